From an optimization exercise on the open Yosys and OpenROAD flow, aimed at small area; shortcuts taken in it are not production practice. At most, simulation tests tie the RTL to the original design; equivalence was not proved. Runs are listed by start time; runs that overlapped did not see each other's results, and the first one shown may already differ from the original design. Not every run is shown, and edits may drop behaviour that the tests do not exercise. The RTL of run 1 was laid out without a check of its function. The clock port is modelled as an ideal driver; clocking choices that lean on that would not hold on a real chip.

**flow/design.v**
```verilog
module rbc #(
    parameter integer P_BUSY_GUARD     = 4,    
    parameter integer P_TSETTLE_MIN_MS = 10    
) (
    input  wire        clk,
    input  wire        rst_n,
    input  wire        ms_tick,
    input  wire        host_sel,
    input  wire        host_we,
    input  wire [8:0]  host_addr,
    input  wire [31:0] host_wdata,
    output reg  [31:0] host_rdata,
    output wire        host_berr,
    output wire        nss_o,
    output wire        sck_o,
    output wire        sck_oe,
    output wire        mosi_o,
    output wire        mosi_oe,
    input  wire        miso_i,
    input  wire        busy_i,
    input  wire        dio1_i,
    output wire        nrst_oe,
    output wire        irq_radio_o,
    output wire        irq_ctl_o,
    output wire        crit_o
);
    localparam [3:0] PH_IDLE    = 4'd0,
                     PH_XPRE    = 4'd1,
                     PH_XSEL    = 4'd2,
                     PH_XSHIFT  = 4'd3,
                     PH_XGUARD  = 4'd4,
                     PH_XPOST   = 4'd5,
                     PH_RLOW    = 4'd6,
                     PH_RREL    = 4'd7,
                     PH_RSETTLE = 4'd8,
                     PH_FATAL   = 4'd15;
    localparam [1:0] KIND_NONE  = 2'd0,
                     KIND_XFER  = 2'd1,
                     KIND_RESET = 2'd2,
                     KIND_WAKE  = 2'd3;
    localparam [1:0] RS_UNINIT   = 2'd0,
                     RS_MIDRESET = 2'd1,
                     RS_AWAKE    = 2'd2,
                     RS_ASLEEP   = 2'd3;
    localparam [2:0] ERR_NONE     = 3'd0,
                     ERR_OP       = 3'd1,
                     ERR_INFLIGHT = 3'd2,
                     ERR_STATE    = 3'd3,
                     ERR_SIZE     = 3'd4,
                     ERR_HIZ      = 3'd5,
                     ERR_FATAL    = 3'd6,
                     ERR_LOCK     = 3'd7;
    localparam [5:0] R_CMD      = 6'd0,
                     R_ADDR     = 6'd1,
                     R_STATUS   = 6'd2,
                     R_IRQEN    = 6'd3,
                     R_PINCTL   = 6'd4,
                     R_TRST_LOW = 6'd5,
                     R_TRST_REL = 6'd6,
                     R_TSETTLE  = 6'd7,
                     R_BUSY_TMO = 6'd8,
                     R_SCKDIV   = 6'd9,
                     R_WAKECFG  = 6'd10,
                     R_RXSTAT   = 6'd11;
    localparam integer GCW = (P_BUSY_GUARD > 1) ? $clog2(P_BUSY_GUARD) : 1;
    localparam [GCW-1:0] GC_LAST = P_BUSY_GUARD - 1;
    localparam [15:0] TSETTLE_MIN = P_TSETTLE_MIN_MS;
    reg        busy_s1, busy_s2;
    reg        dio_s1, dio_s2, dio_s3;
    reg [3:0]  ph;
    reg [1:0]  kind;
    reg [7:0]  d_opc;
    reg        d_dir;
    reg        d_hasaddr;
    reg        d_sleep;
    reg [8:0]  d_size;
    reg [8:0]  bi;
    reg [2:0]  bit_idx;
    reg [7:0]  hc;
    reg [7:0]  rb;
    reg [16:0] dc;
    reg [GCW-1:0] gc;
    reg        nss_q, sck_q, mosi_q, nrst_q;
    reg [31:0] cmdlast;
    reg [15:0] addr;
    reg        done, err, fatal, irqpend;
    reg [2:0]  errcode;
    reg [1:0]  fatalcause;
    reg [1:0]  rstate;
    reg [3:0]  irqen;           
    reg        hiz;
    reg [15:0] trst_low, trst_rel, tsettle, busy_tmo;
    reg [7:0]  sckdiv;
    reg [7:0]  wake_opc;
    reg [8:0]  wake_size;
    reg [7:0]  rxstat;
    reg [7:0]  dbuf [0:255];
    wire busyeng = (ph != PH_IDLE);
    wire crit    = (ph != PH_IDLE) && (ph != PH_FATAL);
    wire in_reset_seq = (ph == PH_RLOW) || (ph == PH_RREL) || (ph == PH_RSETTLE);
    assign crit_o      = crit;
    assign nss_o       = nss_q;
    assign sck_o       = sck_q;
    assign mosi_o      = mosi_q;
    assign nrst_oe     = nrst_q;
    assign sck_oe      = ~hiz;
    assign mosi_oe     = ~hiz;
    assign irq_radio_o = irqpend & irqen[0] & ~crit;
    assign irq_ctl_o   = (done & irqen[1]) | (err & irqen[2]) | (fatal & irqen[3]);
    wire       h_misaligned = (host_addr[1:0] != 2'b00);
    wire       h_reserved   = (host_addr >= 9'h030) && (host_addr <= 9'h0FC);
    wire       h_ok         = rst_n & host_sel & ~h_misaligned & ~h_reserved;
    wire       h_wr         = h_ok & host_we;
    wire       h_is_dbuf    = host_addr[8];
    wire [5:0] h_word       = host_addr[7:2];
    assign host_berr = rst_n & host_sel & (h_misaligned | h_reserved);
    wire wr_reg    = h_wr & ~h_is_dbuf;
    wire wr_cmd    = wr_reg & (h_word == R_CMD);
    wire wr_status = wr_reg & (h_word == R_STATUS);
    wire wr_irqen  = wr_reg & (h_word == R_IRQEN);
    wire wr_dbuf   = h_wr & h_is_dbuf;
    wire wr_lockable = wr_dbuf |
                       (wr_reg & ((h_word == R_ADDR)     || (h_word == R_PINCTL)   ||
                                  (h_word == R_TRST_LOW) || (h_word == R_TRST_REL) ||
                                  (h_word == R_TSETTLE)  || (h_word == R_BUSY_TMO) ||
                                  (h_word == R_SCKDIV)   || (h_word == R_WAKECFG)));
    wire lock_refuse = wr_lockable & busyeng;
    wire cfg_write   = wr_lockable & ~busyeng;
    wire [3:0] c_op    = host_wdata[3:0];
    wire [8:0] c_size  = host_wdata[28:20];
    wire       c_resv  = (host_wdata[7:4] != 4'd0) || host_wdata[19] ||
                         (host_wdata[31:29] != 3'd0);
    wire       c_illegal = c_resv || !((c_op == 4'h1) || (c_op == 4'h2) || (c_op == 4'h3));
    reg [2:0] c_code;
    always @* begin
        if (fatal)
            c_code = ERR_FATAL;
        else if (busyeng)
            c_code = ERR_INFLIGHT;
        else if (c_illegal)
            c_code = ERR_OP;
        else if (((c_op == 4'h1) || (c_op == 4'h3)) && hiz)
            c_code = ERR_HIZ;
        else if ((c_op == 4'h1) && (rstate != RS_AWAKE))
            c_code = ERR_STATE;
        else if ((c_op == 4'h3) && (rstate != RS_ASLEEP))
            c_code = ERR_STATE;
        else if ((c_op == 4'h1) && (c_size > 9'd256))
            c_code = ERR_SIZE;
        else
            c_code = ERR_NONE;
    end
    wire       cmd_refuse  = wr_cmd & (c_code != ERR_NONE);
    wire       cmd_accept  = wr_cmd & (c_code == ERR_NONE);
    wire       refuse      = cmd_refuse | lock_refuse;
    wire [2:0] refuse_code = cmd_refuse ? c_code : ERR_LOCK;
    wire [8:0] hdr_len   = d_hasaddr ? 9'd3 : 9'd1;           
    wire [8:0] frame_len = hdr_len + d_size;                   
    wire [8:0] bi_next   = bi + 9'd1;
    wire [8:0] k_cur     = bi - hdr_len;                       
    wire [8:0] k_next    = bi_next - hdr_len;
    wire       last_byte = (bi == frame_len - 9'd1);
    reg [7:0] fb_cur, fb_next;
    always @* begin
        if (bi == 9'd0)
            fb_cur = d_opc;
        else if (d_hasaddr && (bi == 9'd1))
            fb_cur = addr[15:8];
        else if (d_hasaddr && (bi == 9'd2))
            fb_cur = addr[7:0];
        else if (!d_dir)
            fb_cur = dbuf[k_cur[7:0]];
        else
            fb_cur = 8'h00;
    end
    always @* begin
        if (d_hasaddr && (bi_next == 9'd1))
            fb_next = addr[15:8];
        else if (d_hasaddr && (bi_next == 9'd2))
            fb_next = addr[7:0];
        else if (!d_dir)
            fb_next = dbuf[k_next[7:0]];
        else
            fb_next = 8'h00;
    end
    reg [7:0] rb_new;
    integer i;
    always @* begin
        for (i = 0; i < 8; i = i + 1)
            rb_new[i] = (bit_idx == i) ? miso_i : rb[i];
    end
    wire half_end      = (ph == PH_XSHIFT) && (hc == sckdiv);
    wire bit_sampled   = half_end && sck_q;
    wire byte_received = bit_sampled && (bit_idx == 3'd0);
    wire rx_to_dbuf    = byte_received && d_dir && (bi >= hdr_len);
    wire rx_to_rxstat  = byte_received && (bi == 9'd0);
    wire [16:0] dc_inc     = (dc == 17'h1FFFF) ? dc : dc + 17'd1;
    wire        bw_timeout = (busy_tmo != 16'd0) && (dc == {1'b0, busy_tmo});
    always @(posedge clk) begin
        if (rst_n) begin
            if (wr_dbuf && !busyeng) begin
                dbuf[{h_word, 2'd0}] <= host_wdata[7:0];
                dbuf[{h_word, 2'd1}] <= host_wdata[15:8];
                dbuf[{h_word, 2'd2}] <= host_wdata[23:16];
                dbuf[{h_word, 2'd3}] <= host_wdata[31:24];
            end
            if (rx_to_dbuf)
                dbuf[k_cur[7:0]] <= rb_new;
        end
    end
    always @(posedge clk) begin
        if (!rst_n) begin
            busy_s1    <= 1'b0;
            busy_s2    <= 1'b0;
            dio_s1     <= 1'b0;
            dio_s2     <= 1'b0;
            dio_s3     <= 1'b0;
            ph         <= PH_IDLE;
            kind       <= KIND_NONE;
            d_opc      <= 8'h00;
            d_dir      <= 1'b0;
            d_hasaddr  <= 1'b0;
            d_sleep    <= 1'b0;
            d_size     <= 9'd0;
            bi         <= 9'd0;
            bit_idx    <= 3'd0;
            hc         <= 8'd0;
            rb         <= 8'h00;
            dc         <= 17'd0;
            gc         <= {GCW{1'b0}};
            nss_q      <= 1'b1;
            sck_q      <= 1'b0;
            mosi_q     <= 1'b0;
            nrst_q     <= 1'b0;
            cmdlast    <= 32'h0;
            addr       <= 16'h0;
            done       <= 1'b0;
            err        <= 1'b0;
            errcode    <= ERR_NONE;
            fatal      <= 1'b0;
            fatalcause <= 2'd0;
            irqpend    <= 1'b0;
            rstate     <= RS_UNINIT;
            irqen      <= 4'h0;
            hiz        <= 1'b0;
            trst_low   <= 16'd20;
            trst_rel   <= 16'd20;
            tsettle    <= TSETTLE_MIN;
            busy_tmo   <= 16'd0;
            sckdiv     <= 8'd3;
            wake_opc   <= 8'hC0;
            wake_size  <= 9'd1;
            rxstat     <= 8'h00;
        end else begin
            busy_s1 <= busy_i;
            busy_s2 <= busy_s1;
            dio_s1  <= dio1_i;
            dio_s2  <= dio_s1;
            dio_s3  <= dio_s2;
            if (cfg_write && !h_is_dbuf) begin
                case (h_word)
                    R_ADDR:     addr     <= host_wdata[15:0];
                    R_PINCTL:   hiz      <= host_wdata[0];
                    R_TRST_LOW: trst_low <= (host_wdata[15:0] < 16'd20) ? 16'd20 : host_wdata[15:0];
                    R_TRST_REL: trst_rel <= (host_wdata[15:0] < 16'd20) ? 16'd20 : host_wdata[15:0];
                    R_TSETTLE:  tsettle  <= (host_wdata[15:0] < TSETTLE_MIN) ? TSETTLE_MIN : host_wdata[15:0];
                    R_BUSY_TMO: busy_tmo <= host_wdata[15:0];
                    R_SCKDIV:   sckdiv   <= host_wdata[7:0];
                    R_WAKECFG: begin
                        wake_opc  <= host_wdata[7:0];
                        wake_size <= (host_wdata[24:16] > 9'd256) ? 9'd256 : host_wdata[24:16];
                    end
                    default: ;
                endcase
            end
            if (wr_irqen)
                irqen <= host_wdata[3:0];
            if (wr_status) begin
                if (host_wdata[1]) done <= 1'b0;
                if (host_wdata[2]) begin
                    err     <= 1'b0;
                    errcode <= ERR_NONE;
                end
                if (host_wdata[4]) irqpend <= 1'b0;
            end
            if (refuse) begin
                if (!err) errcode <= refuse_code;
                err <= 1'b1;
            end
            if (cmd_accept) begin
                cmdlast <= host_wdata;
                done    <= 1'b0;
                case (c_op)
                    4'h1: begin  
                        d_opc     <= host_wdata[15:8];
                        d_dir     <= host_wdata[16];
                        d_hasaddr <= host_wdata[17];
                        d_sleep   <= host_wdata[18];
                        d_size    <= host_wdata[28:20];
                        kind      <= KIND_XFER;
                        dc        <= 17'd0;
                        ph        <= PH_XPRE;
                    end
                    4'h3: begin  
                        d_opc     <= wake_opc;
                        d_dir     <= 1'b1;
                        d_hasaddr <= 1'b0;
                        d_sleep   <= 1'b0;
                        d_size    <= wake_size;
                        kind      <= KIND_WAKE;
                        nss_q     <= 1'b0;
                        sck_q     <= 1'b0;
                        mosi_q    <= wake_opc[7];
                        hc        <= 8'd0;
                        bi        <= 9'd0;
                        bit_idx   <= 3'd7;
                        rb        <= 8'h00;
                        ph        <= PH_XSEL;
                    end
                    default: begin  
                        kind    <= KIND_RESET;
                        rstate  <= RS_MIDRESET;
                        irqpend <= 1'b0;
                        nrst_q  <= 1'b1;
                        dc      <= 17'd0;
                        ph      <= PH_RLOW;
                    end
                endcase
            end
            case (ph)
                PH_XPRE: begin
                    if (!busy_s2) begin
                        nss_q   <= 1'b0;
                        sck_q   <= 1'b0;
                        mosi_q  <= d_opc[7];
                        hc      <= 8'd0;
                        bi      <= 9'd0;
                        bit_idx <= 3'd7;
                        rb      <= 8'h00;
                        ph      <= PH_XSEL;
                    end else if (ms_tick) begin
                        if (bw_timeout) begin
                            ph         <= PH_FATAL;
                            fatal      <= 1'b1;
                            fatalcause <= 2'd1;
                        end else begin
                            dc <= dc_inc;
                        end
                    end
                end
                PH_XSEL: begin
                    if (hc == sckdiv) begin
                        hc    <= 8'd0;
                        sck_q <= 1'b1;
                        ph    <= PH_XSHIFT;
                    end else begin
                        hc <= hc + 8'd1;
                    end
                end
                PH_XSHIFT: begin
                    if (hc != sckdiv) begin
                        hc <= hc + 8'd1;
                    end else begin
                        hc <= 8'd0;
                        if (sck_q) begin
                            rb    <= rb_new;
                            sck_q <= 1'b0;
                            if (bit_idx != 3'd0)
                                mosi_q <= fb_cur[bit_idx - 3'd1];
                            else begin
                                if (rx_to_rxstat)
                                    rxstat <= rb_new;
                                if (!last_byte)
                                    mosi_q <= fb_next[7];
                                else
                                    mosi_q <= 1'b0;
                            end
                        end else begin
                            if (bit_idx != 3'd0) begin
                                bit_idx <= bit_idx - 3'd1;
                                sck_q   <= 1'b1;
                            end else if (!last_byte) begin
                                bi      <= bi_next;
                                bit_idx <= 3'd7;
                                rb      <= 8'h00;
                                sck_q   <= 1'b1;
                            end else begin
                                nss_q <= 1'b1;
                                gc    <= {GCW{1'b0}};
                                ph    <= PH_XGUARD;
                            end
                        end
                    end
                end
                PH_XGUARD: begin
                    if (gc == GC_LAST) begin
                        if ((kind == KIND_XFER) && d_sleep) begin
                            ph     <= PH_IDLE;
                            done   <= 1'b1;
                            rstate <= RS_ASLEEP;
                            kind   <= KIND_NONE;
                        end else begin
                            dc <= 17'd0;
                            ph <= PH_XPOST;
                        end
                    end else begin
                        gc <= gc + 1'b1;
                    end
                end
                PH_XPOST: begin
                    if (!busy_s2) begin
                        ph   <= PH_IDLE;
                        done <= 1'b1;
                        if (kind == KIND_WAKE)
                            rstate <= RS_AWAKE;
                        kind <= KIND_NONE;
                    end else if (ms_tick) begin
                        if (bw_timeout) begin
                            ph         <= PH_FATAL;
                            fatal      <= 1'b1;
                            fatalcause <= (kind == KIND_WAKE) ? 2'd3 : 2'd2;
                        end else begin
                            dc <= dc_inc;
                        end
                    end
                end
                PH_RLOW: begin
                    if (ms_tick) begin
                        if (dc == {1'b0, trst_low}) begin
                            nrst_q <= 1'b0;
                            dc     <= 17'd0;
                            ph     <= PH_RREL;
                        end else begin
                            dc <= dc + 17'd1;
                        end
                    end
                end
                PH_RREL: begin
                    if (ms_tick) begin
                        if (dc == {1'b0, trst_rel}) begin
                            dc <= 17'd0;
                            ph <= PH_RSETTLE;
                        end else begin
                            dc <= dc + 17'd1;
                        end
                    end
                end
                PH_RSETTLE: begin
                    if (ms_tick) begin
                        if (dc == {1'b0, tsettle}) begin
                            ph     <= PH_IDLE;
                            done   <= 1'b1;
                            rstate <= RS_AWAKE;
                            kind   <= KIND_NONE;
                        end else begin
                            dc <= dc + 17'd1;
                        end
                    end
                end
                default: ;  
            endcase
            if (dio_s2 && !dio_s3 && irqen[0] && !in_reset_seq)
                irqpend <= 1'b1;
        end
    end
    wire [31:0] status_word = {12'h000, ph, 1'b0, errcode, fatalcause, rstate,
                               crit, dio_s2, busy_s2, irqpend, fatal, err, done, busyeng};
    always @* begin
        if (h_is_dbuf) begin
            host_rdata = {dbuf[{h_word, 2'd3}], dbuf[{h_word, 2'd2}],
                          dbuf[{h_word, 2'd1}], dbuf[{h_word, 2'd0}]};
        end else begin
            case (h_word)
                R_CMD:      host_rdata = cmdlast;
                R_ADDR:     host_rdata = {16'h0000, addr};
                R_STATUS:   host_rdata = status_word;
                R_IRQEN:    host_rdata = {28'h0, irqen};
                R_PINCTL:   host_rdata = {31'h0, hiz};
                R_TRST_LOW: host_rdata = {16'h0000, trst_low};
                R_TRST_REL: host_rdata = {16'h0000, trst_rel};
                R_TSETTLE:  host_rdata = {16'h0000, tsettle};
                R_BUSY_TMO: host_rdata = {16'h0000, busy_tmo};
                R_SCKDIV:   host_rdata = {24'h0, sckdiv};
                R_WAKECFG:  host_rdata = {7'h00, wake_size, 8'h00, wake_opc};
                R_RXSTAT:   host_rdata = {24'h0, rxstat};
                default:    host_rdata = 32'h0;
            endcase
        end
    end
endmodule
```
**flow/constraint.sdc**
```tcl
create_clock -name core_clock -period 10.0 [get_ports {clk}]
set_input_delay 2.0000 -clock core_clock [delete_from_list [all_inputs] [get_ports {clk}]]
set_output_delay 2.0000 -clock core_clock [all_outputs]
set_load 0.01 [all_outputs]
```
**flow/run.sh**
```bash
#!/bin/bash
# synth_recipe.tcl (not shown) runs the flow's synth.tcl, then flattens the netlist and writes it again
# the make line also repeats each setting of config.mk as NAME=value (left out here)
make -C /OpenROAD-flow-scripts/flow DESIGN_CONFIG=/design/flow/config.mk WORK_HOME=/design/flow/orfs CLKGATE_MAP_FILE= SYNTH_SCRIPT=/design/flow/synth_recipe.tcl finish
```
**flow/config.mk**
```make
export PLATFORM = sky130hd
export DESIGN_NAME = rbc
export DESIGN_NICKNAME = rbc
export VERILOG_FILES = /design/flow/design.v
export SDC_FILE = /design/flow/constraint.sdc
export NUM_CORES = 4
export LEC_CHECK = 0
export CAP_MARGIN = 35
export CORE_MARGIN = 2
export CORE_UTILIZATION = 40
export SLEW_MARGIN = 35
```
==> results of run 1 <==
==> Yosys cell counts (39+ instances only) <==
library cell,number
nand2_1,1277
nor4_1,40
xor2_1,69
mux4_2,1279
nor2_1,208
clkbuf_1,688
o21ai_0,361
nand2_2,94
a22oi_1,117
buf_4,80
edfxtp_1,2048
mux2_1,200
nand3_1,119
mux2i_1,60
nor3_1,46
mux2_2,1604
a21oi_1,261
and3_1,39
dfxtp_1,243
buf_1,99
buf_2,114
==> placed cells by master, fill, tap and decap left out, types with 116 or more instances in the layout <==
cell type	n
mux4_2	1279
a22oi_1	116
nor2_1	196
nand3_1	119
mux2_1	200
nand2_1	1277
edfxtp_1	2048
dfxtp_1	242
o21ai_0	351
a21oi_1	258
mux2_2	1597
clkbuf_16	286
buf_4	287
==> metal layers <==
layer / global-route usage / vias up
met5: 0.00780 / -
met3: 0.176 / 2093
met1: 0.518 / 54264
met4: 0.261 / 56
li1: - / 37655
met2: 0.574 / 10186
==> metrics by stage <==
| stage | cells | worst slack (ps) | hold slack (ps) |
|---|---|---|---|
| finish | 14139 | 1330 | 438 |
| floorplan | 9620 | 3120 | 412 |
| detailed placement | 13560 | 1490 | 423 |
| CTS | 14067 | 1480 | 445 |
| global placement | 13550 | 1520 | 426 |
| global route | 14088 | 1250 | 461 |
==> critical path: stages <==
cell	delay [ps]
clkdlybuf4s50_1	890
inv_8	780
buf_4	480
mux4_2	740
mux4_2	560
nand2_1	320
o21ai_0	250
clkdlybuf4s50_1	540
==> worst max-delay path by stage <==
stage,from,endpoint,cells past startpoint
after floorplan,host_addr[2],host_rdata[21],9
after global placement,host_addr[4],host_rdata[21],8
after detailed placement,host_addr[4],host_rdata[21],8
after CTS,host_addr[4],host_rdata[21],8
after global routing,host_addr[4],host_rdata[21],8
final,host_addr[4],host_rdata[21],8
==> sequential cells by signal (all words and copies together), names as in the netlist, 3 cells and up <==
signal and cells:
dbuf 2048, cmdlast 32, dc 17, addr 16, busy_tmo 16, trst_low 16
trst_rel 16, tsettle 16, bi 9, d_size 9, wake_size 9, d_opc 8
hc 8, rb 8, rxstat 8, sckdiv 8, wake_opc 8, irqen 4
ph 4, bit_idx 3, errcode 3
==> final cells by class <==
cell class,instances,area share
Multi-Input combinational cell,6308,0.440
Sequential cell,2291,0.436
Clock buffer,350,0.0495
Tap cell,4536,0.0373
Timing Repair Buffer,401,0.0248
Clock inverter,157,0.0102
Antenna cell,67,0.00110
Inverter,29,0.000798
==> cells by family after synthesis <==
family / count (synthesis)
fa+ha+maj: 23
flops: 2291
mux: 3143
simple gates: 2024
buf+inv: 1021
compound gates: 1008
xor+xnor: 110
==> run notes, run 1 <==
----------------------------------------------------
[Final layout]
  Syn-to-layout area delta ... 11.0%
  Proportion of layout cells with a drive suffix above 1 ... 0.406
  Post-layout utilization of the core ... 0.447
  Total area of multi-input combinational cells ... 66,900 µm²
  Fill cell total of the finished layout ... 30,100
  Layout Cell Area excl Fill ... 152,000 µm²
  Reg area ... 66,400 µm²
  Final nets ... 9,385

[GRT]
  Number of global-route vias before repair ... 96,322
  Maximum number of pins on one net before global-route repair ... 147
  Global Route Usage Sum ... 0.410
  First-pass GRT wire length ... 947,000 µm
  Initial antenna violation count ... 110
  Global route total overflow ... 0

[Floorplan]
  Die outline area ... 347,000 µm²
  # IOs ... 91
  Initial cell density of the core ... 0.403
  Std-Cell Rows ... 214
  Core ar. ... 340,000 µm²
  DIE WIDTH ... 589 µm
  Die Y ... 589 µm

[Synthesis]
  Number of flops mapped to enable cells by yosys ... 2,048
  Combinational family with the most area after synthesis ... multiplexers
  Complex-gate fraction of the synthesized area ... 0.0450
  Cell accounting for the most synthesized area ... edfxtp_1
  Synthesized net count ... 9,692
  Part of the Yosys area used for sequential elements ... 0.484
  Post-synthesis register bit count ... 2,291
  Post-synthesis simple-gate area fraction ... 0.0664
  Flip-flop cell with the highest count after synthesis ... edfxtp_1
  Mux share of post-synthesis cell area ... 0.363
  Adder and majority cell fraction of the synthesized area ... 0.00216
  Synthesized area ... 137,000 µm²
  Dominant cells by area after synthesis ... edfxtp_1 45%, mux4_2 21%, mux2_2 13%
  Number of distinct library cell variants in the gate-level netlist after synthesis ... 90
  Async SR Flop Fraction ... 0
  Warning count from the yosys run ... 1
  Xor and xnor fraction of the mapped netlist area ... 0.00739
  Post-synthesis instance total ... 9,620
  Synthesized area per cell ... 14.2 µm²
  Fraction of synthesized cell area taken by the top area cell type ... 0.449

[Drt]
  Via count ... 104,254
  Total wirelength of the detailed-routed design ... 726,000 µm
  Post-detailed-route wirelength per cell ... 51.3 µm
  Highest routing layer actually used ... met5
  Routed met3 length ... 114,000 µm
  Antenna Nets Post-Route ... 0
  Violation count after the first detailed-routing iteration ... 20,993
  Detailed-route wire length on metal 1 ... 256,000 µm
  Routed via count divided by cell count ... 7.37
  First-pass iteration count of the detailed router ... 8
  # DRC ... 0
  Sum of met2 wire segment lengths after detailed routing ... 299,000 µm

[Timing]
  Sum Neg Setup Slack ... 0 ps
  Relative slew margins ... 0.194
  Number of failing setup endpoints in the final timing report ... 0
  Shortest clock period the worst path allows after layout ... 8670 ps
  Count of endpoints failing hold in the final timing report ... 0
  Slew of the pin with the lowest slew margin ... 1210 ps
  Final worst-path cycle share ... 0.867
  Count of final max-slew check failures ... 0
  Post-route clock skew ... 52.2 ps
  Highest achievable clock rate ... 115 MHz
  RSZ-0062 raised after global routing ... no

[Job]
  Max-capacitance violation count ... 0

[Clocking]
  Htree depth ... 5
  Register clock-pin slew on the reported worst setup and hold paths ... 60 ps
  CTS tree ... done
  Postcts setup bufs ... 0
  Resized Gates After CTS ... 0
  Number of clock sinks seen by CTS ... 2,291
  Clock buffer count from CTS ... 282
  Clock Tree Buf Depth ... 4
  Insertion delay to the later sink of the worst-skew pair ... 980 ps
  Count of hold-fix buffers inserted at cts ... 0
  CTS root buf ... clkbuf_16

[Placement]
  Detailed placement HPWL ... 513,000 µm
  IO Port Bufs ... 90
  Cell area after placement ... 143,000 µm²
  Placer Congestion ... 1.07

[Setup path]
  Sort of element at the start of the critical path ... input pin
  Critical Path End Type ... output pin
  Required time at the endpoint of the critical path ... 8000 ps
  Worst Reg2Reg Path Length in Cells ... 13
  Reg2reg start ... bi[0]
  CP Class ... input pin to output pin
  Worst reg2reg endpoint ... mosi_q
  Worst endpoint data arrival time ... 6670 ps
  Flop-to-flop setup slack ... 2680 ps
  Crit Path Max Fanout ... 55

[Hold path]
  Launch point of the worst hold path ... busy_s1
  Endpoint of the worst hold-timing path ... busy_s2
  Cell count of the worst hold path ... 1
  Hold/Removal Path Class ... flip-flop to flip-flop

[Status]
  Outcome ... finished clean

----------------------------------------------------
Power of run 1 is not shown: the default activity estimate is doubtful for this run.
==> inputs of run 2 (changes only) <==
--- a/flow/design.v
+++ b/flow/design.v
@@ -36,6 +36,2 @@
                      PH_FATAL   = 4'd15;
-    localparam [1:0] KIND_NONE  = 2'd0,
-                     KIND_XFER  = 2'd1,
-                     KIND_RESET = 2'd2,
-                     KIND_WAKE  = 2'd3;
     localparam [1:0] RS_UNINIT   = 2'd0,
@@ -64,4 +60,3 @@
                      R_RXSTAT   = 6'd11;
-    localparam integer GCW = (P_BUSY_GUARD > 1) ? $clog2(P_BUSY_GUARD) : 1;
-    localparam [GCW-1:0] GC_LAST = P_BUSY_GUARD - 1;
+    localparam [7:0]  GC_LAST     = P_BUSY_GUARD - 1;
     localparam [15:0] TSETTLE_MIN = P_TSETTLE_MIN_MS;
@@ -70,18 +65,14 @@
     reg [3:0]  ph;
-    reg [1:0]  kind;
-    reg [7:0]  d_opc;
-    reg        d_dir;
-    reg        d_hasaddr;
-    reg        d_sleep;
-    reg [8:0]  d_size;
     reg [8:0]  bi;
     reg [2:0]  bit_idx;
-    reg [7:0]  hc;
-    reg [7:0]  rb;
-    reg [16:0] dc;
-    reg [GCW-1:0] gc;
+    reg [7:0]  hc;              
+    reg [7:0]  sr;              
+    reg [15:0] dc;
     reg        nss_q, sck_q, mosi_q, nrst_q;
-    reg [31:0] cmdlast;
+    reg [1:0]  cl_op;
+    reg [7:0]  cl_opc;
+    reg [2:0]  cl_flags;        
+    reg [8:0]  cl_size;
     reg [15:0] addr;
-    reg        done, err, fatal, irqpend;
+    reg        done, err, irqpend;
     reg [2:0]  errcode;
@@ -96,5 +87,6 @@
     reg [7:0]  rxstat;
-    reg [7:0]  dbuf [0:255];
+    reg [2047:0] dbuf;
     wire busyeng = (ph != PH_IDLE);
-    wire crit    = (ph != PH_IDLE) && (ph != PH_FATAL);
+    wire fatal   = (ph == PH_FATAL);
+    wire crit    = busyeng && !fatal;
     wire in_reset_seq = (ph == PH_RLOW) || (ph == PH_RREL) || (ph == PH_RSETTLE);
@@ -109,4 +101,11 @@
     assign irq_ctl_o   = (done & irqen[1]) | (err & irqen[2]) | (fatal & irqen[3]);
+    wire       k_wake    = (cl_op == 2'd3);
+    wire       k_xfer    = (cl_op == 2'd1);
+    wire [7:0] d_opc     = k_wake ? wake_opc  : cl_opc;
+    wire       d_dir     = k_wake | cl_flags[0];
+    wire       d_hasaddr = ~k_wake & cl_flags[1];
+    wire       d_sleep   = k_xfer & cl_flags[2];
+    wire [8:0] d_size    = k_wake ? wake_size : cl_size;
     wire       h_misaligned = (host_addr[1:0] != 2'b00);
-    wire       h_reserved   = (host_addr >= 9'h030) && (host_addr <= 9'h0FC);
+    wire       h_reserved   = ~host_addr[8] & (host_addr[7:2] >= 6'd12);
     wire       h_ok         = rst_n & host_sel & ~h_misaligned & ~h_reserved;
@@ -157,27 +156,58 @@
     wire [8:0] hdr_len   = d_hasaddr ? 9'd3 : 9'd1;           
-    wire [8:0] frame_len = hdr_len + d_size;                   
     wire [8:0] bi_next   = bi + 9'd1;
-    wire [8:0] k_cur     = bi - hdr_len;                       
-    wire [8:0] k_next    = bi_next - hdr_len;
-    wire       last_byte = (bi == frame_len - 9'd1);
-    reg [7:0] fb_cur, fb_next;
+    wire       last_byte = (bi_next == hdr_len + d_size);
+    wire [7:0] e_k = bi[7:0] - hdr_len[7:0] + {7'd0, ~d_dir};
+    wire half_end      = (ph == PH_XSHIFT) && (hc == sckdiv);
+    wire bit_sampled   = half_end && sck_q;
+    wire byte_received = bit_sampled && (bit_idx == 3'd0);
+    wire rx_to_dbuf    = byte_received && d_dir && (bi >= hdr_len);
+    wire rx_to_rxstat  = byte_received && (bi == 9'd0);
+    wire [7:0] rx_byte = {sr[6:0], miso_i};
+    wire [5:0] m_word = busyeng ? e_k[7:2] : h_word;
+    reg [63:0] m_sel;
+    integer w;
     always @* begin
-        if (bi == 9'd0)
-            fb_cur = d_opc;
-        else if (d_hasaddr && (bi == 9'd1))
-            fb_cur = addr[15:8];
-        else if (d_hasaddr && (bi == 9'd2))
-            fb_cur = addr[7:0];
-        else if (!d_dir)
-            fb_cur = dbuf[k_cur[7:0]];
-        else
-            fb_cur = 8'h00;
+        for (w = 0; w < 64; w = w + 1)
+            m_sel[w] = (m_word == w);
+    end
+    reg [31:0] m_rd;
+    always @* begin
+        m_rd = 32'h0;
+        for (w = 0; w < 64; w = w + 1)
+            m_rd = m_rd | ({32{m_sel[w]}} & dbuf[32*w +: 32]);
+    end
+    wire [3:0] lane_we = busyeng ? ({4{rst_n & rx_to_dbuf}} & (4'b0001 << e_k[1:0]))
+                                 : {4{wr_dbuf}};
+    wire [7:0] lane_d0 = busyeng ? rx_byte : host_wdata[7:0];
+    wire [7:0] lane_d1 = busyeng ? rx_byte : host_wdata[15:8];
+    wire [7:0] lane_d2 = busyeng ? rx_byte : host_wdata[23:16];
+    wire [7:0] lane_d3 = busyeng ? rx_byte : host_wdata[31:24];
+    genvar gw;
+    generate
+        for (gw = 0; gw < 64; gw = gw + 1) begin : g_dbuf
+            always @(posedge clk) begin
+                if (m_sel[gw] && lane_we[0]) dbuf[32*gw +  0 +: 8] <= lane_d0;
+                if (m_sel[gw] && lane_we[1]) dbuf[32*gw +  8 +: 8] <= lane_d1;
+                if (m_sel[gw] && lane_we[2]) dbuf[32*gw + 16 +: 8] <= lane_d2;
+                if (m_sel[gw] && lane_we[3]) dbuf[32*gw + 24 +: 8] <= lane_d3;
+            end
+        end
+    endgenerate
+    reg [7:0] m_byte;
+    always @* begin
+        case (e_k[1:0])
+            2'd0: m_byte = m_rd[7:0];
+            2'd1: m_byte = m_rd[15:8];
+            2'd2: m_byte = m_rd[23:16];
+            default: m_byte = m_rd[31:24];
+        endcase
     end
+    reg [7:0] fb_next;
     always @* begin
-        if (d_hasaddr && (bi_next == 9'd1))
+        if (d_hasaddr && (bi == 9'd0))
             fb_next = addr[15:8];
-        else if (d_hasaddr && (bi_next == 9'd2))
+        else if (d_hasaddr && (bi == 9'd1))
             fb_next = addr[7:0];
         else if (!d_dir)
-            fb_next = dbuf[k_next[7:0]];
+            fb_next = m_byte;
         else
@@ -185,27 +215,4 @@
     end
-    reg [7:0] rb_new;
-    integer i;
-    always @* begin
-        for (i = 0; i < 8; i = i + 1)
-            rb_new[i] = (bit_idx == i) ? miso_i : rb[i];
-    end
-    wire half_end      = (ph == PH_XSHIFT) && (hc == sckdiv);
-    wire bit_sampled   = half_end && sck_q;
-    wire byte_received = bit_sampled && (bit_idx == 3'd0);
-    wire rx_to_dbuf    = byte_received && d_dir && (bi >= hdr_len);
-    wire rx_to_rxstat  = byte_received && (bi == 9'd0);
-    wire [16:0] dc_inc     = (dc == 17'h1FFFF) ? dc : dc + 17'd1;
-    wire        bw_timeout = (busy_tmo != 16'd0) && (dc == {1'b0, busy_tmo});
-    always @(posedge clk) begin
-        if (rst_n) begin
-            if (wr_dbuf && !busyeng) begin
-                dbuf[{h_word, 2'd0}] <= host_wdata[7:0];
-                dbuf[{h_word, 2'd1}] <= host_wdata[15:8];
-                dbuf[{h_word, 2'd2}] <= host_wdata[23:16];
-                dbuf[{h_word, 2'd3}] <= host_wdata[31:24];
-            end
-            if (rx_to_dbuf)
-                dbuf[k_cur[7:0]] <= rb_new;
-        end
-    end
+    wire [15:0] dc_inc     = dc + 16'd1;
+    wire        bw_timeout = (busy_tmo != 16'd0) && (dc == busy_tmo);
     always @(posedge clk) begin
@@ -218,8 +225,2 @@
             ph         <= PH_IDLE;
-            kind       <= KIND_NONE;
-            d_opc      <= 8'h00;
-            d_dir      <= 1'b0;
-            d_hasaddr  <= 1'b0;
-            d_sleep    <= 1'b0;
-            d_size     <= 9'd0;
             bi         <= 9'd0;
@@ -227,5 +228,4 @@
             hc         <= 8'd0;
-            rb         <= 8'h00;
-            dc         <= 17'd0;
-            gc         <= {GCW{1'b0}};
+            sr         <= 8'h00;
+            dc         <= 16'd0;
             nss_q      <= 1'b1;
@@ -234,3 +234,6 @@
             nrst_q     <= 1'b0;
-            cmdlast    <= 32'h0;
+            cl_op      <= 2'd0;
+            cl_opc     <= 8'h00;
+            cl_flags   <= 3'd0;
+            cl_size    <= 9'd0;
             addr       <= 16'h0;
@@ -239,3 +242,2 @@
             errcode    <= ERR_NONE;
-            fatal      <= 1'b0;
             fatalcause <= 2'd0;
@@ -290,3 +292,6 @@
             if (cmd_accept) begin
-                cmdlast <= host_wdata;
+                cl_op    <= host_wdata[1:0];
+                cl_opc   <= host_wdata[15:8];
+                cl_flags <= host_wdata[18:16];
+                cl_size  <= host_wdata[28:20];
                 done    <= 1'b0;
@@ -294,29 +299,16 @@
                     4'h1: begin  
-                        d_opc     <= host_wdata[15:8];
-                        d_dir     <= host_wdata[16];
-                        d_hasaddr <= host_wdata[17];
-                        d_sleep   <= host_wdata[18];
-                        d_size    <= host_wdata[28:20];
-                        kind      <= KIND_XFER;
-                        dc        <= 17'd0;
-                        ph        <= PH_XPRE;
+                        dc <= 16'd0;
+                        ph <= PH_XPRE;
                     end
                     4'h3: begin  
-                        d_opc     <= wake_opc;
-                        d_dir     <= 1'b1;
-                        d_hasaddr <= 1'b0;
-                        d_sleep   <= 1'b0;
-                        d_size    <= wake_size;
-                        kind      <= KIND_WAKE;
-                        nss_q     <= 1'b0;
-                        sck_q     <= 1'b0;
-                        mosi_q    <= wake_opc[7];
-                        hc        <= 8'd0;
-                        bi        <= 9'd0;
-                        bit_idx   <= 3'd7;
-                        rb        <= 8'h00;
-                        ph        <= PH_XSEL;
+                        nss_q   <= 1'b0;
+                        sck_q   <= 1'b0;
+                        mosi_q  <= wake_opc[7];
+                        sr      <= wake_opc;
+                        hc      <= 8'd0;
+                        bi      <= 9'd0;
+                        bit_idx <= 3'd7;
+                        ph      <= PH_XSEL;
                     end
                     default: begin  
-                        kind    <= KIND_RESET;
                         rstate  <= RS_MIDRESET;
@@ -324,3 +316,3 @@
                         nrst_q  <= 1'b1;
-                        dc      <= 17'd0;
+                        dc      <= 16'd0;
                         ph      <= PH_RLOW;
@@ -335,2 +327,3 @@
                         mosi_q  <= d_opc[7];
+                        sr      <= d_opc;
                         hc      <= 8'd0;
@@ -338,3 +331,2 @@
                         bit_idx <= 3'd7;
-                        rb      <= 8'h00;
                         ph      <= PH_XSEL;
@@ -343,3 +335,2 @@
                             ph         <= PH_FATAL;
-                            fatal      <= 1'b1;
                             fatalcause <= 2'd1;
@@ -365,9 +356,9 @@
                         if (sck_q) begin
-                            rb    <= rb_new;
+                            sr    <= rx_byte;
                             sck_q <= 1'b0;
                             if (bit_idx != 3'd0)
-                                mosi_q <= fb_cur[bit_idx - 3'd1];
+                                mosi_q <= sr[6];
                             else begin
                                 if (rx_to_rxstat)
-                                    rxstat <= rb_new;
+                                    rxstat <= rx_byte;
                                 if (!last_byte)
@@ -384,3 +375,3 @@
                                 bit_idx <= 3'd7;
-                                rb      <= 8'h00;
+                                sr      <= fb_next;
                                 sck_q   <= 1'b1;
@@ -388,3 +379,2 @@
                                 nss_q <= 1'b1;
-                                gc    <= {GCW{1'b0}};
                                 ph    <= PH_XGUARD;
@@ -395,4 +385,4 @@
                 PH_XGUARD: begin
-                    if (gc == GC_LAST) begin
-                        if ((kind == KIND_XFER) && d_sleep) begin
+                    if (hc[1:0] == GC_LAST[1:0]) begin
+                        if (d_sleep) begin
                             ph     <= PH_IDLE;
@@ -400,5 +390,4 @@
                             rstate <= RS_ASLEEP;
-                            kind   <= KIND_NONE;
                         end else begin
-                            dc <= 17'd0;
+                            dc <= 16'd0;
                             ph <= PH_XPOST;
@@ -406,3 +395,3 @@
                     end else begin
-                        gc <= gc + 1'b1;
+                        hc <= hc + 8'd1;
                     end
@@ -413,5 +402,4 @@
                         done <= 1'b1;
-                        if (kind == KIND_WAKE)
+                        if (k_wake)
                             rstate <= RS_AWAKE;
-                        kind <= KIND_NONE;
                     end else if (ms_tick) begin
@@ -419,4 +407,3 @@
                             ph         <= PH_FATAL;
-                            fatal      <= 1'b1;
-                            fatalcause <= (kind == KIND_WAKE) ? 2'd3 : 2'd2;
+                            fatalcause <= k_wake ? 2'd3 : 2'd2;
                         end else begin
@@ -428,8 +415,8 @@
                     if (ms_tick) begin
-                        if (dc == {1'b0, trst_low}) begin
+                        if (dc == trst_low) begin
                             nrst_q <= 1'b0;
-                            dc     <= 17'd0;
+                            dc     <= 16'd0;
                             ph     <= PH_RREL;
                         end else begin
-                            dc <= dc + 17'd1;
+                            dc <= dc_inc;
                         end
@@ -439,7 +426,7 @@
                     if (ms_tick) begin
-                        if (dc == {1'b0, trst_rel}) begin
-                            dc <= 17'd0;
+                        if (dc == trst_rel) begin
+                            dc <= 16'd0;
                             ph <= PH_RSETTLE;
                         end else begin
-                            dc <= dc + 17'd1;
+                            dc <= dc_inc;
                         end
@@ -449,3 +436,3 @@
                     if (ms_tick) begin
-                        if (dc == {1'b0, tsettle}) begin
+                        if (dc == tsettle) begin
                             ph     <= PH_IDLE;
@@ -453,5 +440,4 @@
                             rstate <= RS_AWAKE;
-                            kind   <= KIND_NONE;
                         end else begin
-                            dc <= dc + 17'd1;
+                            dc <= dc_inc;
                         end
@@ -469,19 +455,18 @@
         if (h_is_dbuf) begin
-            host_rdata = {dbuf[{h_word, 2'd3}], dbuf[{h_word, 2'd2}],
-                          dbuf[{h_word, 2'd1}], dbuf[{h_word, 2'd0}]};
+            host_rdata = m_rd;
         end else begin
-            case (h_word)
-                R_CMD:      host_rdata = cmdlast;
-                R_ADDR:     host_rdata = {16'h0000, addr};
-                R_STATUS:   host_rdata = status_word;
-                R_IRQEN:    host_rdata = {28'h0, irqen};
-                R_PINCTL:   host_rdata = {31'h0, hiz};
-                R_TRST_LOW: host_rdata = {16'h0000, trst_low};
-                R_TRST_REL: host_rdata = {16'h0000, trst_rel};
-                R_TSETTLE:  host_rdata = {16'h0000, tsettle};
-                R_BUSY_TMO: host_rdata = {16'h0000, busy_tmo};
-                R_SCKDIV:   host_rdata = {24'h0, sckdiv};
-                R_WAKECFG:  host_rdata = {7'h00, wake_size, 8'h00, wake_opc};
-                R_RXSTAT:   host_rdata = {24'h0, rxstat};
-                default:    host_rdata = 32'h0;
+            case (h_word[3:0])
+                4'd0:  host_rdata = {3'h0, cl_size, 1'b0, cl_flags, cl_opc, 6'h00, cl_op};
+                4'd1:  host_rdata = {16'h0000, addr};
+                4'd2:  host_rdata = status_word;
+                4'd3:  host_rdata = {28'h0, irqen};
+                4'd4:  host_rdata = {31'h0, hiz};
+                4'd5:  host_rdata = {16'h0000, trst_low};
+                4'd6:  host_rdata = {16'h0000, trst_rel};
+                4'd7:  host_rdata = {16'h0000, tsettle};
+                4'd8:  host_rdata = {16'h0000, busy_tmo};
+                4'd9:  host_rdata = {24'h0, sckdiv};
+                4'd10: host_rdata = {7'h00, wake_size, 8'h00, wake_opc};
+                4'd11: host_rdata = {24'h0, rxstat};
+                default: host_rdata = 32'h0;
             endcase
==> run 2 against run 1 <==
Compared with the run above:
- the layout now fails its checks (setup timing)
- clock-buffer cell count fell by 90
- worst hold slack better by 4.1 ps
- synthesized cell count fell by 31%
- wire length down 42%
- critical path depth rose by 8
- utilization rose by 2.2 points
- final cell count decreased by 28%
- maximum frequency down 13%
- critical path type is now flip-flop to output pin
==> run notes, run 2 <==
----------------------------------------------------
[Status]
  Outcome ... complete, but fails checks
  Failing layout criteria ..... setup timing

[Setup path]
  Crit path max-delay cell type ... or4_1
  Sort of element at the start of the critical path ... flip-flop
  Sequence of cells on the critical path ... nand2_1 -> nand2_1 -> ha_1 -> ha_1 -> and3b_1 -> or4_1 -> a32o_4 -> o21ai_2 -> nor2_4 -> buf_4 -> a2111oi_0 -> a41oi_1 -> a2111oi_4 -> nand4_1 -> mux2_2 -> clkdlybuf4s50_1
  Crit Path Max Fanout ... 15
  Required time at the endpoint of the critical path ... 8000 ps
  Worst Reg2Reg Path Length in Cells ... 17
  Worst endpoint data arrival time ... 8010 ps
  Largest stage delay on the critical path ... 750 ps
  CP Class ... flip-flop to output pin
  Critical Path End Type ... output pin

[Synthesis]
  Synthesized net count ... 6,678
  Library cell with the highest instance count after synthesis ... edfxtp_1
  Post-synthesis instance total ... 6,599
  Flip-flop cell with the highest count after synthesis ... edfxtp_1
  Dominant cells by area after synthesis ... edfxtp_1 67%, dfxtp_1 4.5%, a22oi_1 2.9%
  Cell accounting for the most synthesized area ... edfxtp_1
  Top cells by count, synth ... 2,048 x edfxtp_1, 640 x nand2_1, 415 x nor2_1, 362 x a22oi_1, 286 x clkbuf_1
  Warning count from the yosys run ... 1
  Number of distinct library cell variants in the gate-level netlist after synthesis ... 102
  Post-synthesis register bit count ... 2,254
  Async SR Flop Fraction ... 0
  Synthesized area ... 92,200 µm²
  Synthesized area per cell ... 14.0 µm²
  Fraction of synthesized cell area taken by the top area cell type ... 0.667
  Part of the Yosys area used for sequential elements ... 0.712
  Number of flops mapped to enable cells by yosys ... 2,048

[Timing]
  Slew of the pin with the lowest slew margin ... 1140 ps
  Highest achievable clock rate ... 99.9 MHz
  Shortest clock period the worst path allows after layout ... 10,010 ps
  Setup ws final ... -5.23 ps
  Relative slew margins ... 0.239
  Final worst-path cycle share ... 1.00
  Post-route clock skew ... 81.1 ps
  Count of endpoints failing hold in the final timing report ... 0
  Count of final max-slew check failures ... 0
  Sum Neg Setup Slack ... -5.23 ps
  Number of failing setup endpoints in the final timing report ... 1
  RSZ-0062 raised after global routing ... no

[Hold path]
  Hold/Removal Path Class ... flip-flop to flip-flop
  Cell count of the worst hold path ... 1

[GRT]
  Initial antenna violation count ... 30
  Global Route Usage Sum ... 0.349
  Global route total overflow ... 0
  Maximum number of pins on one net before global-route repair ... 113
  First-pass GRT wire length ... 564,000 µm
  Number of global-route vias before repair ... 64,977

[Clocking]
  CTS root buf ... clkbuf_16
  Clock Tree Buf Depth ... 3
  CTS tree ... done
  Register clock-pin slew on the reported worst setup and hold paths ... 60 ps
  Htree depth ... 4
  Clock buffer count from CTS ... 221
  Number of clock sinks seen by CTS ... 2,254
  Insertion delay to the later sink of the worst-skew pair ... 940 ps

[Drt]
  Routed met3 length ... 67,300 µm
  Highest routing layer actually used ... met5
  Routed via count divided by cell count ... 6.98
  Violation count after the first detailed-routing iteration ... 15,320
  First-pass iteration count of the detailed router ... 8
  # DRC ... 0
  Sum of met2 wire segment lengths after detailed routing ... 177,000 µm
  Total wirelength of the detailed-routed design ... 422,000 µm
  Via count ... 70,692
  Antenna Nets Post-Route ... 0
  Post-detailed-route wirelength per cell ... 41.7 µm
  Detailed-route wire length on metal 1 ... 146,000 µm

[Final layout]
  Most used cells in the layout excluding fill and tap cells ... 2,048 x edfxtp_1, 604 x nand2_1, 400 x buf_4
  Number of flip-flops under the largest register name ... 2,048
  Final nets ... 6,961
  Most common cell after layout, fill and taps aside ... edfxtp_1
  Largest register by flop count ... dbuf
  Proportion of layout cells with a drive suffix above 1 ... 0.164
  Layout Cell Area excl Fill ... 108,000 µm²
  Syn-to-layout area delta ... 16.8%
  Number of standard cells in the final layout excluding fillers ... 10,122

[Job]
  Max-capacitance violation count ... 0

[Floorplan]
  Std-Cell Rows ... 176
  Initial cell density of the core ... 0.402
  Core ar. ... 229,000 µm²
  Die Y ... 484 µm
  # IOs ... 91
  Die outline area ... 234,000 µm²
  DIE WIDTH ... 484 µm

[Placement]
  Detailed placement HPWL ... 278,000 µm
  Placer Congestion ... 1.03
  Cell area after placement ... 99,800 µm²
  IO Port Bufs ... 90
  Number of cells in the design after placement ... 9,676

----------------------------------------------------
-- run 2: cell types whose count changed after synthesis, sizes merged, moves of 63 or more --
cell,previous run,this run
a21boi,7,134
a21oi,261,160
nor2,213,423
nand2,1392,640
o21ai,363,159
a222oi,13,121
buf,303,194
nand3,120,247
a32o,2,65
mux4,1279,0
clkbuf,689,289
and3,39,225
mux2,1804,36
a22oi,117,362
-- run 2: cell families after synthesis --
group | share of synthesized area
buf+inv | 0.0243
fa+ha+maj | 0.00423
flops | 0.712
xor+xnor | 0.00923
compound gates | 0.138
simple gates | 0.102
mux | 0.0103
-- run 2: routing by layer --
metal,vias to the layer above,track usage
li1,26856,-
met1,35462,0.443
met2,6854,0.500
met3,1487,0.137
met4,33,0.213
met5,-,0.0100
-- run 2: critical path, delay by kind of cell, from the launching register on --
family	cells	cell delay, ps
muxes	1	460
DFF	1	610
adders and majority gates	2	620
buffers and inverters	2	760
and+or+nand+nor	6	1820
AOI/OAI and AO/OA	5	2790
-- run 2: timing repair --
item | 4_1_cts | 5_1_grt
hold buffers | 0 | 0
endpoints found under the setup margin | 0 | 9
gates resized for setup | 0 | 11
setup buffers | 0 | 3
-- run 2: layout make-up --
class	count	area, µm²
repair buffers	543	4910
inverters	42	159
diodes	23	57.6
clock buffers	260	5720
fillers	19943	122000
flip-flops and latches	2254	65600
multi-input cells	3820	25500
clock inverters	154	1830
well taps	3026	3790
-- run 2: final timing paths --
kind / from / to / slack [ps]
max: cl_op[0] / host_rdata[2] / -5
min: dio_s1 / dio_s2 / 440
max reg2reg: cl_op[0] / sr[5] / 2970
min reg2reg: dio_s1 / dio_s2 / 440
-- run 2: stage by stage --
| step | setup slack [ps] | utilization | hold WS, ps |
|---|---|---|---|
| 5_1_grt | 11.8 | 0.469 | 461 |
| 3_5_place_dp | 687 | 0.435 | 424 |
| 6_report | -5.23 | 0.469 | 442 |
| 4_1_cts | 119 | 0.468 | 447 |
| 2_1_floorplan | 3370 | - | 412 |
| 3_3_place_gp | 376 | 0.432 | 427 |
Power of run 2 is not shown: the default activity estimate is doubtful for this run.
==> inputs of run 3 (changes only) <==
--- a/flow/design.v
+++ b/flow/design.v
@@ -1 +1,13 @@
+module rbc_aoi222 (input wire a1, a2, b1, b2, c1, c2, output wire y);
+    assign y = ~((a1 & a2) | (b1 & b2) | (c1 & c2));
+endmodule
+module rbc_nand2 (input wire a, b, output wire y);
+    assign y = ~(a & b);
+endmodule
+module rbc_aoi22 (input wire a1, a2, b1, b2, output wire y);
+    assign y = ~((a1 & a2) | (b1 & b2));
+endmodule
+module rbc_nor2 (input wire a, b, output wire y);
+    assign y = ~(a | b);
+endmodule
 module rbc #(
@@ -11,3 +23,3 @@
     input  wire [31:0] host_wdata,
-    output reg  [31:0] host_rdata,
+    output wire [31:0] host_rdata,
     output wire        host_berr,
@@ -66,2 +78,3 @@
     reg [8:0]  bi;
+    reg [7:0]  e_k;             
     reg [2:0]  bit_idx;
@@ -70,3 +83,3 @@
     reg [15:0] dc;
-    reg        nss_q, sck_q, mosi_q, nrst_q;
+    reg        sck_q, mosi_q;
     reg [1:0]  cl_op;
@@ -93,6 +106,6 @@
     assign crit_o      = crit;
-    assign nss_o       = nss_q;
+    assign nss_o       = ~((ph == PH_XSEL) || (ph == PH_XSHIFT));
     assign sck_o       = sck_q;
     assign mosi_o      = mosi_q;
-    assign nrst_oe     = nrst_q;
+    assign nrst_oe     = (ph == PH_RLOW);
     assign sck_oe      = ~hiz;
@@ -127,2 +140,4 @@
     wire cfg_write   = wr_lockable & ~busyeng;
+    wire [15:0] w_min     = (h_word == R_TSETTLE) ? TSETTLE_MIN : 16'd20;
+    wire [15:0] w_clamped = (host_wdata[15:0] < w_min) ? w_min : host_wdata[15:0];
     wire [3:0] c_op    = host_wdata[3:0];
@@ -158,3 +173,4 @@
     wire       last_byte = (bi_next == hdr_len + d_size);
-    wire [7:0] e_k = bi[7:0] - hdr_len[7:0] + {7'd0, ~d_dir};
+    wire [7:0] e_k_first = d_dir ? (d_hasaddr ? 8'hFD : 8'hFF)
+                                 : (d_hasaddr ? 8'hFE : 8'h00);
     wire half_end      = (ph == PH_XSHIFT) && (hc == sckdiv);
@@ -172,22 +188,28 @@
     end
-    reg [31:0] m_rd;
-    always @* begin
-        m_rd = 32'h0;
-        for (w = 0; w < 64; w = w + 1)
-            m_rd = m_rd | ({32{m_sel[w]}} & dbuf[32*w +: 32]);
-    end
+    wire [31:0] m_rd;
+    genvar gb, gg, gl;
+    generate
+        for (gb = 0; gb < 32; gb = gb + 1) begin : g_rd
+            wire [21:0] part;
+            for (gg = 0; gg < 21; gg = gg + 1) begin : g_grp
+                rbc_aoi222 u_aoi (
+                    .a1(m_sel[3*gg]),     .a2(dbuf[32*(3*gg)     + gb]),
+                    .b1(m_sel[3*gg + 1]), .b2(dbuf[32*(3*gg + 1) + gb]),
+                    .c1(m_sel[3*gg + 2]), .c2(dbuf[32*(3*gg + 2) + gb]),
+                    .y(part[gg]));
+            end
+            rbc_nand2 u_last (.a(m_sel[63]), .b(dbuf[32*63 + gb]), .y(part[21]));
+            assign m_rd[gb] = ~&part;
+        end
+    endgenerate
     wire [3:0] lane_we = busyeng ? ({4{rst_n & rx_to_dbuf}} & (4'b0001 << e_k[1:0]))
                                  : {4{wr_dbuf}};
-    wire [7:0] lane_d0 = busyeng ? rx_byte : host_wdata[7:0];
-    wire [7:0] lane_d1 = busyeng ? rx_byte : host_wdata[15:8];
-    wire [7:0] lane_d2 = busyeng ? rx_byte : host_wdata[23:16];
-    wire [7:0] lane_d3 = busyeng ? rx_byte : host_wdata[31:24];
-    genvar gw;
+    wire [31:0] lane_d = busyeng ? {4{rx_byte}} : host_wdata;
     generate
-        for (gw = 0; gw < 64; gw = gw + 1) begin : g_dbuf
-            always @(posedge clk) begin
-                if (m_sel[gw] && lane_we[0]) dbuf[32*gw +  0 +: 8] <= lane_d0;
-                if (m_sel[gw] && lane_we[1]) dbuf[32*gw +  8 +: 8] <= lane_d1;
-                if (m_sel[gw] && lane_we[2]) dbuf[32*gw + 16 +: 8] <= lane_d2;
-                if (m_sel[gw] && lane_we[3]) dbuf[32*gw + 24 +: 8] <= lane_d3;
+        for (gg = 0; gg < 64; gg = gg + 1) begin : g_dbuf
+            for (gl = 0; gl < 4; gl = gl + 1) begin : g_lane
+                wire en;
+                rbc_nor2 u_en (.a(~m_sel[gg]), .b(~lane_we[gl]), .y(en));
+                always @(posedge clk)
+                    if (en) dbuf[32*gg + 8*gl +: 8] <= lane_d[8*gl +: 8];
             end
@@ -216,3 +238,13 @@
     wire [15:0] dc_inc     = dc + 16'd1;
-    wire        bw_timeout = (busy_tmo != 16'd0) && (dc == busy_tmo);
+    reg  [15:0] dc_target;
+    always @* begin
+        case (ph)
+            PH_RLOW: dc_target = trst_low;
+            PH_RREL: dc_target = trst_rel;
+            PH_RSETTLE: dc_target = tsettle;
+            default: dc_target = busy_tmo;
+        endcase
+    end
+    wire        dc_hit     = (dc == dc_target);
+    wire        bw_timeout = (busy_tmo != 16'd0) && dc_hit;
     always @(posedge clk) begin
@@ -225,11 +257,4 @@
             ph         <= PH_IDLE;
-            bi         <= 9'd0;
-            bit_idx    <= 3'd0;
-            hc         <= 8'd0;
-            sr         <= 8'h00;
-            dc         <= 16'd0;
-            nss_q      <= 1'b1;
             sck_q      <= 1'b0;
             mosi_q     <= 1'b0;
-            nrst_q     <= 1'b0;
             cl_op      <= 2'd0;
@@ -265,5 +290,5 @@
                     R_PINCTL:   hiz      <= host_wdata[0];
-                    R_TRST_LOW: trst_low <= (host_wdata[15:0] < 16'd20) ? 16'd20 : host_wdata[15:0];
-                    R_TRST_REL: trst_rel <= (host_wdata[15:0] < 16'd20) ? 16'd20 : host_wdata[15:0];
-                    R_TSETTLE:  tsettle  <= (host_wdata[15:0] < TSETTLE_MIN) ? TSETTLE_MIN : host_wdata[15:0];
+                    R_TRST_LOW: trst_low <= w_clamped;
+                    R_TRST_REL: trst_rel <= w_clamped;
+                    R_TSETTLE:  tsettle  <= w_clamped;
                     R_BUSY_TMO: busy_tmo <= host_wdata[15:0];
@@ -303,3 +328,2 @@
                     4'h3: begin  
-                        nss_q   <= 1'b0;
                         sck_q   <= 1'b0;
@@ -309,2 +333,3 @@
                         bi      <= 9'd0;
+                        e_k     <= 8'hFF;       
                         bit_idx <= 3'd7;
@@ -315,3 +340,2 @@
                         irqpend <= 1'b0;
-                        nrst_q  <= 1'b1;
                         dc      <= 16'd0;
@@ -324,3 +348,2 @@
                     if (!busy_s2) begin
-                        nss_q   <= 1'b0;
                         sck_q   <= 1'b0;
@@ -330,2 +353,3 @@
                         bi      <= 9'd0;
+                        e_k     <= e_k_first;
                         bit_idx <= 3'd7;
@@ -374,2 +398,3 @@
                                 bi      <= bi_next;
+                                e_k     <= e_k + 8'd1;
                                 bit_idx <= 3'd7;
@@ -378,3 +403,2 @@
                             end else begin
-                                nss_q <= 1'b1;
                                 ph    <= PH_XGUARD;
@@ -415,4 +439,3 @@
                     if (ms_tick) begin
-                        if (dc == trst_low) begin
-                            nrst_q <= 1'b0;
+                        if (dc_hit) begin
                             dc     <= 16'd0;
@@ -426,3 +449,3 @@
                     if (ms_tick) begin
-                        if (dc == trst_rel) begin
+                        if (dc_hit) begin
                             dc <= 16'd0;
@@ -436,3 +459,3 @@
                     if (ms_tick) begin
-                        if (dc == tsettle) begin
+                        if (dc_hit) begin
                             ph     <= PH_IDLE;
@@ -453,23 +476,140 @@
                                crit, dio_s2, busy_s2, irqpend, fatal, err, done, busyeng};
-    always @* begin
-        if (h_is_dbuf) begin
-            host_rdata = m_rd;
-        end else begin
-            case (h_word[3:0])
-                4'd0:  host_rdata = {3'h0, cl_size, 1'b0, cl_flags, cl_opc, 6'h00, cl_op};
-                4'd1:  host_rdata = {16'h0000, addr};
-                4'd2:  host_rdata = status_word;
-                4'd3:  host_rdata = {28'h0, irqen};
-                4'd4:  host_rdata = {31'h0, hiz};
-                4'd5:  host_rdata = {16'h0000, trst_low};
-                4'd6:  host_rdata = {16'h0000, trst_rel};
-                4'd7:  host_rdata = {16'h0000, tsettle};
-                4'd8:  host_rdata = {16'h0000, busy_tmo};
-                4'd9:  host_rdata = {24'h0, sckdiv};
-                4'd10: host_rdata = {7'h00, wake_size, 8'h00, wake_opc};
-                4'd11: host_rdata = {24'h0, rxstat};
-                default: host_rdata = 32'h0;
-            endcase
-        end
-    end
+    wire [11:0] r_sel;
+    assign r_sel[0] = ~h_is_dbuf & (h_word[3:0] == 4'd0);
+    assign r_sel[1] = ~h_is_dbuf & (h_word[3:0] == 4'd1);
+    assign r_sel[2] = ~h_is_dbuf & (h_word[3:0] == 4'd2);
+    assign r_sel[3] = ~h_is_dbuf & (h_word[3:0] == 4'd3);
+    assign r_sel[4] = ~h_is_dbuf & (h_word[3:0] == 4'd4);
+    assign r_sel[5] = ~h_is_dbuf & (h_word[3:0] == 4'd5);
+    assign r_sel[6] = ~h_is_dbuf & (h_word[3:0] == 4'd6);
+    assign r_sel[7] = ~h_is_dbuf & (h_word[3:0] == 4'd7);
+    assign r_sel[8] = ~h_is_dbuf & (h_word[3:0] == 4'd8);
+    assign r_sel[9] = ~h_is_dbuf & (h_word[3:0] == 4'd9);
+    assign r_sel[10] = ~h_is_dbuf & (h_word[3:0] == 4'd10);
+    assign r_sel[11] = ~h_is_dbuf & (h_word[3:0] == 4'd11);
+    wire [3:0] rp_0;
+    rbc_aoi222 u_rd0_0 (.a1(r_sel[0]), .a2(cl_op[0]), .b1(r_sel[1]), .b2(addr[0]), .c1(r_sel[2]), .c2(busyeng), .y(rp_0[0]));
+    rbc_aoi222 u_rd0_1 (.a1(r_sel[3]), .a2(irqen[0]), .b1(r_sel[4]), .b2(hiz), .c1(r_sel[5]), .c2(trst_low[0]), .y(rp_0[1]));
+    rbc_aoi222 u_rd0_2 (.a1(r_sel[6]), .a2(trst_rel[0]), .b1(r_sel[7]), .b2(tsettle[0]), .c1(r_sel[8]), .c2(busy_tmo[0]), .y(rp_0[2]));
+    rbc_aoi222 u_rd0_3 (.a1(r_sel[9]), .a2(sckdiv[0]), .b1(r_sel[10]), .b2(wake_opc[0]), .c1(r_sel[11]), .c2(rxstat[0]), .y(rp_0[3]));
+    assign host_rdata[0] = (h_is_dbuf & m_rd[0]) | ~&rp_0;
+    wire [3:0] rp_1;
+    rbc_aoi222 u_rd1_0 (.a1(r_sel[0]), .a2(cl_op[1]), .b1(r_sel[1]), .b2(addr[1]), .c1(r_sel[2]), .c2(done), .y(rp_1[0]));
+    rbc_aoi222 u_rd1_1 (.a1(r_sel[3]), .a2(irqen[1]), .b1(r_sel[5]), .b2(trst_low[1]), .c1(r_sel[6]), .c2(trst_rel[1]), .y(rp_1[1]));
+    rbc_aoi222 u_rd1_2 (.a1(r_sel[7]), .a2(tsettle[1]), .b1(r_sel[8]), .b2(busy_tmo[1]), .c1(r_sel[9]), .c2(sckdiv[1]), .y(rp_1[2]));
+    rbc_aoi22 u_rd1_3 (.a1(r_sel[10]), .a2(wake_opc[1]), .b1(r_sel[11]), .b2(rxstat[1]), .y(rp_1[3]));
+    assign host_rdata[1] = (h_is_dbuf & m_rd[1]) | ~&rp_1;
+    wire [3:0] rp_2;
+    rbc_aoi222 u_rd2_0 (.a1(r_sel[1]), .a2(addr[2]), .b1(r_sel[2]), .b2(err), .c1(r_sel[3]), .c2(irqen[2]), .y(rp_2[0]));
+    rbc_aoi222 u_rd2_1 (.a1(r_sel[5]), .a2(trst_low[2]), .b1(r_sel[6]), .b2(trst_rel[2]), .c1(r_sel[7]), .c2(tsettle[2]), .y(rp_2[1]));
+    rbc_aoi222 u_rd2_2 (.a1(r_sel[8]), .a2(busy_tmo[2]), .b1(r_sel[9]), .b2(sckdiv[2]), .c1(r_sel[10]), .c2(wake_opc[2]), .y(rp_2[2]));
+    rbc_nand2 u_rd2_3 (.a(r_sel[11]), .b(rxstat[2]), .y(rp_2[3]));
+    assign host_rdata[2] = (h_is_dbuf & m_rd[2]) | ~&rp_2;
+    wire [3:0] rp_3;
+    rbc_aoi222 u_rd3_0 (.a1(r_sel[1]), .a2(addr[3]), .b1(r_sel[2]), .b2(fatal), .c1(r_sel[3]), .c2(irqen[3]), .y(rp_3[0]));
+    rbc_aoi222 u_rd3_1 (.a1(r_sel[5]), .a2(trst_low[3]), .b1(r_sel[6]), .b2(trst_rel[3]), .c1(r_sel[7]), .c2(tsettle[3]), .y(rp_3[1]));
+    rbc_aoi222 u_rd3_2 (.a1(r_sel[8]), .a2(busy_tmo[3]), .b1(r_sel[9]), .b2(sckdiv[3]), .c1(r_sel[10]), .c2(wake_opc[3]), .y(rp_3[2]));
+    rbc_nand2 u_rd3_3 (.a(r_sel[11]), .b(rxstat[3]), .y(rp_3[3]));
+    assign host_rdata[3] = (h_is_dbuf & m_rd[3]) | ~&rp_3;
+    wire [2:0] rp_4;
+    rbc_aoi222 u_rd4_0 (.a1(r_sel[1]), .a2(addr[4]), .b1(r_sel[2]), .b2(irqpend), .c1(r_sel[5]), .c2(trst_low[4]), .y(rp_4[0]));
+    rbc_aoi222 u_rd4_1 (.a1(r_sel[6]), .a2(trst_rel[4]), .b1(r_sel[7]), .b2(tsettle[4]), .c1(r_sel[8]), .c2(busy_tmo[4]), .y(rp_4[1]));
+    rbc_aoi222 u_rd4_2 (.a1(r_sel[9]), .a2(sckdiv[4]), .b1(r_sel[10]), .b2(wake_opc[4]), .c1(r_sel[11]), .c2(rxstat[4]), .y(rp_4[2]));
+    assign host_rdata[4] = (h_is_dbuf & m_rd[4]) | ~&rp_4;
+    wire [2:0] rp_5;
+    rbc_aoi222 u_rd5_0 (.a1(r_sel[1]), .a2(addr[5]), .b1(r_sel[2]), .b2(busy_s2), .c1(r_sel[5]), .c2(trst_low[5]), .y(rp_5[0]));
+    rbc_aoi222 u_rd5_1 (.a1(r_sel[6]), .a2(trst_rel[5]), .b1(r_sel[7]), .b2(tsettle[5]), .c1(r_sel[8]), .c2(busy_tmo[5]), .y(rp_5[1]));
+    rbc_aoi222 u_rd5_2 (.a1(r_sel[9]), .a2(sckdiv[5]), .b1(r_sel[10]), .b2(wake_opc[5]), .c1(r_sel[11]), .c2(rxstat[5]), .y(rp_5[2]));
+    assign host_rdata[5] = (h_is_dbuf & m_rd[5]) | ~&rp_5;
+    wire [2:0] rp_6;
+    rbc_aoi222 u_rd6_0 (.a1(r_sel[1]), .a2(addr[6]), .b1(r_sel[2]), .b2(dio_s2), .c1(r_sel[5]), .c2(trst_low[6]), .y(rp_6[0]));
+    rbc_aoi222 u_rd6_1 (.a1(r_sel[6]), .a2(trst_rel[6]), .b1(r_sel[7]), .b2(tsettle[6]), .c1(r_sel[8]), .c2(busy_tmo[6]), .y(rp_6[1]));
+    rbc_aoi222 u_rd6_2 (.a1(r_sel[9]), .a2(sckdiv[6]), .b1(r_sel[10]), .b2(wake_opc[6]), .c1(r_sel[11]), .c2(rxstat[6]), .y(rp_6[2]));
+    assign host_rdata[6] = (h_is_dbuf & m_rd[6]) | ~&rp_6;
+    wire [2:0] rp_7;
+    rbc_aoi222 u_rd7_0 (.a1(r_sel[1]), .a2(addr[7]), .b1(r_sel[2]), .b2(crit), .c1(r_sel[5]), .c2(trst_low[7]), .y(rp_7[0]));
+    rbc_aoi222 u_rd7_1 (.a1(r_sel[6]), .a2(trst_rel[7]), .b1(r_sel[7]), .b2(tsettle[7]), .c1(r_sel[8]), .c2(busy_tmo[7]), .y(rp_7[1]));
+    rbc_aoi222 u_rd7_2 (.a1(r_sel[9]), .a2(sckdiv[7]), .b1(r_sel[10]), .b2(wake_opc[7]), .c1(r_sel[11]), .c2(rxstat[7]), .y(rp_7[2]));
+    assign host_rdata[7] = (h_is_dbuf & m_rd[7]) | ~&rp_7;
+    wire [2:0] rp_8;
+    rbc_aoi222 u_rd8_0 (.a1(r_sel[0]), .a2(cl_opc[0]), .b1(r_sel[1]), .b2(addr[8]), .c1(r_sel[2]), .c2(rstate[0]), .y(rp_8[0]));
+    rbc_aoi222 u_rd8_1 (.a1(r_sel[5]), .a2(trst_low[8]), .b1(r_sel[6]), .b2(trst_rel[8]), .c1(r_sel[7]), .c2(tsettle[8]), .y(rp_8[1]));
+    rbc_nand2 u_rd8_2 (.a(r_sel[8]), .b(busy_tmo[8]), .y(rp_8[2]));
+    assign host_rdata[8] = (h_is_dbuf & m_rd[8]) | ~&rp_8;
+    wire [2:0] rp_9;
+    rbc_aoi222 u_rd9_0 (.a1(r_sel[0]), .a2(cl_opc[1]), .b1(r_sel[1]), .b2(addr[9]), .c1(r_sel[2]), .c2(rstate[1]), .y(rp_9[0]));
+    rbc_aoi222 u_rd9_1 (.a1(r_sel[5]), .a2(trst_low[9]), .b1(r_sel[6]), .b2(trst_rel[9]), .c1(r_sel[7]), .c2(tsettle[9]), .y(rp_9[1]));
+    rbc_nand2 u_rd9_2 (.a(r_sel[8]), .b(busy_tmo[9]), .y(rp_9[2]));
+    assign host_rdata[9] = (h_is_dbuf & m_rd[9]) | ~&rp_9;
+    wire [2:0] rp_10;
+    rbc_aoi222 u_rd10_0 (.a1(r_sel[0]), .a2(cl_opc[2]), .b1(r_sel[1]), .b2(addr[10]), .c1(r_sel[2]), .c2(fatalcause[0]), .y(rp_10[0]));
+    rbc_aoi222 u_rd10_1 (.a1(r_sel[5]), .a2(trst_low[10]), .b1(r_sel[6]), .b2(trst_rel[10]), .c1(r_sel[7]), .c2(tsettle[10]), .y(rp_10[1]));
+    rbc_nand2 u_rd10_2 (.a(r_sel[8]), .b(busy_tmo[10]), .y(rp_10[2]));
+    assign host_rdata[10] = (h_is_dbuf & m_rd[10]) | ~&rp_10;
+    wire [2:0] rp_11;
+    rbc_aoi222 u_rd11_0 (.a1(r_sel[0]), .a2(cl_opc[3]), .b1(r_sel[1]), .b2(addr[11]), .c1(r_sel[2]), .c2(fatalcause[1]), .y(rp_11[0]));
+    rbc_aoi222 u_rd11_1 (.a1(r_sel[5]), .a2(trst_low[11]), .b1(r_sel[6]), .b2(trst_rel[11]), .c1(r_sel[7]), .c2(tsettle[11]), .y(rp_11[1]));
+    rbc_nand2 u_rd11_2 (.a(r_sel[8]), .b(busy_tmo[11]), .y(rp_11[2]));
+    assign host_rdata[11] = (h_is_dbuf & m_rd[11]) | ~&rp_11;
+    wire [2:0] rp_12;
+    rbc_aoi222 u_rd12_0 (.a1(r_sel[0]), .a2(cl_opc[4]), .b1(r_sel[1]), .b2(addr[12]), .c1(r_sel[2]), .c2(errcode[0]), .y(rp_12[0]));
+    rbc_aoi222 u_rd12_1 (.a1(r_sel[5]), .a2(trst_low[12]), .b1(r_sel[6]), .b2(trst_rel[12]), .c1(r_sel[7]), .c2(tsettle[12]), .y(rp_12[1]));
+    rbc_nand2 u_rd12_2 (.a(r_sel[8]), .b(busy_tmo[12]), .y(rp_12[2]));
+    assign host_rdata[12] = (h_is_dbuf & m_rd[12]) | ~&rp_12;
+    wire [2:0] rp_13;
+    rbc_aoi222 u_rd13_0 (.a1(r_sel[0]), .a2(cl_opc[5]), .b1(r_sel[1]), .b2(addr[13]), .c1(r_sel[2]), .c2(errcode[1]), .y(rp_13[0]));
+    rbc_aoi222 u_rd13_1 (.a1(r_sel[5]), .a2(trst_low[13]), .b1(r_sel[6]), .b2(trst_rel[13]), .c1(r_sel[7]), .c2(tsettle[13]), .y(rp_13[1]));
+    rbc_nand2 u_rd13_2 (.a(r_sel[8]), .b(busy_tmo[13]), .y(rp_13[2]));
+    assign host_rdata[13] = (h_is_dbuf & m_rd[13]) | ~&rp_13;
+    wire [2:0] rp_14;
+    rbc_aoi222 u_rd14_0 (.a1(r_sel[0]), .a2(cl_opc[6]), .b1(r_sel[1]), .b2(addr[14]), .c1(r_sel[2]), .c2(errcode[2]), .y(rp_14[0]));
+    rbc_aoi222 u_rd14_1 (.a1(r_sel[5]), .a2(trst_low[14]), .b1(r_sel[6]), .b2(trst_rel[14]), .c1(r_sel[7]), .c2(tsettle[14]), .y(rp_14[1]));
+    rbc_nand2 u_rd14_2 (.a(r_sel[8]), .b(busy_tmo[14]), .y(rp_14[2]));
+    assign host_rdata[14] = (h_is_dbuf & m_rd[14]) | ~&rp_14;
+    wire [1:0] rp_15;
+    rbc_aoi222 u_rd15_0 (.a1(r_sel[0]), .a2(cl_opc[7]), .b1(r_sel[1]), .b2(addr[15]), .c1(r_sel[5]), .c2(trst_low[15]), .y(rp_15[0]));
+    rbc_aoi222 u_rd15_1 (.a1(r_sel[6]), .a2(trst_rel[15]), .b1(r_sel[7]), .b2(tsettle[15]), .c1(r_sel[8]), .c2(busy_tmo[15]), .y(rp_15[1]));
+    assign host_rdata[15] = (h_is_dbuf & m_rd[15]) | ~&rp_15;
+    wire [0:0] rp_16;
+    rbc_aoi222 u_rd16_0 (.a1(r_sel[0]), .a2(cl_flags[0]), .b1(r_sel[2]), .b2(ph[0]), .c1(r_sel[10]), .c2(wake_size[0]), .y(rp_16[0]));
+    assign host_rdata[16] = (h_is_dbuf & m_rd[16]) | ~&rp_16;
+    wire [0:0] rp_17;
+    rbc_aoi222 u_rd17_0 (.a1(r_sel[0]), .a2(cl_flags[1]), .b1(r_sel[2]), .b2(ph[1]), .c1(r_sel[10]), .c2(wake_size[1]), .y(rp_17[0]));
+    assign host_rdata[17] = (h_is_dbuf & m_rd[17]) | ~&rp_17;
+    wire [0:0] rp_18;
+    rbc_aoi222 u_rd18_0 (.a1(r_sel[0]), .a2(cl_flags[2]), .b1(r_sel[2]), .b2(ph[2]), .c1(r_sel[10]), .c2(wake_size[2]), .y(rp_18[0]));
+    assign host_rdata[18] = (h_is_dbuf & m_rd[18]) | ~&rp_18;
+    wire [0:0] rp_19;
+    rbc_aoi22 u_rd19_0 (.a1(r_sel[2]), .a2(ph[3]), .b1(r_sel[10]), .b2(wake_size[3]), .y(rp_19[0]));
+    assign host_rdata[19] = (h_is_dbuf & m_rd[19]) | ~&rp_19;
+    wire [0:0] rp_20;
+    rbc_aoi22 u_rd20_0 (.a1(r_sel[0]), .a2(cl_size[0]), .b1(r_sel[10]), .b2(wake_size[4]), .y(rp_20[0]));
+    assign host_rdata[20] = (h_is_dbuf & m_rd[20]) | ~&rp_20;
+    wire [0:0] rp_21;
+    rbc_aoi22 u_rd21_0 (.a1(r_sel[0]), .a2(cl_size[1]), .b1(r_sel[10]), .b2(wake_size[5]), .y(rp_21[0]));
+    assign host_rdata[21] = (h_is_dbuf & m_rd[21]) | ~&rp_21;
+    wire [0:0] rp_22;
+    rbc_aoi22 u_rd22_0 (.a1(r_sel[0]), .a2(cl_size[2]), .b1(r_sel[10]), .b2(wake_size[6]), .y(rp_22[0]));
+    assign host_rdata[22] = (h_is_dbuf & m_rd[22]) | ~&rp_22;
+    wire [0:0] rp_23;
+    rbc_aoi22 u_rd23_0 (.a1(r_sel[0]), .a2(cl_size[3]), .b1(r_sel[10]), .b2(wake_size[7]), .y(rp_23[0]));
+    assign host_rdata[23] = (h_is_dbuf & m_rd[23]) | ~&rp_23;
+    wire [0:0] rp_24;
+    rbc_aoi22 u_rd24_0 (.a1(r_sel[0]), .a2(cl_size[4]), .b1(r_sel[10]), .b2(wake_size[8]), .y(rp_24[0]));
+    assign host_rdata[24] = (h_is_dbuf & m_rd[24]) | ~&rp_24;
+    wire [0:0] rp_25;
+    rbc_nand2 u_rd25_0 (.a(r_sel[0]), .b(cl_size[5]), .y(rp_25[0]));
+    assign host_rdata[25] = (h_is_dbuf & m_rd[25]) | ~&rp_25;
+    wire [0:0] rp_26;
+    rbc_nand2 u_rd26_0 (.a(r_sel[0]), .b(cl_size[6]), .y(rp_26[0]));
+    assign host_rdata[26] = (h_is_dbuf & m_rd[26]) | ~&rp_26;
+    wire [0:0] rp_27;
+    rbc_nand2 u_rd27_0 (.a(r_sel[0]), .b(cl_size[7]), .y(rp_27[0]));
+    assign host_rdata[27] = (h_is_dbuf & m_rd[27]) | ~&rp_27;
+    wire [0:0] rp_28;
+    rbc_nand2 u_rd28_0 (.a(r_sel[0]), .b(cl_size[8]), .y(rp_28[0]));
+    assign host_rdata[28] = (h_is_dbuf & m_rd[28]) | ~&rp_28;
+    assign host_rdata[29] = h_is_dbuf & m_rd[29];
+    assign host_rdata[30] = h_is_dbuf & m_rd[30];
+    assign host_rdata[31] = h_is_dbuf & m_rd[31];
 endmodule
--- a/flow/config.mk
+++ b/flow/config.mk
@@ -7,5 +7,10 @@
 export LEC_CHECK = 0
-export CAP_MARGIN = 35
+export CAP_MARGIN = 20
 export CORE_MARGIN = 2
-export CORE_UTILIZATION = 40
-export SLEW_MARGIN = 35
+export CORE_UTILIZATION = 45
+export CTS_CLUSTER_DIAMETER = 50
+export CTS_CLUSTER_SIZE = 24
+export SETUP_SLACK_MARGIN = 0.3
+export SLEW_MARGIN = 20
+export SYNTH_HIERARCHICAL = 1
+export SYNTH_MINIMUM_KEEP_SIZE = 0
==> run 3 against run 2 <==
Compared with the run above:
- now clean on timing, DRC and antenna
- critical path depth did not move
- flip-flop and latch count grew 6
- utilization increased by 4.8 points
- cell area decreased by 9.7%
- maximum frequency rose by 3.1%
- sequential share of layout area up 7.2 points
- die area shrank 18%
- via count is 22% lower
- largest cell class unchanged
==> run notes, run 3 <==
----------------------------------------------------
[Status]
  Outcome ... finished clean

[Setup path]
  Worst Reg2Reg Path Length in Cells ... 23
  Sort of element at the start of the critical path ... input pin
  Flop-to-flop setup slack ... 2840 ps
  CP Class ... input pin to output pin
  Crit path max-delay cell type ... nor2_1
  Worst reg2reg endpoint ... sr[1]
  Sequence of cells on the critical path ... clkdlybuf4s50_1 -> nand3_1 -> o21a_1 -> nor2_1 -> nand2_1 -> inv_1 -> buf_4 -> a222oi_1 -> nand4_1 -> nor4_1 -> buf_4 -> nand4_1 -> buf_4 -> nand2_1 -> nand2_1 -> clkdlybuf4s50_1
  Critical Path End Type ... output pin
  Crit path buffers/inverters ... 6
  Largest stage delay on the critical path ... 990 ps
  Reg2reg start ... ph[1]
  Worst endpoint data arrival time ... 7710 ps
  Family with the most delay on the worst path ... buffers and inverters
  Required time at the endpoint of the critical path ... 8000 ps
  Crit Path Max Fanout ... 18

[Placement]
  IO Port Bufs ... 90
  Detailed placement HPWL ... 182,000 µm
  Placer Congestion ... 0.982

[Timing]
  Post-route clock skew ... 35.6 ps
  Final worst-path cycle share ... 0.971
  Shortest clock period the worst path allows after layout ... 9710 ps
  Slew of the pin with the lowest slew margin ... 1280 ps
  Highest achievable clock rate ... 103 MHz
  Number of failing setup endpoints in the final timing report ... 0
  Sum Neg Setup Slack ... 0 ps
  Relative slew margins ... 0.144
  Count of final max-slew check failures ... 0
  Count of endpoints failing hold in the final timing report ... 0
  RSZ-0062 raised after global routing ... no

[Synthesis]
  Dominant cells by area after synthesis ... edfxtp_1 74%, a222oi_1 8.5%, dfxtp_1 3.8%
  Async SR Flop Fraction ... 0
  Warning count from the yosys run ... 7
  Synthesized net count ... 5,251
  Synthesized area ... 85,300 µm²
  Post-synthesis register bit count ... 2,260
  Number of distinct library cell variants in the gate-level netlist after synthesis ... 86
  Post-synthesis instance total ... 5,184
  Synthesized area per cell ... 16.4 µm²
  Part of the Yosys area used for sequential elements ... 0.777
  Top cells by count, synth ... 2,099 x edfxtp_1, 725 x a222oi_1, 573 x nand2_1, 384 x nor2_1, 188 x nand4_1
  Library cell with the highest instance count after synthesis ... edfxtp_1
  Number of flops mapped to enable cells by yosys ... 2,099
  Flip-flop cell with the highest count after synthesis ... edfxtp_1
  Cell accounting for the most synthesized area ... edfxtp_1
  Fraction of synthesized cell area taken by the top area cell type ... 0.739

[Clocking]
  CTS tree ... done
  Number of clock sinks seen by CTS ... 2,260
  Clock buffer count from CTS ... 172
  Clock Tree Buf Depth ... 3
  Postcts setup bufs ... 0
  CTS root buf ... clkbuf_16
  Insertion delay to the later sink of the worst-skew pair ... 860 ps
  Register clock-pin slew on the reported worst setup and hold paths ... 70 ps
  Htree depth ... 4

[Final layout]
  Most common cell after layout, fill and taps aside ... edfxtp_1
  Final nets ... 5,662
  Proportion of layout cells with a drive suffix above 1 ... 0.114
  Most used cells in the layout excluding fill and tap cells ... 2,099 x edfxtp_1, 725 x a222oi_1, 542 x nand2_1
  Number of flip-flops under the largest register name ... 2,048
  Syn-to-layout area delta ... 14.0%
  Largest register by flop count ... dbuf

[GRT]
  Global route total overflow ... 0
  Global Route Usage Sum ... 0.275
  First-pass GRT wire length ... 382,000 µm
  Initial antenna violation count ... 9
  Maximum number of pins on one net before global-route repair ... 83
  Number of global-route vias before repair ... 51,354

[Floorplan]
  Std-Cell Rows ... 159
  Die Y ... 439 µm
  Die outline area ... 193,000 µm²
  Core ar. ... 188,000 µm²
  # IOs ... 91
  DIE WIDTH ... 439 µm
  Initial cell density of the core ... 0.454

[Drt]
  Violation count after the first detailed-routing iteration ... 11,521
  Via count ... 55,013
  Antenna Nets Post-Route ... 0
  First-pass iteration count of the detailed router ... 9
  Post-detailed-route wirelength per cell ... 32.8 µm
  Routed via count divided by cell count ... 6.68
  Total wirelength of the detailed-routed design ... 270,000 µm
  # DRC ... 0

[Job]
  Max-capacitance violation count ... 0

[Hold path]
  Cell count of the worst hold path ... 1
  Launch point of the worst hold path ... dio_s1
  Endpoint of the worst hold-timing path ... dio_s2
  Hold/Removal Path Class ... flip-flop to flip-flop

----------------------------------------------------
==> run 3: layout make-up <==
cell class                 count  area (µm²)
antenna                        3        7.51
clock buffer                 191        4530
clock inverter               128        1550
fill                       15363       90800
inverter                      95         360
multi-input combinational   2704       18300
sequential                  2260       66300
tap                         2495        3120
timing repair buffer         362        3060
==> run 3: cells by family (layout without fill, tap and decap cells) <==
logic type	count (synthesis)	count (layout)	share of synthesized area
flops	2260	2260	0.777
simple gates	1467	1467	0.0805
compound gates	1149	1149	0.121
buf+inv	220	776	0.0104
mux	38	38	0.00449
xor+xnor	32	32	0.00361
fa+ha+maj	18	18	0.00273
other cells	0	3	0
==> run 3: routing by layer <==
layer  vias to the layer above  GRT usage  share of wire
li1                      22913          -              -
met1                     28002      0.397           0.40
met2                      3662      0.412           0.45
met3                       434     0.0607           0.12
met4                         2     0.0954          0.037
met5                         -          0       0.000048
==> run 3: Yosys stat by module (local to each module, per instance) <==
module | cells inside | copies in the design | cell area (µm²) | flip-flops and latches
rbc_nor2 | 1 | 256 | 3.75 | 0
rbc | 4160 | 1 | 76900 | 2260
rbc_nand2 | 1 | 45 | 3.75 | 0
rbc_aoi22 | 1 | 7 | 12.5 | 0
rbc_aoi222 | 1 | 716 | 10.0 | 0
==> run 3: worst max path at each step <==
stage,from,to,cells after the start
floorplan,host_addr[6],host_rdata[11],11
CTS,host_addr[4],host_rdata[11],14
global placement,host_addr[4],host_rdata[14],14
global route,host_addr[4],host_rdata[21],16
finish,host_addr[5],host_rdata[21],16
detailed placement,host_addr[4],host_rdata[14],14
==> run 3: timing repair <==
item                                    CTS  global route
resized for setup                         1             5
endpoints found under the setup margin    1            14
hold buffers                              0             0
pin swaps                                 0             0
cloned                                    0             0
==> run 3: stage by stage <==
stage               hold slack [ps]  cells  setup slack [ps]   util  instance area [µm²]
global route                    453   8235               339  0.517                97200
finish                          429   8238               295  0.517                97200
floorplan                       412   5184              3780      -                85300
CTS                             432   8235               354  0.517                97200
global placement                420   7914               238  0.484                91100
detailed placement              423   7916               234  0.484                91100
Power of run 3 is not shown: the default activity estimate is doubtful for this run.
==> inputs of run 4 (changes only) <==
--- a/flow/design.v
+++ b/flow/design.v
@@ -77,2 +77,3 @@
     reg [3:0]  ph;
+    reg        busy_q;
     reg [8:0]  bi;
@@ -101,3 +102,3 @@
     reg [2047:0] dbuf;
-    wire busyeng = (ph != PH_IDLE);
+    wire busyeng = busy_q;      
     wire fatal   = (ph == PH_FATAL);
@@ -257,2 +258,3 @@
             ph         <= PH_IDLE;
+            busy_q     <= 1'b0;
             sck_q      <= 1'b0;
@@ -317,2 +319,3 @@
             if (cmd_accept) begin
+                busy_q   <= 1'b1;
                 cl_op    <= host_wdata[1:0];
@@ -412,2 +415,3 @@
                             ph     <= PH_IDLE;
+                            busy_q <= 1'b0;
                             done   <= 1'b1;
@@ -425,2 +429,3 @@
                         ph   <= PH_IDLE;
+                        busy_q <= 1'b0;
                         done <= 1'b1;
@@ -461,2 +466,3 @@
                             ph     <= PH_IDLE;
+                            busy_q <= 1'b0;
                             done   <= 1'b1;
--- a/flow/config.mk
+++ b/flow/config.mk
@@ -7,9 +7,9 @@
 export LEC_CHECK = 0
-export CAP_MARGIN = 20
+export CAP_MARGIN = 5
 export CORE_MARGIN = 2
 export CORE_UTILIZATION = 45
-export CTS_CLUSTER_DIAMETER = 50
-export CTS_CLUSTER_SIZE = 24
-export SETUP_SLACK_MARGIN = 0.3
-export SLEW_MARGIN = 20
+export CTS_CLUSTER_DIAMETER = 80
+export CTS_CLUSTER_SIZE = 28
+export SETUP_SLACK_MARGIN = 0.2
+export SLEW_MARGIN = 5
 export SYNTH_HIERARCHICAL = 1
==> run 4 against run 3 <==
Compared with the run above:
- critical endpoint is now host_rdata[8]
- maximum frequency fell by 1.0%
- via count down 0.49%
- cell area decreased by 2.1%
- global-route usage increased by 0.49 points
- clock-buffer cell count fell by 73
- clock skew increased by 6.6 ps
- sequential share of layout area increased by 1.5 points
- register-to-register slack better by 360 ps
==> run notes, run 4 <==
----------------------------------------------------
[Final layout]
  Largest register by flop count ... dbuf
  Post-layout utilization of the core ... 0.507
  Proportion of layout cells with a drive suffix above 1 ... 0.102
  Syn-to-layout area delta ... 12.0%
  Most used cells in the layout excluding fill and tap cells ... 2,099 x edfxtp_1, 725 x a222oi_1, 482 x nand2_1
  Number of flip-flops under the largest register name ... 2,048
  Final nets ... 5,596
  Fill cell total of the finished layout ... 15,543
  Most common cell after layout, fill and taps aside ... edfxtp_1

[Synthesis]
  Post-synthesis register bit count ... 2,261
  Synthesized area per cell ... 16.5 µm²
  Flip-flop cell with the highest count after synthesis ... edfxtp_1
  Async SR Flop Fraction ... 0
  Part of the Yosys area used for sequential elements ... 0.780
  Number of flops mapped to enable cells by yosys ... 2,099
  Post-synthesis instance total ... 5,158
  Synthesized net count ... 5,225
  Fraction of synthesized cell area taken by the top area cell type ... 0.741
  Top cells by count, synth ... 2,099 x edfxtp_1, 725 x a222oi_1, 482 x nand2_1, 360 x nor2_1, 185 x nand4_1
  Library cell with the highest instance count after synthesis ... edfxtp_1
  Cell accounting for the most synthesized area ... edfxtp_1
  Synthesized area ... 85,000 µm²
  Warning count from the yosys run ... 7
  Dominant cells by area after synthesis ... edfxtp_1 74%, a222oi_1 8.5%, dfxtp_1 3.8%
  Number of distinct library cell variants in the gate-level netlist after synthesis ... 84

[Setup path]
  Sequence of cells on the critical path ... clkdlybuf4s50_1 -> or2_2 -> o22ai_1 -> and2_1 -> nand2_1 -> inv_1 -> buf_4 -> a222oi_1 -> nand4_1 -> nor4_1 -> buf_4 -> nand4_1 -> nand2_1 -> nand4_1 -> clkdlybuf4s50_1
  CP Class ... input pin to output pin
  Worst endpoint data arrival time ... 7800 ps
  Required time at the endpoint of the critical path ... 8000 ps
  Largest stage delay on the critical path ... 990 ps
  Sort of element at the start of the critical path ... input pin
  Critical Path End Type ... output pin
  Cell type with the highest occurrence count on the critical path ... nand4_1
  Crit path max-delay cell type ... nor4_1
  Worst Reg2Reg Path Length in Cells ... 15
  Crit Path Max Fanout ... 19

[Drt]
  Via count ... 54,745
  Violation count after the first detailed-routing iteration ... 11,046
  Post-detailed-route wirelength per cell ... 34.0 µm
  Total wirelength of the detailed-routed design ... 276,000 µm
  Detailed-route wire length on metal 1 ... 109,000 µm
  Highest routing layer actually used ... met5
  Routed met3 length ... 34,600 µm
  Routed via count divided by cell count ... 6.75
  Sum of met2 wire segment lengths after detailed routing ... 121,000 µm
  Antenna Nets Post-Route ... 0
  # DRC ... 0
  First-pass iteration count of the detailed router ... 20

[Clocking]
  Count of hold-fix buffers inserted at cts ... 0
  Number of clock sinks seen by CTS ... 2,261
  Register clock-pin slew on the reported worst setup and hold paths ... 90 ps
  Clock buffer count from CTS ... 111
  Resized Gates After CTS ... 0
  Clock Tree Buf Depth ... 3
  Postcts setup bufs ... 0
  Insertion delay to the later sink of the worst-skew pair ... 820 ps
  CTS tree ... done
  Htree depth ... 3
  CTS root buf ... clkbuf_16

[Placement]
  Detailed placement HPWL ... 189,000 µm
  Placer Congestion ... 0.978
  IO Port Bufs ... 90

[Timing]
  Slew of the pin with the lowest slew margin ... 1440 ps
  RSZ-0062 raised after global routing ... no
  Relative slew margins ... 0.0338
  Post-route clock skew ... 42.2 ps
  Highest achievable clock rate ... 102 MHz
  Count of endpoints failing hold in the final timing report ... 0
  Sum Neg Setup Slack ... 0 ps
  Shortest clock period the worst path allows after layout ... 9800 ps
  Number of failing setup endpoints in the final timing report ... 0
  Count of final max-slew check failures ... 0
  Final worst-path cycle share ... 0.980

[Floorplan]
  Die Y ... 439 µm
  Std-Cell Rows ... 159
  DIE WIDTH ... 439 µm
  Die outline area ... 192,000 µm²
  Core ar. ... 188,000 µm²
  # IOs ... 91
  Initial cell density of the core ... 0.453

[Hold path]
  Hold/Removal Path Class ... flip-flop to flip-flop
  Cell count of the worst hold path ... 1

[GRT]
  Maximum number of pins on one net before global-route repair ... 85
  Number of global-route vias before repair ... 50,846
  First-pass GRT wire length ... 385,000 µm
  Global route total overflow ... 0
  Initial antenna violation count ... 10
  Global Route Usage Sum ... 0.280

[Status]
  Outcome ... finished clean

[Job]
  Max-capacitance violation count ... 0

----------------------------------------------------
## run 4: cell types whose count changed after synthesis, moves of 15 or more
cell / delta
and2_1: +15
a21oi_1: +108
clkbuf_1: +18
nand3_1: +16
o21ai_0: +45
a21boi_0: -113
nor2b_1: -25
inv_1: +37
buf_2: -17
nor3b_1: -15
nand2_1: -91
nor2_1: -24
## run 4: area by class of cell
| type | instances | area, µm² | area share |
|---|---|---|---|
| tap | 2495 | 3120 | 0.0328 |
| timing repair buffer | 385 | 3150 | 0.0331 |
| clock inverter | 78 | 1110 | 0.0117 |
| inverter | 131 | 494 | 0.00519 |
| clock buffer | 118 | 2800 | 0.0295 |
| multi-input combinational | 2639 | 18200 | 0.191 |
| antenna | 3 | 7.51 | 0.0000789 |
| sequential | 2261 | 66300 | 0.696 |
## run 4: logic make-up after synthesis
logic type                 share of synthesized area
muxes                                        0.00655
AOI/OAI and AO/OA                              0.120
xor gates and xnor gates                     0.00443
and+or+nand+nor                               0.0744
adders and majority gates                    0.00274
buffers and inverters                         0.0120
DFF                                            0.780
## run 4: worst max-delay path: cells and delay by family
| family | cells | cell delay, ps |
|---|---|---|
| AO/OA/AOI/OAI | 2 | 770 |
| buffers and inverters | 5 | 2100 |
| AND/OR/NAND/NOR | 8 | 2910 |
## run 4: per-layer routing
layer | global-route usage | vias to the layer above
met4 | 0.0934 | 4
li1 | - | 22668
met3 | 0.0706 | 467
met2 | 0.414 | 3676
met1 | 0.405 | 27930
met5 | 0 | -
## run 4: metrics by stage
step | hold WS [ps] | cells | worst slack (ps) | area, µm²
floorplan | 412 | 5158 | 3420 | 85000
global placement | 423 | 7911 | 455 | 91200
detailed placement | 427 | 7911 | 424 | 91200
CTS | 449 | 8107 | 418 | 95200
global route | 463 | 8109 | 221 | 95200
finish | 444 | 8110 | 196 | 95200
## run 4: path summary, 6_finish.rpt
check | end | slack [ps] | start
max | host_rdata[8] | 200 | host_addr[2]
min | busy_s2 | 440 | busy_s1
max reg2reg | sr[6] | 3200 | busy_q
min reg2reg | busy_s2 | 440 | busy_s1
## run 4: modules after synthesis, one instance, submodules excluded
module      cells  flops+latches  area [µm²]
rbc          4134           2261       76600
rbc_aoi22       1              0        12.5
rbc_aoi222      1              0        10.0
rbc_nand2       1              0        3.75
rbc_nor2        1              0        3.75
Power of run 4 is not shown: the default activity estimate is doubtful for this run.
==> inputs of run 5 (changes only) <==
--- a/flow/design.v
+++ b/flow/design.v
@@ -78,4 +78,4 @@
     reg        busy_q;
-    reg [8:0]  bi;
-    reg [7:0]  e_k;             
+    reg [1:0]  hp;              
+    reg [8:0]  e_k;             
     reg [2:0]  bit_idx;
@@ -171,7 +171,6 @@
     wire [2:0] refuse_code = cmd_refuse ? c_code : ERR_LOCK;
-    wire [8:0] hdr_len   = d_hasaddr ? 9'd3 : 9'd1;           
-    wire [8:0] bi_next   = bi + 9'd1;
-    wire       last_byte = (bi_next == hdr_len + d_size);
-    wire [7:0] e_k_first = d_dir ? (d_hasaddr ? 8'hFD : 8'hFF)
-                                 : (d_hasaddr ? 8'hFE : 8'h00);
+    wire [8:0] e_k_first = d_dir ? (d_hasaddr ? 9'h1FD : 9'h1FF)
+                                 : (d_hasaddr ? 9'h1FE : 9'h000);
+    wire [8:0] e_k_last  = d_size - {8'd0, d_dir};
+    wire       last_byte = (e_k == e_k_last);
     wire half_end      = (ph == PH_XSHIFT) && (hc == sckdiv);
@@ -179,4 +178,4 @@
     wire byte_received = bit_sampled && (bit_idx == 3'd0);
-    wire rx_to_dbuf    = byte_received && d_dir && (bi >= hdr_len);
-    wire rx_to_rxstat  = byte_received && (bi == 9'd0);
+    wire rx_to_dbuf    = byte_received && d_dir && !e_k[8];
+    wire rx_to_rxstat  = byte_received && (hp == 2'd0);
     wire [7:0] rx_byte = {sr[6:0], miso_i};
@@ -229,5 +228,5 @@
     always @* begin
-        if (d_hasaddr && (bi == 9'd0))
+        if (d_hasaddr && (hp == 2'd0))
             fb_next = addr[15:8];
-        else if (d_hasaddr && (bi == 9'd1))
+        else if (d_hasaddr && (hp == 2'd1))
             fb_next = addr[7:0];
@@ -335,4 +334,4 @@
                         hc      <= 8'd0;
-                        bi      <= 9'd0;
-                        e_k     <= 8'hFF;       
+                        hp      <= 2'd0;
+                        e_k     <= 9'h1FF;      
                         bit_idx <= 3'd7;
@@ -355,3 +354,3 @@
                         hc      <= 8'd0;
-                        bi      <= 9'd0;
+                        hp      <= 2'd0;
                         e_k     <= e_k_first;
@@ -400,4 +399,5 @@
                             end else if (!last_byte) begin
-                                bi      <= bi_next;
-                                e_k     <= e_k + 8'd1;
+                                if (hp != 2'd2)
+                                    hp  <= hp + 2'd1;
+                                e_k     <= e_k + 9'd1;
                                 bit_idx <= 3'd7;
--- a/flow/config.mk
+++ b/flow/config.mk
@@ -10,4 +10,4 @@
 export CORE_UTILIZATION = 45
-export CTS_CLUSTER_DIAMETER = 80
-export CTS_CLUSTER_SIZE = 28
+export CTS_CLUSTER_DIAMETER = 90
+export CTS_CLUSTER_SIZE = 30
 export SETUP_SLACK_MARGIN = 0.2
==> run 5 against run 4 <==
Compared with the run above:
- critical path depth fell by 1
- worst hold slack improved by 7.3 ps
- cell area fell by 1.3%
- critical path type unchanged
- largest cell class unchanged
==> run notes, run 5 <==
----------------------------------------------------
[Clocking]
  Htree depth ... 3
  Clock Tree Buf Depth ... 3
  Number of clock sinks seen by CTS ... 2,255
  Count of hold-fix buffers inserted at cts ... 0
  Insertion delay to the later sink of the worst-skew pair ... 800 ps
  CTS root buf ... clkbuf_16
  Register clock-pin slew on the reported worst setup and hold paths ... 90 ps
  CTS tree ... done
  Clock buffer count from CTS ... 98
  Postcts setup bufs ... 0

[Timing]
  Slew of the pin with the lowest slew margin ... 1270 ps
  Final worst-path cycle share ... 0.985
  RSZ-0062 raised after global routing ... no
  Shortest clock period the worst path allows after layout ... 9850 ps
  Highest achievable clock rate ... 102 MHz
  Relative slew margins ... 0.151
  Number of failing setup endpoints in the final timing report ... 0
  Count of endpoints failing hold in the final timing report ... 0
  Count of final max-slew check failures ... 0
  Sum Neg Setup Slack ... 0 ps
  Setup ws final ... 155 ps
  Post-route clock skew ... 55.4 ps

[Synthesis]
  Adder and majority cell fraction of the synthesized area ... 0.00206
  Top cells by count, synth ... 2,093 x edfxtp_1, 725 x a222oi_1, 481 x nand2_1, 335 x nor2_1, 191 x nand4_1
  Combinational family with the most area after synthesis ... compound AO/OA/AOI/OAI gates
  Synthesized area ... 84,900 µm²
  Synthesized net count ... 5,194
  Post-synthesis instance total ... 5,131
  Part of the Yosys area used for sequential elements ... 0.779
  Cell accounting for the most synthesized area ... edfxtp_1
  Post-synthesis register bit count ... 2,255
  Fraction of synthesized cell area taken by the top area cell type ... 0.741
  Warning count from the yosys run ... 7
  Dominant cells by area after synthesis ... edfxtp_1 74%, a222oi_1 8.6%, dfxtp_1 3.8%
  Xor and xnor fraction of the mapped netlist area ... 0.00227
  Synthesized area per cell ... 16.5 µm²
  Library cell with the highest instance count after synthesis ... edfxtp_1
  Async SR Flop Fraction ... 0
  Post-synthesis simple-gate area fraction ... 0.0762
  Flip-flop cell with the highest count after synthesis ... edfxtp_1
  Complex-gate fraction of the synthesized area ... 0.123
  Mux share of post-synthesis cell area ... 0.00538
  Number of flops mapped to enable cells by yosys ... 2,093
  Number of distinct library cell variants in the gate-level netlist after synthesis ... 84

[Hold path]
  Launch point of the worst hold path ... busy_s1
  Hold/Removal Path Class ... flip-flop to flip-flop

[Placement]
  Detailed placement HPWL ... 184,000 µm
  IO Port Bufs ... 90
  Worst setup timing slack at the placement stage ... -5.62 ps
  Placer Congestion ... 0.980

[Drt]
  Total wirelength of the detailed-routed design ... 274,000 µm
  Highest routing layer actually used ... met5
  Routed met3 length ... 35,300 µm
  Detailed-route wire length on metal 1 ... 107,000 µm
  Via count ... 54,071
  First-pass iteration count of the detailed router ... 12
  Post-detailed-route wirelength per cell ... 34.3 µm
  Antenna Nets Post-Route ... 0
  Violation count after the first detailed-routing iteration ... 11,277
  Routed via count divided by cell count ... 6.77
  # DRC ... 0
  Sum of met2 wire segment lengths after detailed routing ... 120,000 µm

[Final layout]
  Total area of multi-input combinational cells ... 18,200 µm²
  Number of flip-flops under the largest register name ... 2,048
  Reg area ... 66,100 µm²
  Post-layout utilization of the core ... 0.501
  Fill cell total of the finished layout ... 15,510
  Most common cell after layout, fill and taps aside ... edfxtp_1
  Largest register by flop count ... dbuf
  Syn-to-layout area delta ... 10.7%
  Most used cells in the layout excluding fill and tap cells ... 2,093 x edfxtp_1, 725 x a222oi_1, 481 x nand2_1
  Final nets ... 5,506
  Proportion of layout cells with a drive suffix above 1 ... 0.0883

[GRT]
  Global Route Usage Sum ... 0.278
  Global route total overflow ... 0
  Maximum number of pins on one net before global-route repair ... 83
  First-pass GRT wire length ... 383,000 µm
  Initial antenna violation count ... 9
  Number of global-route vias before repair ... 50,390

[Floorplan]
  Die Y ... 438 µm
  DIE WIDTH ... 438 µm
  # IOs ... 91
  Core ar. ... 188,000 µm²
  Initial cell density of the core ... 0.452
  Die outline area ... 192,000 µm²
  Std-Cell Rows ... 159

[Setup path]
  Critical Path End Type ... output pin
  Worst reg2reg endpoint ... sr[6]
  Sort of element at the start of the critical path ... input pin
  Worst endpoint data arrival time ... 7850 ps
  Reg2reg start ... busy_q
  Flop-to-flop setup slack ... 2860 ps
  Source of the critical timing path ... host_addr[6]
  Crit Path Max Fanout ... 24
  CP Class ... input pin to output pin
  Worst Reg2Reg Path Length in Cells ... 18
  Timing endpoint of the critical path ... host_rdata[14]
  Required time at the endpoint of the critical path ... 8000 ps

[Job]
  Max-capacitance violation count ... 0

[Status]
  Outcome ... finished clean

----------------------------------------------------
==> run 5: worst min path at each step <==
stage	slack (ps)	to	cells past startpoint
6_report	450	busy_s2	1
3_3_place_gp	420	busy_s2	1
2_1_floorplan	410	busy_s2	1
3_5_place_dp	430	busy_s2	1
5_1_grt	480	busy_s2	1
4_1_cts	450	busy_s2	1
==> run 5: worst max-delay path, cell delays in order <==
cell and delay, ps:
clkdlybuf4s50_1 700, nor2_1 250, a22o_1 710, nand2_1 570, inv_1 300, buf_12 240
a222oi_1 360, nand4_1 460, nor4_2 730, buf_4 220, nand4_1 210, nand2_1 280
nand4_1 190, clkdlybuf4s50_1 570
==> run 5: what timing repair did <==
action	4_1_cts	5_1_grt
gates cloned	0	1
gates resized for setup	4	6
pin swaps	0	2
endpoints found under the setup margin	4	6
hold endpoints to repair	0	0
==> run 5: cell type report <==
cell class,count,share of cell area
antenna,2,0.0000533
clock buffer,99,0.0261
clock inverter,53,0.00771
inverter,139,0.00559
multi-input combinational,2613,0.194
sequential,2255,0.703
tap,2495,0.0332
timing repair buffer,335,0.0300
timing repair inverter,1,0.0000533
==> run 5: Yosys stat by module (local to each module, per instance) <==
module | copies in the design | flip-flops and latches
rbc_nor2 | 256 | 0
rbc_aoi22 | 7 | 0
rbc_nand2 | 45 | 0
rbc | 1 | 2255
rbc_aoi222 | 716 | 0
==> run 5: per-stage QoR <==
| step | area, µm² | hold slack, ps | cells |
|---|---|---|---|
| floorplan | 84900 | 412 | 5131 |
| global placement | 90700 | 422 | 7837 |
| detailed placement | 90700 | 427 | 7837 |
| CTS | 93900 | 453 | 7989 |
| global route | 94000 | 478 | 7990 |
| finish | 94000 | 452 | 7992 |
==> run 5: routing by layer <==
layer	GRT usage	vias to the layer above
met2	0.410	3582
met5	0.000496	-
li1	-	22393
met1	0.403	27629
met3	0.0691	461
met4	0.0973	6
==> run 5: cells by family after synthesis <==
group	Yosys count
buffers and inverters	263
muxes	45
xor gates and xnor gates	22
and+or+nand+nor	1346
AOI/OAI and AO/OA	1186
adders and majority gates	14
DFF	2255
Power of run 5 is not shown: the default activity estimate is doubtful for this run.
==> inputs of run 6 (changes only) <==
--- a/flow/design.v
+++ b/flow/design.v
@@ -81,5 +81,4 @@
     reg [2:0]  bit_idx;
-    reg [7:0]  hc;              
     reg [7:0]  sr;              
-    reg [15:0] dc;
+    reg [15:0] dc;              
     reg        sck_q, mosi_q;
@@ -171,2 +170,17 @@
     wire [2:0] refuse_code = cmd_refuse ? c_code : ERR_LOCK;
+    wire [15:0] dc_inc     = dc + 16'd1;
+    reg  [15:0] dc_target;
+    always @* begin
+        case (ph)
+            PH_RLOW: dc_target = trst_low;
+            PH_RREL: dc_target = trst_rel;
+            PH_RSETTLE: dc_target = tsettle;
+            PH_XSEL:    dc_target = {8'h00, sckdiv};
+            PH_XSHIFT:  dc_target = {8'h00, sckdiv};
+            PH_XGUARD:  dc_target = {8'h00, GC_LAST};
+            default: dc_target = busy_tmo;
+        endcase
+    end
+    wire        dc_hit     = (dc == dc_target);
+    wire        bw_timeout = (busy_tmo != 16'd0) && dc_hit;
     wire [8:0] e_k_first = d_dir ? (d_hasaddr ? 9'h1FD : 9'h1FF)
@@ -175,3 +189,3 @@
     wire       last_byte = (e_k == e_k_last);
-    wire half_end      = (ph == PH_XSHIFT) && (hc == sckdiv);
+    wire half_end      = (ph == PH_XSHIFT) && dc_hit;
     wire bit_sampled   = half_end && sck_q;
@@ -237,14 +251,2 @@
     end
-    wire [15:0] dc_inc     = dc + 16'd1;
-    reg  [15:0] dc_target;
-    always @* begin
-        case (ph)
-            PH_RLOW: dc_target = trst_low;
-            PH_RREL: dc_target = trst_rel;
-            PH_RSETTLE: dc_target = tsettle;
-            default: dc_target = busy_tmo;
-        endcase
-    end
-    wire        dc_hit     = (dc == dc_target);
-    wire        bw_timeout = (busy_tmo != 16'd0) && dc_hit;
     always @(posedge clk) begin
@@ -333,3 +335,3 @@
                         sr      <= wake_opc;
-                        hc      <= 8'd0;
+                        dc      <= 16'd0;
                         hp      <= 2'd0;
@@ -353,3 +355,3 @@
                         sr      <= d_opc;
-                        hc      <= 8'd0;
+                        dc      <= 16'd0;
                         hp      <= 2'd0;
@@ -368,4 +370,4 @@
                 PH_XSEL: begin
-                    if (hc == sckdiv) begin
-                        hc    <= 8'd0;
+                    if (dc_hit) begin
+                        dc    <= 16'd0;
                         sck_q <= 1'b1;
@@ -373,3 +375,3 @@
                     end else begin
-                        hc <= hc + 8'd1;
+                        dc <= dc_inc;
                     end
@@ -377,6 +379,6 @@
                 PH_XSHIFT: begin
-                    if (hc != sckdiv) begin
-                        hc <= hc + 8'd1;
+                    if (!dc_hit) begin
+                        dc <= dc_inc;
                     end else begin
-                        hc <= 8'd0;
+                        dc <= 16'd0;
                         if (sck_q) begin
@@ -412,3 +414,3 @@
                 PH_XGUARD: begin
-                    if (hc[1:0] == GC_LAST[1:0]) begin
+                    if (dc_hit) begin
                         if (d_sleep) begin
@@ -423,3 +425,3 @@
                     end else begin
-                        hc <= hc + 8'd1;
+                        dc <= dc_inc;
                     end
==> flow/flow/run.sh (new file) <==
#!/bin/bash
# The standard layout (standard.sh, all steps), with one change:
# clock tree synthesis does not add dummy loads to balance the leaf buffers.
set -euo pipefail
export CTS_ARGS="-sink_clustering_enable -repair_clock_nets -sink_clustering_size 30 -sink_clustering_max_diameter 90 -dont_use_dummy_load"
bash standard.sh > standard.log 2>&1
==> flow/standard.sh (new file) <==
#!/bin/bash
# synth_recipe.tcl (not shown) runs the flow's synth.tcl, then flattens the netlist and writes it again
# the make line also repeats each setting of config.mk as NAME=value (left out here)
make -C /OpenROAD-flow-scripts/flow DESIGN_CONFIG=/design/flow/config.mk WORK_HOME=/design/flow/orfs CLKGATE_MAP_FILE= SYNTH_SCRIPT=/design/flow/synth_recipe.tcl "${@:-finish}"
removed: flow/run.sh
==> run 6 against run 5 <==
Compared with the run above:
- final cell count is 0.46% lower
- via count rose by 1.5%
- flip-flop and latch count fell by 8
- wire length increased by 3.7%
- critical path depth increased by 1
- maximum frequency rose by 0.13%
- global-route usage grew 1.1 points
- worst setup slack gained 13 ps
- utilization decreased by 0.065 points
- critical path type unchanged
- critical endpoint is now host_rdata[17]
==> run notes, run 6 <==
----------------------------------------------------
[Clocking]
  Clock buffer count from CTS ... 92
  Count of hold-fix buffers inserted at cts ... 0
  Register clock-pin slew on the reported worst setup and hold paths ... 70 ps
  CTS tree ... done
  Number of clock sinks seen by CTS ... 2,247
  Clock Tree Buf Depth ... 3
  Htree depth ... 3
  CTS root buf ... clkbuf_16
  Insertion delay to the later sink of the worst-skew pair ... 790 ps

[Final layout]
  Number of flip-flops under the largest register name ... 2,048
  Syn-to-layout area delta ... 10.3%
  Most used cells in the layout excluding fill and tap cells ... 2,085 x edfxtp_1, 725 x a222oi_1, 461 x nand2_1
  Most common cell after layout, fill and taps aside ... edfxtp_1
  Largest register by flop count ... dbuf
  Final nets ... 5,537
  Proportion of layout cells with a drive suffix above 1 ... 0.0917

[Floorplan]
  Initial cell density of the core ... 0.454
  Die outline area ... 191,000 µm²
  DIE WIDTH ... 437 µm
  # IOs ... 91
  Core ar. ... 186,000 µm²
  Std-Cell Rows ... 158
  Die Y ... 437 µm

[Synthesis]
  Post-synthesis instance total ... 5,118
  Post-synthesis register bit count ... 2,247
  Post-synthesis simple-gate area fraction ... 0.0762
  Cell accounting for the most synthesized area ... edfxtp_1
  Synthesized area per cell ... 16.5 µm²
  Synthesized area ... 84,300 µm²
  Async SR Flop Fraction ... 0
  Dominant cells by area after synthesis ... edfxtp_1 74%, a222oi_1 8.6%, dfxtp_1 3.8%
  Mux share of post-synthesis cell area ... 0.00465
  Fraction of synthesized cell area taken by the top area cell type ... 0.743
  Warning count from the yosys run ... 7
  Combinational family with the most area after synthesis ... compound AO/OA/AOI/OAI gates
  Complex-gate fraction of the synthesized area ... 0.120
  Library cell with the highest instance count after synthesis ... edfxtp_1
  Xor and xnor fraction of the mapped netlist area ... 0.00291
  Flip-flop cell with the highest count after synthesis ... edfxtp_1
  Number of distinct library cell variants in the gate-level netlist after synthesis ... 88
  Adder and majority cell fraction of the synthesized area ... 0.00193
  Number of flops mapped to enable cells by yosys ... 2,085
  Part of the Yosys area used for sequential elements ... 0.781
  Synthesized net count ... 5,180
  Top cells by count, synth ... 2,085 x edfxtp_1, 725 x a222oi_1, 461 x nand2_1, 350 x nor2_1, 186 x nand4_1

[GRT]
  Initial antenna violation count ... 20
  First-pass GRT wire length ... 393,000 µm
  Global route total overflow ... 0
  Maximum number of pins on one net before global-route repair ... 80
  Number of global-route vias before repair ... 50,891
  Global Route Usage Sum ... 0.289

[Setup path]
  Crit Path Max Fanout ... 23
  Sequence of cells on the critical path ... clkdlybuf4s50_1 -> or2_2 -> o22ai_1 -> and2_1 -> nand2_1 -> inv_1 -> buf_4 -> a222oi_1 -> nand4_1 -> nor4_2 -> buf_4 -> nand4_1 -> nand2_1 -> nand2_1 -> clkdlybuf4s50_1
  Critical Path End Type ... output pin
  Worst endpoint data arrival time ... 7830 ps
  Required time at the endpoint of the critical path ... 8000 ps
  CP Class ... input pin to output pin
  Sort of element at the start of the critical path ... input pin
  Crit path max-delay cell type ... clkdlybuf4s50_1
  Crit path buffers/inverters ... 5
  Family with the most delay on the worst path ... simple AND/OR/NAND/NOR gates
  Cell type with the highest occurrence count on the critical path ... nand2_1
  Largest stage delay on the critical path ... 660 ps

[Timing]
  Sum Neg Setup Slack ... 0 ps
  Count of endpoints failing hold in the final timing report ... 0
  Highest achievable clock rate ... 102 MHz
  RSZ-0062 raised after global routing ... yes
  Count of final max-slew check failures ... 0
  Smallest hold slack ... 450 ps
  Shortest clock period the worst path allows after layout ... 9830 ps
  Final worst-path cycle share ... 0.983
  Relative slew margins ... 0.209
  Post-route clock skew ... 69.8 ps
  Number of failing setup endpoints in the final timing report ... 0
  Slew of the pin with the lowest slew margin ... 1180 ps

[Hold path]
  Hold/Removal Path Class ... flip-flop to flip-flop

[Drt]
  Via count ... 54,905
  Antenna Nets Post-Route ... 0
  # DRC ... 0
  Routed via count divided by cell count ... 6.90
  First-pass iteration count of the detailed router ... 14
  Total wirelength of the detailed-routed design ... 284,000 µm
  Violation count after the first detailed-routing iteration ... 12,478
  Post-detailed-route wirelength per cell ... 35.7 µm

[Placement]
  IO Port Bufs ... 90
  Detailed placement HPWL ... 191,000 µm
  Placer Congestion ... 1.03

[Status]
  Outcome ... finished clean

[Job]
  Max-capacitance violation count ... 0

----------------------------------------------------
run 6: path summary, 6_finish.rpt:
check / startpoint / endpoint / slack (ps) / cells after the start
worst max-delay path: host_addr[3] / host_rdata[17] / 170 / 15
worst min-delay path: dio_s1 / dio_s2 / 450 / 1
worst max register to register: busy_q / sr[5] / 2340 / 21
worst min register to register: dio_s1 / dio_s2 / 450 / 1
run 6: through the flow:
step                       util  instances  setup WS, ps  cell area, µm²
after global routing      0.500       7955           158           93000
after detailed placement  0.487       7856          -211           90500
after CTS                 0.500       7948           155           92900
after floorplan               -       5118          3490           84300
final                     0.500       7955           168           93000
after global placement    0.487       7856          -286           90500
run 6: area by class of cell:
cell class                      count  area [µm²]
Timing Repair Buffer              401        3300
Sequential cell                  2247       65900
Clock buffer                       92        2300
Antenna cell                        2        5.00
Tap cell                         2480        3100
Multi-Input combinational cell   2603       17900
Inverter                          130         498
Fill cell                       15477       92900
run 6: per-layer routing:
metal	global-route usage	up-vias	wire, µm
li1	-	22373	-
met1	0.418	27935	108000
met2	0.427	4059	124000
met3	0.0602	526	37400
met4	0.123	12	13800
met5	0	-	88
run 6: what timing repair did:
action                                  in CTS  in global routing
gates resized for setup                      9                  7
gates cloned                                 0                  0
endpoints found under the setup margin       9                  9
setup buffers                                0                  5
pin swaps                                    0                  2
run 6: cell families after synthesis:
| family | count (synthesis) |
|---|---|
| flip-flops | 2247 |
| adder cells (fa/ha/maj) | 13 |
| multiplexers | 39 |
| AND/OR/NAND/NOR | 1342 |
| XOR/XNOR | 28 |
| AO/OA/AOI/OAI | 1181 |
| buffers and inverters | 268 |
run 6: modules after synthesis (local to each module, per instance):
module      cell area, µm²  copies in the design  cells inside
rbc_aoi22             12.5                     7             1
rbc_aoi222            10.0                   716             1
rbc_nor2              3.75                   256             1
rbc_nand2             3.75                    45             1
rbc                  75900                     1          4094
Power of run 6 is not shown: the default activity estimate is doubtful for this run.
==> inputs of run 7 (changes only) <==
--- a/flow/design.v
+++ b/flow/design.v
@@ -140,4 +140,7 @@
     wire cfg_write   = wr_lockable & ~busyeng;
-    wire [15:0] w_min     = (h_word == R_TSETTLE) ? TSETTLE_MIN : 16'd20;
-    wire [15:0] w_clamped = (host_wdata[15:0] < w_min) ? w_min : host_wdata[15:0];
+    wire [4:0]  w_min     = (h_word == R_TSETTLE) ? TSETTLE_MIN[4:0] : 5'd20;
+    wire        w_small   = (host_wdata[15:5] == 11'd0) && (host_wdata[4:0] < w_min);
+    wire [15:0] w_clamped = {host_wdata[15:5], w_small ? w_min : host_wdata[4:0]};
+    wire        ws_big    = host_wdata[24] && (host_wdata[23:16] != 8'd0);
+    wire [8:0]  ws_clamped = {host_wdata[24], ws_big ? 8'd0 : host_wdata[23:16]};
     wire [3:0] c_op    = host_wdata[3:0];
@@ -161,3 +164,3 @@
             c_code = ERR_STATE;
-        else if ((c_op == 4'h1) && (c_size > 9'd256))
+        else if ((c_op == 4'h1) && c_size[8] && (c_size[7:0] != 8'd0))    
             c_code = ERR_SIZE;
@@ -300,3 +303,3 @@
                         wake_opc  <= host_wdata[7:0];
-                        wake_size <= (host_wdata[24:16] > 9'd256) ? 9'd256 : host_wdata[24:16];
+                        wake_size <= ws_clamped;
                     end
==> flow/flow/run.sh (replaced) <==
#!/bin/bash
# The standard layout (standard.sh, all steps), with two changes:
# clock tree synthesis does not add dummy loads to balance the leaf buffers,
# and after global routing non-critical gates are downsized (RECOVER_POWER).
set -euo pipefail
export CTS_ARGS="-sink_clustering_enable -repair_clock_nets -sink_clustering_size 30 -sink_clustering_max_diameter 90 -dont_use_dummy_load"
export RECOVER_POWER=100
bash standard.sh > standard.log 2>&1
--- a/flow/config.mk
+++ b/flow/config.mk
@@ -9,5 +9,6 @@
 export CORE_MARGIN = 2
-export CORE_UTILIZATION = 45
+export CORE_UTILIZATION = 55
 export CTS_CLUSTER_DIAMETER = 90
 export CTS_CLUSTER_SIZE = 30
+export PLACE_DENSITY = 0.65
 export SETUP_SLACK_MARGIN = 0.2
==> run 7 against run 6 <==
Compared with the run above:
- clock skew fell by 7.0 ps
- non-clock buffer count fell by 84
- final cell count fell by 7.3%
- via count fell by 3.0%
- sequential share of layout area rose by 1.2 points
- die area fell by 18%
- flip-flop and latch count did not move
- the layout now fails its checks (capacitance limit, slew limit, setup timing)
- critical endpoint is now host_rdata[10]
- synthesized cell count fell by 1.3%
- largest cell class unchanged
==> run notes, run 7 <==
----------------------------------------------------
[Setup path]
  Worst endpoint data arrival time ... 8130 ps
  Worst reg2reg endpoint ... dbuf[725]
  Largest stage delay on the critical path ... 1200 ps
  Reg2reg start ... busy_q
  Required time at the endpoint of the critical path ... 8000 ps
  Crit Path Max Fanout ... 17
  Crit path max-delay cell type ... nor4_1
  Source of the critical timing path ... host_addr[7]
  Sequence of cells on the critical path ... clkdlybuf4s50_1 -> nor3b_1 -> a21o_1 -> nand2_1 -> inv_1 -> buf_4 -> a222oi_1 -> nand4_1 -> nor4_1 -> nand4_1 -> nand2_1 -> nand4_1 -> clkdlybuf4s50_1
  Sort of element at the start of the critical path ... input pin
  Worst Reg2Reg Path Length in Cells ... 3
  Flop-to-flop setup slack ... 990 ps
  Cell type with the highest occurrence count on the critical path ... nand4_1
  CP Class ... input pin to output pin
  Timing endpoint of the critical path ... host_rdata[10]
  Critical Path End Type ... output pin

[Synthesis]
  Post-synthesis instance total ... 5,052
  Synthesized area ... 84,300 µm²
  Warning count from the yosys run ... 7
  Flip-flop cell with the highest count after synthesis ... edfxtp_1
  Synthesized area per cell ... 16.7 µm²
  Fraction of synthesized cell area taken by the top area cell type ... 0.743
  Top cells by count, synth ... 2,085 x edfxtp_1, 726 x a222oi_1, 415 x nor2_1, 388 x nand2_1, 186 x nand4_1
  Cell accounting for the most synthesized area ... edfxtp_1
  Library cell with the highest instance count after synthesis ... edfxtp_1
  Post-synthesis register bit count ... 2,247
  Dominant cells by area after synthesis ... edfxtp_1 74%, a222oi_1 8.6%, dfxtp_1 3.8%
  Number of flops mapped to enable cells by yosys ... 2,085
  Number of distinct library cell variants in the gate-level netlist after synthesis ... 90
  Synthesized net count ... 5,114
  Async SR Flop Fraction ... 0
  Part of the Yosys area used for sequential elements ... 0.782

[Drt]
  Routed via count divided by cell count ... 7.22
  Total wirelength of the detailed-routed design ... 262,000 µm
  Violation count after the first detailed-routing iteration ... 10,590
  Via count ... 53,232
  First-pass iteration count of the detailed router ... 10
  Antenna Nets Post-Route ... 0
  Post-detailed-route wirelength per cell ... 35.5 µm
  # DRC ... 0

[Placement]
  Number of cells in the design after placement ... 7,273
  Detailed placement HPWL ... 174,000 µm
  IO Port Bufs ... 90
  Placer Congestion ... 1.01
  Worst setup timing slack at the placement stage ... 342 ps

[GRT]
  First-pass GRT wire length ... 367,000 µm
  Number of global-route vias before repair ... 50,019
  Initial antenna violation count ... 8
  Global routing met3 resource utilization ... 0.0632
  Met1 capacity usage during global routing ... 0.456
  GR Layer Usage met2 ... 0.501
  Maximum number of pins on one net before global-route repair ... 83
  Routing layer with the top usage in global route ... met2
  Global Route Usage Sum ... 0.329
  Global route total overflow ... 0

[Clocking]
  Htree depth ... 3
  Insertion delay to the later sink of the worst-skew pair ... 760 ps
  CTS tree ... done
  Clock Tree Buf Depth ... 3
  Count of hold-fix buffers inserted at cts ... 0
  Number of clock sinks seen by CTS ... 2,247
  Clock buffer count from CTS ... 91
  Register clock-pin slew on the reported worst setup and hold paths ... 90 ps
  Postcts setup bufs ... 0
  CTS root buf ... clkbuf_16

[Timing]
  Post-route clock skew ... 62.8 ps
  Shortest clock period the worst path allows after layout ... 10,130 ps
  Slew of the pin with the lowest slew margin ... 5410 ps
  Count of final max-slew check failures ... 2,318
  Relative slew margins ... -2.65
  Final worst-path cycle share ... 1.01
  Count of endpoints failing hold in the final timing report ... 0
  RSZ-0062 raised after global routing ... no
  Setup ws final ... -128 ps
  Number of failing setup endpoints in the final timing report ... 2
  Smallest hold slack ... 454 ps
  Highest achievable clock rate ... 98.7 MHz
  Sum Neg Setup Slack ... -128 ps

[Floorplan]
  Die Y ... 395 µm
  # IOs ... 91
  DIE WIDTH ... 395 µm
  Core ar. ... 152,000 µm²
  Die outline area ... 156,000 µm²
  Std-Cell Rows ... 143
  Initial cell density of the core ... 0.554

[Final layout]
  Number of flip-flops under the largest register name ... 2,048
  Proportion of layout cells with a drive suffix above 1 ... 0.0654
  Most common cell after layout, fill and taps aside ... edfxtp_1
  Number of standard cells in the final layout excluding fillers ... 7,371
  Largest register by flop count ... dbuf
  Fill cell total of the finished layout ... 11,392
  Most used cells in the layout excluding fill and tap cells ... 2,085 x edfxtp_1, 726 x a222oi_1, 413 x nor2_1
  Syn-to-layout area delta ... 8.45%
  Final nets ... 5,399

[Status]
  Failing layout criteria ..... capacitance limit, slew limit, setup timing
  Outcome ... complete, but fails checks

[Hold path]
  Hold/Removal Path Class ... flip-flop to flip-flop

[Job]
  Max-capacitance violation count ... 50

----------------------------------------------------
[run 7: logic make-up (layout without fill, tap and decap cells)]
kind of cell,after synthesis,count (layout),share of synthesized area
DFF,2247,2247,0.782
and+or+nand+nor,1278,1278,0.0727
xor gates and xnor gates,34,34,0.00370
buffers and inverters,258,541,0.0124
adders and majority gates,13,13,0.00193
AOI/OAI and AO/OA,1152,1152,0.119
other,0,6,0
muxes,70,70,0.00836
[run 7: stage by stage]
step / cell area [µm²] / util
after floorplan: 84300 / -
after global placement: 89400 / 0.588
after detailed placement: 89400 / 0.588
after CTS: 91600 / 0.603
after global routing: 91400 / 0.601
final: 91400 / 0.601
[run 7: area by class of cell]
| class | count | area [µm²] | area share |
|---|---|---|---|
| Tap cell | 2030 | 2540 | 0.0278 |
| Sequential cell | 2247 | 65900 | 0.721 |
| Clock buffer | 91 | 2280 | 0.0249 |
| Inverter | 133 | 502 | 0.00549 |
| Antenna cell | 6 | 15.0 | 0.000164 |
| Timing Repair Buffer | 317 | 2510 | 0.0275 |
| Multi-Input combinational cell | 2547 | 17700 | 0.193 |
[run 7: modules after synthesis (local to each module, per instance)]
| module | area (µm²) | flops+latches | copies in the design | cells |
|---|---|---|---|---|
| rbc | 75900 | 2247 | 1 | 4028 |
| rbc_nor2 | 3.75 | 0 | 256 | 1 |
| rbc_nand2 | 3.75 | 0 | 45 | 1 |
| rbc_aoi22 | 12.5 | 0 | 7 | 1 |
| rbc_aoi222 | 10.0 | 0 | 716 | 1 |
[run 7: timing repair]
item | in CTS | in global routing
endpoints found under the setup margin | 0 | 1
hold endpoints to repair | 0 | 0
resized for setup | 0 | 1
[run 7: how the worst min path moves through the flow]
stage,from,end,slack [ps],depth (start not counted)
6_report,busy_s1,busy_s2,450,1
5_1_grt,busy_s1,busy_s2,460,1
4_1_cts,busy_s1,busy_s2,450,1
3_5_place_dp,busy_s1,busy_s2,420,1
3_3_place_gp,busy_s1,busy_s2,420,1
2_1_floorplan,busy_s1,busy_s2,410,1
[run 7: metal layers]
layer | part of all wire | routed length (µm)
met3 | 0.12 | 31600
met1 | 0.36 | 95100
met5 | 0.000046 | 12
met4 | 0.057 | 15000
met2 | 0.46 | 120000
[run 7: worst max-delay path, delay by kind of cell]
family / cells / cell delay, ps
AND/OR/NAND/NOR: 7 / 3320
buffers and inverters: 4 / 1620
AO/OA/AOI/OAI: 2 / 1140
Power of run 7 is not shown: the default activity estimate is doubtful for this run.
==> inputs of run 8 (changes only) <==
==> flow/flow/run.sh (replaced) <==
#!/bin/bash
# The standard layout (standard.sh, all steps), with two changes:
# - every port still gets its own buffer, but a plain buf_2 rather than the
#   slow delay cell that buffer_ports picks by default;
# - clock tree synthesis does not add dummy loads to balance the leaf buffers.
set -euo pipefail
export BUFFER_PORTS_ARGS="-buffer_cell sky130_fd_sc_hd__buf_2"
export CTS_ARGS="-sink_clustering_enable -repair_clock_nets -sink_clustering_size 30 -sink_clustering_max_diameter 90 -dont_use_dummy_load"
bash standard.sh > standard.log 2>&1
==> run 8 against run 7 <==
Compared with the run above:
- clock-buffer cell count shrank 3
- die area is the same
- via count grew 0.14%
- global-route usage shrank 0.30 points
- now clean on timing, DRC and antenna
- cell area shrank 0.66%
- critical endpoint is now host_rdata[12]
- clock skew grew 2.1 ps
- critical path type unchanged
- area after synthesis is the same
- worst hold slack lost 7.4 ps
- first-iteration DRC count grew 8.0%
- critical path depth grew 2
==> run notes, run 8 <==
----------------------------------------------------
[Status]
  Outcome ... finished clean

[Timing]
  Slew of the pin with the lowest slew margin ... 1290 ps
  RSZ-0062 raised after global routing ... no
  Highest achievable clock rate ... 109 MHz
  Shortest clock period the worst path allows after layout ... 9130 ps
  Sum Neg Setup Slack ... 0 ps
  Count of endpoints failing hold in the final timing report ... 0
  Count of final max-slew check failures ... 0
  Post-route clock skew ... 64.9 ps
  Final worst-path cycle share ... 0.913
  Number of failing setup endpoints in the final timing report ... 0
  Smallest hold slack ... 447 ps
  Relative slew margins ... 0.135

[Setup path]
  CP Class ... input pin to output pin
  Sort of element at the start of the critical path ... input pin
  Critical Path End Type ... output pin
  Required time at the endpoint of the critical path ... 8000 ps
  Worst endpoint data arrival time ... 7130 ps
  Crit Path Max Fanout ... 17

[Final layout]
  Most common cell after layout, fill and taps aside ... edfxtp_1
  Final nets ... 5,356
  Proportion of layout cells with a drive suffix above 1 ... 0.0858
  Number of flip-flops under the largest register name ... 2,048
  Number of standard cells in the final layout excluding fillers ... 7,324
  Syn-to-layout area delta ... 7.73%
  Most used cells in the layout excluding fill and tap cells ... 2,085 x edfxtp_1, 726 x a222oi_1, 414 x nor2_1
  Post-layout utilization of the core ... 0.597
  Largest register by flop count ... dbuf

[Clocking]
  Register clock-pin slew on the reported worst setup and hold paths ... 100 ps
  Count of hold-fix buffers inserted at cts ... 0
  Clock Tree Buf Depth ... 3
  Postcts setup bufs ... 0
  Number of clock sinks seen by CTS ... 2,247
  Htree depth ... 3
  CTS root buf ... clkbuf_16
  CTS tree ... done
  Resized Gates After CTS ... 0
  Insertion delay to the later sink of the worst-skew pair ... 760 ps
  Clock buffer count from CTS ... 88

[GRT]
  Global route total overflow ... 0
  Initial antenna violation count ... 7
  Number of global-route vias before repair ... 49,437
  First-pass GRT wire length ... 365,000 µm
  Global Route Usage Sum ... 0.326
  Maximum number of pins on one net before global-route repair ... 92

[Drt]
  Violation count after the first detailed-routing iteration ... 11,432
  Antenna Nets Post-Route ... 0
  # DRC ... 0
  Routed via count divided by cell count ... 7.28
  Post-detailed-route wirelength per cell ... 35.5 µm
  Total wirelength of the detailed-routed design ... 260,000 µm
  Via count ... 53,308
  First-pass iteration count of the detailed router ... 10

[Floorplan]
  Core ar. ... 152,000 µm²
  # IOs ... 91
  Initial cell density of the core ... 0.554
  Std-Cell Rows ... 143
  DIE WIDTH ... 395 µm
  Die outline area ... 156,000 µm²
  Die Y ... 395 µm

[Synthesis]
  Part of the Yosys area used for sequential elements ... 0.782
  Fraction of synthesized cell area taken by the top area cell type ... 0.743
  Post-synthesis instance total ... 5,052
  Async SR Flop Fraction ... 0
  Post-synthesis register bit count ... 2,247
  Synthesized area ... 84,300 µm²
  Cell accounting for the most synthesized area ... edfxtp_1
  Synthesized area per cell ... 16.7 µm²
  Top cells by count, synth ... 2,085 x edfxtp_1, 726 x a222oi_1, 415 x nor2_1, 388 x nand2_1, 186 x nand4_1
  Number of distinct library cell variants in the gate-level netlist after synthesis ... 90
  Warning count from the yosys run ... 7
  Dominant cells by area after synthesis ... edfxtp_1 74%, a222oi_1 8.6%, dfxtp_1 3.8%
  Library cell with the highest instance count after synthesis ... edfxtp_1
  Number of flops mapped to enable cells by yosys ... 2,085
  Synthesized net count ... 5,114
  Flip-flop cell with the highest count after synthesis ... edfxtp_1

[Placement]
  IO Port Bufs ... 90
  Number of cells in the design after placement ... 7,232
  Detailed placement HPWL ... 171,000 µm
  Placer Congestion ... 1.01

[Hold path]
  Hold/Removal Path Class ... flip-flop to flip-flop

[Job]
  Max-capacitance violation count ... 0

----------------------------------------------------
run 8: worst paths after layout:
path	slack (ps)	depth (start not counted)	endpoint	from
worst max-delay path	870	15	host_rdata[12]	host_addr[3]
worst max register to register	3140	13	dbuf[171]	ph[2]
worst min register to register	450	1	busy_s2	busy_s1
worst min-delay path	450	1	busy_s2	busy_s1
run 8: worst max-delay path, stage by stage:
cell and delay, ps:
buf_2 160, nand2b_1 330, o22ai_1 120, and2_1 380
nand2_1 290, inv_1 400, buf_4 370, a222oi_1 430
nand4_1 440, nor4_2 910, buf_4 240, nand4_1 210
nand2_1 440, nand4_1 180, buf_2 200
run 8: final cells by class:
type | count | area (µm²)
fillers | 11349 | 61300
well taps | 2030 | 2540
repair buffers | 277 | 1860
multi-input cells | 2547 | 17800
inverters | 133 | 502
flip-flops and latches | 2247 | 65900
clock buffers | 88 | 2200
diodes | 2 | 5.00
run 8: kinds of logic (layout without fill, tap and decap cells):
family / after synthesis / after routing / share of synthesized area
xor+xnor: 34 / 34 / 0.00370
compound gates: 1152 / 1152 / 0.119
flops: 2247 / 2247 / 0.782
fa+ha+maj: 13 / 13 / 0.00193
simple gates: 1278 / 1278 / 0.0727
buf+inv: 258 / 498 / 0.0124
other cells: 0 / 2 / 0
mux: 70 / 70 / 0.00836
run 8: per-layer routing:
layer  GRT usage  wire (µm)  vias to the layer above
met5           0          8                        -
met4       0.170      16600                        2
met3      0.0647      33600                      540
met2       0.484     115000                     4031
met1       0.460      94600                    26819
li1            -          -                    21916
run 8: metrics by stage:
step | cell area [µm²] | setup WS [ps]
2_1_floorplan | 84300 | 3750
3_3_place_gp | 88500 | 896
3_5_place_dp | 88500 | 805
4_1_cts | 90700 | 765
5_1_grt | 90800 | 824
6_report | 90800 | 868
run 8: Yosys stat by module, one instance, submodules excluded:
module      cells  flip-flops and latches
rbc_nand2       1                       0
rbc_nor2        1                       0
rbc_aoi22       1                       0
rbc_aoi222      1                       0
rbc          4028                    2247
Power of run 8 is not shown: the default activity estimate is doubtful for this run.

-- port drivers added, routing unchanged --
The flow's constraints put no driver on any port. The routed layouts listed below were extracted and timed again, unchanged, in two steps. Step 1 sets driving cells, clkbuf_16 on the clock port and buf_2 on the other inputs (assumed; they add their load-dependent delay and slew). Step 2 also shifts input and output timing later by t, the mid clock arrival at the registers, as if the neighbouring blocks saw the same clock. a / b / c = no drivers / after step 1 / after step 2; a / b = the first two.
run | shift t [ns] | setup slack, ns | slew at the worst register clock pin (ns)
run 1 | 1.073 | 1.325 / 1.292 / 1.292 | 0.07 / 0.07
run 2 | 0.994 | -0.005 / -0.102 / 0.519 | 0.07 / 0.07
run 3 | 0.927 | 0.295 / 0.268 / 0.268 | 0.09 / 0.09
run 4 | 0.899 | 0.196 / 0.164 / 0.164 | 0.11 / 0.11
run 5 | 0.863 | 0.155 / 0.116 / 0.116 | 0.12 / 0.12
run 6 | 0.832 | 0.168 / 0.109 / 0.109 | 0.12 / 0.12
run 7 | 0.806 | -0.128 / -0.152 / -0.190 | 0.12 / 0.12
run 8 | 0.800 | 0.868 / 0.844 / 0.844 | 0.12 / 0.12
For run 7, which loses most, drivers alone change the setup slack by -0.024 ns; drivers and shift together by -0.062 ns.
